Source: an optimization exercise on an open RTL-to-GDS flow (aim: small area, a short achievable clock period and few clock cycles). Production flows keep margins and buffers that such runs may drop. RTL that was checked went through simulation tests only; none was proved equivalent to the original. The runs stand in the order in which they began. Some may have run side by side, so a run need not build on the results above it, and the first need not be the original design. The series may have gaps, and a smaller design here may also do less where the tests do not look. Only the layout flow was run in run 2; the RTL was not checked for function there.

`flow/run.sh`:
```
#!/bin/bash
# synth_recipe.tcl (not shown) runs the flow's synth.tcl, then flattens the netlist and writes it again
# the make line also repeats each setting of config.mk as NAME=value (left out here)
make -C /OpenROAD-flow-scripts/flow DESIGN_CONFIG=/design/flow/config.mk WORK_HOME=/design/flow/orfs CLKGATE_MAP_FILE= SYNTH_SCRIPT=/design/flow/synth_recipe.tcl finish
```
`flow/config.mk`:
```
export PLATFORM = sky130hd
export DESIGN_NAME = dmd_draw
export DESIGN_NICKNAME = dmd_draw
export VERILOG_FILES = /design/flow/design.v
export SDC_FILE = /design/flow/constraint.sdc
export NUM_CORES = 4
export LEC_CHECK = 0
export CAP_MARGIN = 20
export CORE_MARGIN = 2
export CORE_UTILIZATION = 40
export SLEW_MARGIN = 20
```
`flow/constraint.sdc`:
```
create_clock -name core_clock -period 12.0 [get_ports {clk}]
set_input_delay 2.4000 -clock core_clock [delete_from_list [all_inputs] [get_ports {clk}]]
set_output_delay 2.4000 -clock core_clock [all_outputs]
set_load 0.01 [all_outputs]
```
`flow/design.v`:
```
module dmd_draw (
    input  wire        clk,
    input  wire        rst,
    input  wire        cmd_valid,
    output wire        cmd_ready,
    input  wire [31:0] cmd_data,
    output wire        busy,
    output wire        ill,
    input  wire [6:0]  rd_addr,
    output wire [7:0]  rd_data
);
    localparam [7:0] OP_WRITEPIXEL = 8'h01;
    localparam [7:0] OP_CLEAR      = 8'h02;
    localparam [7:0] OP_LINE       = 8'h10;
    localparam [7:0] OP_CIRCLE     = 8'h11;
    localparam [7:0] OP_BOX        = 8'h12;
    localparam [7:0] OP_FBOX       = 8'h13;
    localparam [7:0] OP_TEST       = 8'h14;
    localparam [2:0] M_NORMAL  = 3'd0;
    localparam [2:0] M_INVERSE = 3'd1;
    localparam [2:0] M_TOGGLE  = 3'd2;
    localparam [2:0] M_OR      = 3'd3;
    localparam [2:0] M_NOR     = 3'd4;
    localparam [2:0] S_IDLE   = 3'd0;
    localparam [2:0] S_PIX    = 3'd1;
    localparam [2:0] S_FILL   = 3'd2;
    localparam [2:0] S_LSETUP = 3'd3;
    localparam [2:0] S_LINE   = 3'd4;
    localparam [2:0] S_FSETUP = 3'd5;
    localparam [2:0] S_FBOX   = 3'd6;
    localparam [2:0] S_CIRC   = 3'd7;
    reg [7:0] mem [0:127];
    assign rd_data = mem[rd_addr];
    reg  [2:0]  state;
    reg  [1:0]  wcnt;           
    reg  [31:0] w0, w1;         
    reg         ill_q;
    reg  [7:0]  op;             
    reg  [2:0]  mode;
    reg  [1:0]  imm;            
    reg  signed [17:0] ax1, ay1, ax2, ay2;
    reg  [1:0]  seg;
    reg  signed [17:0] lx, ly, lx2, ly2;
    reg  signed [20:0] ldx, ldy, lf;
    reg         lneg;           
    reg         lxmaj;          
    reg  signed [17:0] fx, fy, fx1, fy0, fy1;
    reg  signed [17:0] cx_i, cy_i;
    reg  signed [20:0] cp;
    reg  [2:0]  ck;
    reg  [6:0]  fcnt;
    assign busy      = (state != S_IDLE);
    assign cmd_ready = (state == S_IDLE);
    assign ill       = ill_q;
    wire [31:0] pk0 = (wcnt == 2'd0) ? cmd_data : w0;
    wire [31:0] pk1 = (wcnt == 2'd1) ? cmd_data : w1;
    wire [31:0] pk2 = cmd_data;
    wire [7:0]  pop = pk0[31:24];
    reg [1:0] plen;             
    always @(*) begin
        case (pop)
            OP_WRITEPIXEL:                     plen = 2'd1;
            OP_LINE, OP_CIRCLE, OP_BOX, OP_FBOX: plen = 2'd2;
            default:                           plen = 2'd0;
        endcase
    end
    wire accept   = cmd_valid & cmd_ready;
    wire last_wd  = accept & (wcnt == plen);
    wire mode_ok  = (pk0[18:16] <= 3'd4);
    reg legal;
    always @(*) begin
        case (pop)
            OP_WRITEPIXEL: legal = ((pk0 & 32'hFFF8FFFE) == 32'h01000000) & mode_ok;
            OP_CLEAR:      legal = ((pk0 & 32'hFFFFFFFE) == 32'h02000000);
            OP_LINE:       legal = ((pk0 & 32'hFFF8FFFF) == 32'h10000000) & mode_ok;
            OP_CIRCLE:     legal = ((pk0 & 32'hFFF8FFFF) == 32'h11000000) & mode_ok
                                   & (pk2[31:16] == 16'd0);
            OP_BOX:        legal = ((pk0 & 32'hFFF8FFFF) == 32'h12000000) & mode_ok;
            OP_FBOX:       legal = ((pk0 & 32'hFFF8FFFF) == 32'h13000000) & mode_ok;
            OP_TEST:       legal = ((pk0 & 32'hFFFFFFFC) == 32'h14000000);
            default:       legal = 1'b0;
        endcase
    end
    wire signed [17:0] xa = (ax1 < ax2) ? ax1 : ax2;
    wire signed [17:0] xb = (ax1 < ax2) ? ax2 : ax1;
    wire signed [17:0] ya = (ay1 < ay2) ? ay1 : ay2;
    wire signed [17:0] yb = (ay1 < ay2) ? ay2 : ay1;
    reg signed [17:0] sx1, sy1, sx2, sy2;
    always @(*) begin
        if (op == OP_LINE) begin
            sx1 = ax1; sy1 = ay1; sx2 = ax2; sy2 = ay2;
        end else begin
            case (seg)
                2'd0: begin sx1 = xa; sy1 = ya; sx2 = xb; sy2 = ya; end
                2'd1: begin sx1 = xb; sy1 = ya; sx2 = xb; sy2 = yb; end
                2'd2: begin sx1 = xb; sy1 = yb; sx2 = xa; sy2 = yb; end
                default: begin sx1 = xa; sy1 = yb; sx2 = xa; sy2 = ya; end
            endcase
        end
    end
    wire swap = (sx1 > sx2) || ((sx1 == sx2) && (sy1 > sy2));
    wire signed [17:0] cx1 = swap ? sx2 : sx1;
    wire signed [17:0] cy1 = swap ? sy2 : sy1;
    wire signed [17:0] cx2 = swap ? sx1 : sx2;
    wire signed [17:0] cy2 = swap ? sy1 : sy2;
    wire signed [20:0] sdx = cx2 - cx1;
    wire signed [20:0] sdy_raw = cy2 - cy1;
    wire signed [20:0] sdy = sdy_raw[20] ? -sdy_raw : sdy_raw;
    wire signed [17:0] fxa  = xa + 18'sd1;
    wire signed [17:0] fxb  = xb - 18'sd1;
    wire signed [17:0] fya  = ya + 18'sd1;
    wire signed [17:0] fyb  = yb - 18'sd1;
    wire signed [17:0] fx0c = fxa[17] ? 18'sd0  : fxa;
    wire signed [17:0] fx1c = (fxb > 18'sd63) ? 18'sd63 : fxb;
    wire signed [17:0] fy0c = fya[17] ? 18'sd0  : fya;
    wire signed [17:0] fy1c = (fyb > 18'sd15) ? 18'sd15 : fyb;
    reg  [3:0] cnpts;
    always @(*) begin
        if (cx_i > cy_i)              cnpts = 4'd0;
        else if (cy_i == 18'sd0)      cnpts = 4'd1;
        else if (cx_i == 18'sd0)      cnpts = 4'd4;
        else if (cx_i == cy_i)        cnpts = 4'd4;
        else                          cnpts = 4'd8;
    end
    reg signed [17:0] cpx, cpy;
    always @(*) begin
        if (cx_i == 18'sd0) begin
            case (ck[1:0])
                2'd0: begin cpx = ax1;        cpy = ay1 + cy_i; end
                2'd1: begin cpx = ax1 - cy_i; cpy = ay1;        end
                2'd2: begin cpx = ax1;        cpy = ay1 - cy_i; end
                default: begin cpx = ax1 + cy_i; cpy = ay1;     end
            endcase
        end else begin
            case (ck)
                3'd0: begin cpx = ax1 + cx_i; cpy = ay1 + cy_i; end
                3'd1: begin cpx = ax1 - cx_i; cpy = ay1 + cy_i; end
                3'd2: begin cpx = ax1 + cx_i; cpy = ay1 - cy_i; end
                3'd3: begin cpx = ax1 - cx_i; cpy = ay1 - cy_i; end
                3'd4: begin cpx = ax1 + cy_i; cpy = ay1 + cx_i; end
                3'd5: begin cpx = ax1 - cy_i; cpy = ay1 + cx_i; end
                3'd6: begin cpx = ax1 + cy_i; cpy = ay1 - cx_i; end
                default: begin cpx = ax1 - cy_i; cpy = ay1 - cx_i; end
            endcase
        end
    end
    wire c_plot = ({1'b0, ck} < cnpts);
    wire c_last = (cnpts == 4'd0) || ({1'b0, ck} == cnpts - 4'd1);
    wire signed [17:0] cx_n = cx_i + 18'sd1;
    wire signed [17:0] cy_n = cy_i - 18'sd1;
    reg               p_en;
    reg signed [17:0] p_x, p_y;
    reg               p_v;
    always @(*) begin
        p_en = 1'b0;
        p_x  = lx;
        p_y  = ly;
        p_v  = 1'b1;
        case (state)
            S_PIX:  begin p_en = 1'b1;   p_x = ax1; p_y = ay1; p_v = imm[0]; end
            S_LINE: begin p_en = 1'b1;   p_x = lx;  p_y = ly;  end
            S_FBOX: begin p_en = 1'b1;   p_x = fx;  p_y = fy;  end
            S_CIRC: begin p_en = c_plot; p_x = cpx; p_y = cpy; end
            default: ;
        endcase
    end
    wire       p_in   = (p_x[17:6] == 12'd0) && (p_y[17:4] == 14'd0);
    wire [6:0] p_addr = {p_y[3:0], p_x[5:3]};
    wire [2:0] p_bit  = 3'd7 - p_x[2:0];
    wire [7:0] p_old  = mem[p_addr];
    wire       p_e    = p_old[p_bit];
    reg p_n;
    always @(*) begin
        case (mode)
            M_NORMAL:  p_n = p_v;
            M_INVERSE: p_n = ~p_v;
            M_TOGGLE:  p_n = ~p_e;
            M_OR:      p_n = p_e | p_v;
            default:   p_n = ~(p_e | p_v);
        endcase
    end
    reg [7:0] p_new;
    always @(*) begin
        p_new        = p_old;
        p_new[p_bit] = p_n;
    end
    reg [7:0] f_byte;
    always @(*) begin
        if (op == OP_CLEAR)
            f_byte = imm[0] ? 8'h00 : 8'hFF;
        else begin
            case (imm)
                2'd0: f_byte = fcnt[3] ? 8'hAA : 8'h55;
                2'd1: f_byte = fcnt[3] ? 8'h55 : 8'hAA;
                2'd2: f_byte = 8'h55;
                default: f_byte = 8'hAA;
            endcase
        end
    end
    wire       m_we    = (state == S_FILL) | (p_en & p_in);
    wire [6:0] m_waddr = (state == S_FILL) ? fcnt   : p_addr;
    wire [7:0] m_wdata = (state == S_FILL) ? f_byte : p_new;
    always @(posedge clk) begin
        if (m_we)
            mem[m_waddr] <= m_wdata;
    end
    wire l_done = lxmaj ? (lx == lx2) : (ly == ly2);
    always @(posedge clk) begin
        if (rst) begin
            state <= S_IDLE;
            wcnt  <= 2'd0;
            ill_q <= 1'b0;
        end else begin
            case (state)
                S_IDLE: begin
                    if (accept) begin
                        if (!last_wd) begin
                            wcnt <= wcnt + 2'd1;
                            if (wcnt == 2'd0) w0 <= cmd_data;
                            else              w1 <= cmd_data;
                        end else begin
                            wcnt <= 2'd0;
                            if (!legal) begin
                                ill_q <= 1'b1;
                            end else begin
                                op   <= pop;
                                mode <= pk0[18:16];
                                imm  <= pk0[1:0];
                                ax1  <= {{2{pk1[15]}}, pk1[15:0]};
                                ay1  <= {{2{pk1[31]}}, pk1[31:16]};
                                ax2  <= {{2{pk2[15]}}, pk2[15:0]};
                                ay2  <= {{2{pk2[31]}}, pk2[31:16]};
                                seg  <= 2'd0;
                                fcnt <= 7'd0;
                                case (pop)
                                    OP_WRITEPIXEL: state <= S_PIX;
                                    OP_CLEAR, OP_TEST: state <= S_FILL;
                                    OP_CIRCLE: begin
                                        cx_i <= 18'sd0;
                                        cy_i <= {{2{pk2[15]}}, pk2[15:0]};
                                        cp   <= 21'sd1 - {{5{pk2[15]}}, pk2[15:0]};
                                        ck   <= 3'd0;
                                        if (!pk2[15]) state <= S_CIRC;
                                    end
                                    default: state <= S_LSETUP;
                                endcase
                            end
                        end
                    end
                end
                S_PIX: state <= S_IDLE;
                S_FILL: begin
                    fcnt <= fcnt + 7'd1;
                    if (fcnt == 7'd127) state <= S_IDLE;
                end
                S_LSETUP: begin
                    lx    <= cx1;
                    ly    <= cy1;
                    lx2   <= cx2;
                    ly2   <= cy2;
                    ldx   <= sdx;
                    ldy   <= sdy;
                    lneg  <= sdy_raw[20];
                    lxmaj <= (sdx > sdy);
                    lf    <= (sdx > sdy) ? ((sdy <<< 1) - sdx) : ((sdx <<< 1) - sdy);
                    state <= S_LINE;
                end
                S_LINE: begin
                    if (l_done) begin
                        if (op == OP_LINE || seg == 2'd3)
                            state <= (op == OP_FBOX) ? S_FSETUP : S_IDLE;
                        else begin
                            seg   <= seg + 2'd1;
                            state <= S_LSETUP;
                        end
                    end else if (lxmaj) begin
                        if (!lf[20]) begin
                            ly <= lneg ? ly - 18'sd1 : ly + 18'sd1;
                            lf <= lf - (ldx <<< 1) + (ldy <<< 1);
                        end else
                            lf <= lf + (ldy <<< 1);
                        lx <= lx + 18'sd1;
                    end else begin
                        if (!lf[20]) begin
                            lx <= lx + 18'sd1;
                            lf <= lf - (ldy <<< 1) + (ldx <<< 1);
                        end else
                            lf <= lf + (ldx <<< 1);
                        ly <= lneg ? ly - 18'sd1 : ly + 18'sd1;
                    end
                end
                S_FSETUP: begin
                    fx  <= fx0c;
                    fy  <= fy0c;
                    fx1 <= fx1c;
                    fy0 <= fy0c;
                    fy1 <= fy1c;
                    if (fx0c > fx1c || fy0c > fy1c) state <= S_IDLE;
                    else                            state <= S_FBOX;
                end
                S_FBOX: begin
                    if (fy == fy1) begin
                        fy <= fy0;
                        if (fx == fx1) state <= S_IDLE;
                        else           fx <= fx + 18'sd1;
                    end else
                        fy <= fy + 18'sd1;
                end
                S_CIRC: begin
                    if (c_last) begin
                        ck <= 3'd0;
                        if (cx_i < cy_i) begin
                            cx_i <= cx_n;
                            if (cp[20])
                                cp <= cp + (cx_n <<< 1) + 21'sd1;
                            else begin
                                cy_i <= cy_n;
                                cp   <= cp + ((cx_n - cy_n) <<< 1) + 21'sd1;
                            end
                        end else
                            state <= S_IDLE;
                    end else
                        ck <= ck + 3'd1;
                end
                default: state <= S_IDLE;
            endcase
        end
    end
endmodule
```
==> flow_metrics.tcl, run 1 <==
set metrics [dict create \
    finalNetCount 9382 \
    io-pin-count 53 \
    ys.flop_type "edfxtp_1" \
    clock_sinks 1458 \
    max_freq_mhz 89.9 \
    ys_ff_latch 1458 \
    cts_hold_repair.buffers 0 \
    drv_cap 0 \
    ctsRootBufferMaster "clkbuf_16" \
    place_hpwl_mm 223 \
    grt_pass1_wl_mm 469 \
    chipHeight_microns 490 \
    avgSynthCellArea_sq_um 10.7 \
    setup_tns_ps 0 \
    hold_viol 0 \
    n_fill_cell 21651 \
    synth_most_common_cell "edfxtp_1" \
    cts_tree "built" \
    ys.warnings.count 1 \
    syn-instance-count 8862 \
    dpl_cell_area_sq_mm 0.0993 \
    finalCriticalPeriod_ps 11130 \
    synth_edf_count 1452 \
    grtUsageTotal_pct 25.8 \
    slew_viol_final 0 \
    clk_pin_slew_ps 60 \
    cpPeakStageDelay_ps 490 \
    skew_ps 80.5 \
    synthTopCellsByArea "edfxtp_1 (46%), mux4_2 (8.4%), ha_1 (6.0%)" \
    rsz0062_at_grt "no" \
    yosysSeqAreaShare_pct 46.3 \
    vias_per_cell 6.05 \
    async_flop_share_pct 0 \
    synthTopCellsByCount "edfxtp_1 (1,452), nand2_1 (1,347), nor2_1 (622)" \
    drc 0 \
    slowest_stage "a2111oi_4" \
    numPortBuffers 52 \
    crit_fanout 13 \
    dr_total_vias 73325 \
    drt_iter0_drc 8767 \
    finalSetupViolCount 0 \
    worst_pin_slew_ps 1190 \
    wire_per_inst_microns 26.3 \
    core_area_sq_mm 0.235 \
    path_buf_inv 8 \
    utilization_pct 44.6 \
    clk_latency_ps 860 \
    fin_area_sq_mm 0.105 \
    synth_area_sq_mm 0.0945 \
    register_area_sq_mm 0.0437 \
    start_util_pct 40.2 \
    cts_buffer_depth 3 \
    worstPathRequired_ps 12540 \
    synth_top_area_share_pct 46.1 \
    grt-ovfl-total 0 \
    first_global_vias 70803 \
    drive_gt1_share_pct 11.6 \
    slew-limit-headroom_pct 20.6 \
    antenna_found_initial 20 \
    syn_to_final_growth_pct 10.8 \
    final_antenna_net_count 0 \
    critPathKind "reg -> reg" \
    htree_levels 4 \
    die_w_microns 490 \
    multi_input_area_sq_mm 0.0475 \
    dr.pass1.iters 8 \
    place.gp.congestion 0.956 \
    crit_family "compound AO/OA/AOI/OAI gates" \
    hold_class "reg -> reg" \
    die_area_sq_mm 0.240 \
    status "timing/DRC/antenna clean" \
    arrival_ps 11660 \
    startpoint_type "flip-flop" \
    hold_ws_ps 503 \
    wirelength_mm 319 \
    endpoint_kind "flip-flop" \
    num_rows 178 \
    grt_max_degree 154 \
    ys_types 103 \
    cts_inserted_buffers 161 \
    yosysTopAreaCell "edfxtp_1" \
    period_share_pct 92.7 \
]
## registers in the layout, summed over array words and instances, names as in the netlist, 19 cells and up
register	cells
w1	32
cp	21
lf	20
ldx	19
ldy	20
w0	32
mem	1024
## worst register-to-register path, delay by kind of cell (launching register included)
family                   cells  cell delay, ps
buffers and inverters        8            1100
flip-flops                   1             450
XOR/XNOR                     2             460
AND/OR/NAND/NOR             10            2010
AO/OA/AOI/OAI               24            4820
adder cells (fa/ha/maj)      4            1050
multiplexers                 4             910
## what timing repair did
item	in CTS	in global routing
endpoints found under the hold margin	0	0
setup buffers	0	3
resized for setup	0	22
endpoints found under the setup margin	0	6
## per-layer routing
layer	vias to the layer above	GRT usage (%)	part of all wire [%]
li1	32670	-	-
met4	6	10.2	4.3
met2	3675	40.4	45
met5	-	0	0.013
met3	689	5.03	9.7
met1	36285	35.3	41
## layout by cell type, fill, tap and decap left out, types with 37 or more instances in the layout
cell and instances:
nor2b_1 66, a21boi_0 44, o21bai_1 40, or3_1 45, o21a_1 48, clkdlybuf4s50_1 48, xor2_1 178, nand2b_1 62
edfxtp_1 1452, nor3_1 112, buf_4 217, nor2_1 607, a21oi_1 405, mux2i_1 241, clkbuf_1 39, nor4_1 57
ha_1 451, a211oi_1 48, and3_1 131, nand4_1 76, inv_1 460, a31oi_1 110, mux2_2 94, o211ai_1 37
xnor2_1 326, nand2_1 1346, clkbuf_16 162, mux4_2 352, nand3_1 475, a21o_1 90, o21ai_0 399, and2_1 48
fa_1 54
## stage by stage
| stage | std cells | worst slack [ps] |
|---|---|---|
| 2_1_floorplan | 8867 | 7.40 |
| 5_1_grt | 12121 | 18.9 |
| 3_5_place_dp | 11817 | 551 |
| 3_3_place_gp | 11816 | 703 |
| 6_report | 12125 | 873 |
| 4_1_cts | 12115 | 457 |
## cell families after synthesis
logic type,Yosys count,share of synthesized area (%)
compound gates,1612,10.9
xor+xnor,509,4.78
fa+ha+maj,505,7.12
buf+inv,951,3.90
flops,1458,46.3
mux,694,12.1
other cells,2,0.00795
simple gates,3131,14.8
## path summary, 6_finish.rpt
check | from | endpoint | slack [ps] | depth (start not counted)
setup reg to reg | ay2[5]$_DFFE_PP_ | lf[19]$_DFFE_PP_ | 870 | 52
setup / recovery | ay2[5]$_DFFE_PP_ | lf[19]$_DFFE_PP_ | 870 | 52
hold reg to reg | wcnt[1]$_SDFFE_PP0P_ | wcnt[1]$_SDFFE_PP0P_ | 500 | 2
hold / removal | wcnt[1]$_SDFFE_PP0P_ | wcnt[1]$_SDFFE_PP0P_ | 500 | 2
## area by class of cell
type                    instances  share of cell area [%]
repair buffers                290                    2.48
multi-input cells            6458                    45.3
diodes                          5                  0.0119
clock buffers                 204                    4.05
inverters                     466                    1.67
clock inverters                94                   0.961
well taps                    3150                    3.76
flip-flops and latches       1458                    41.8
Testbench counts, summed over its fixed seeds: cycles 48,450.
Power of run 1 is not shown: the default activity estimate is doubtful for this run.
==> inputs of run 2 (changes only) <==
==> flow/design.v (replaced) <==
module dmd_draw (
    input  wire        clk,
    input  wire        rst,
    input  wire        cmd_valid,
    output wire        cmd_ready,
    input  wire [31:0] cmd_data,
    output wire        busy,
    output wire        ill,
    input  wire [6:0]  rd_addr,
    output wire [7:0]  rd_data
);
    localparam [2:0] C_PIX  = 3'd0;
    localparam [2:0] C_CLR  = 3'd1;
    localparam [2:0] C_LINE = 3'd2;
    localparam [2:0] C_CIRC = 3'd3;
    localparam [2:0] C_BOX  = 3'd4;
    localparam [2:0] C_FBOX = 3'd5;
    localparam [2:0] C_TEST = 3'd6;
    localparam [2:0] E_IDLE = 3'd0;
    localparam [2:0] E_PIX  = 3'd1;
    localparam [2:0] E_FILL = 3'd2;
    localparam [2:0] E_LINE = 3'd3;
    localparam [2:0] E_BOX  = 3'd4;
    localparam [2:0] E_CIRC = 3'd5;
    localparam [1:0] K_RANGE = 2'd0;    
    localparam [1:0] K_EXCL  = 2'd1;    
    localparam [1:0] K_PTS   = 2'd2;    
    localparam [1:0] K_NONE  = 2'd3;
    reg [63:0] pix [0:15];
    wire [63:0] rrow = pix[rd_addr[6:3]];
    reg  [7:0]  rbyte;
    integer rb;
    always @(*) begin
        for (rb = 0; rb < 8; rb = rb + 1)
            rbyte[7 - rb] = rrow[{rd_addr[2:0], 3'd0} + rb];
    end
    assign rd_data = rbyte;
    reg  [1:0]  wcnt;
    reg  [1:0]  a_len;
    reg  [2:0]  a_cls;
    reg  [2:0]  a_mode;
    reg  [1:0]  a_imm;
    reg         a_leg;
    reg  [31:0] w1;
    reg         ill_q;
    reg         q_valid;
    reg  [2:0]  q_cls;
    reg  [2:0]  q_mode;
    reg  [1:0]  q_imm;
    reg  [15:0] q_x1, q_y1, q_x2, q_y2;
    assign ill = ill_q;
    wire [7:0] d_op   = cmd_data[31:24];
    wire       d_mok  = (cmd_data[18:16] <= 3'd4);
    reg  [2:0] d_cls;
    reg  [1:0] d_len;
    reg        d_leg;
    always @(*) begin
        d_cls = C_PIX; d_len = 2'd0; d_leg = 1'b0;
        case (d_op)
            8'h01: begin d_cls = C_PIX;  d_len = 2'd1; d_leg = ((cmd_data & 32'h00F8FFFE) == 32'h0) & d_mok; end
            8'h02: begin d_cls = C_CLR;  d_len = 2'd0; d_leg = ((cmd_data & 32'h00FFFFFE) == 32'h0); end
            8'h10: begin d_cls = C_LINE; d_len = 2'd2; d_leg = ((cmd_data & 32'h00F8FFFF) == 32'h0) & d_mok; end
            8'h11: begin d_cls = C_CIRC; d_len = 2'd2; d_leg = ((cmd_data & 32'h00F8FFFF) == 32'h0) & d_mok; end
            8'h12: begin d_cls = C_BOX;  d_len = 2'd2; d_leg = ((cmd_data & 32'h00F8FFFF) == 32'h0) & d_mok; end
            8'h13: begin d_cls = C_FBOX; d_len = 2'd2; d_leg = ((cmd_data & 32'h00F8FFFF) == 32'h0) & d_mok; end
            8'h14: begin d_cls = C_TEST; d_len = 2'd0; d_leg = ((cmd_data & 32'h00FFFFFC) == 32'h0); end
            default: ;
        endcase
    end
    wire        first   = (wcnt == 2'd0);
    wire [1:0]  p_len   = first ? d_len : a_len;
    wire        p_last  = (wcnt == p_len);
    wire [2:0]  p_cls   = first ? d_cls : a_cls;
    wire        p_leg   = first ? d_leg : (a_leg & ((a_cls != C_CIRC) | (cmd_data[31:16] == 16'd0)));
    wire [31:0] p_w1    = (wcnt == 2'd1) ? cmd_data : w1;
    assign cmd_ready = ~q_valid | ~p_last;
    wire        accept  = cmd_valid & cmd_ready;
    wire        take;                       
    always @(posedge clk) begin
        if (rst) begin
            wcnt    <= 2'd0;
            ill_q   <= 1'b0;
            q_valid <= 1'b0;
        end else begin
            if (take) q_valid <= 1'b0;
            if (accept) begin
                if (first) begin
                    a_len  <= d_len;
                    a_cls  <= d_cls;
                    a_mode <= cmd_data[18:16];
                    a_imm  <= cmd_data[1:0];
                    a_leg  <= d_leg;
                end
                if (wcnt == 2'd1) w1 <= cmd_data;
                if (p_last) begin
                    wcnt <= 2'd0;
                    if (p_leg) begin
                        q_valid <= 1'b1;
                        q_cls   <= p_cls;
                        q_mode  <= first ? cmd_data[18:16] : a_mode;
                        q_imm   <= first ? cmd_data[1:0]   : a_imm;
                        q_x1    <= p_w1[15:0];
                        q_y1    <= p_w1[31:16];
                        q_x2    <= cmd_data[15:0];
                        q_y2    <= cmd_data[31:16];
                    end else
                        ill_q <= 1'b1;
                end else
                    wcnt <= wcnt + 2'd1;
            end
        end
    end
    reg  [2:0]  es;
    reg  [1:0]  ph;
    reg         opA, opB;           
    reg         tog, filled;
    reg  [1:0]  pat;
    reg         fclr;               
    reg         xmaj, sa_neg, sb_neg;
    reg  signed [17:0] ra, rb_, rc, rd;
    reg  signed [21:0] rf;
    reg  [18:0] rD2, rM2;
    reg  [16:0] rrem;
    reg         w_valid;
    assign busy = q_valid | (es != E_IDLE) | w_valid;
    wire signed [17:0] sx1 = {{2{q_x1[15]}}, q_x1};
    wire signed [17:0] sy1 = {{2{q_y1[15]}}, q_y1};
    wire signed [17:0] sx2 = {{2{q_x2[15]}}, q_x2};
    wire signed [17:0] sy2 = {{2{q_y2[15]}}, q_y2};
    wire       q_v = (q_cls == C_PIX) ? q_imm[0] : 1'b1;
    reg        s_opA, s_opB;
    always @(*) begin
        case (q_mode)
            3'd0: begin s_opA = q_v;  s_opB = ~q_v; end    
            3'd1: begin s_opA = ~q_v; s_opB = q_v;  end    
            3'd2: begin s_opA = 1'b1; s_opB = 1'b1; end    
            3'd3: begin s_opA = q_v;  s_opB = 1'b0; end    
            default: begin s_opA = ~q_v; s_opB = 1'b1; end  
        endcase
    end
    wire signed [17:0] l_dxr = sx2 - sx1;
    wire signed [17:0] l_dyr = sy2 - sy1;
    wire signed [17:0] l_dxn = sx1 - sx2;
    wire signed [17:0] l_dyn = sy1 - sy2;
    wire        l_swap = l_dxr[17] | ((l_dxr == 18'sd0) & l_dyr[17]);
    wire [16:0] l_dx   = l_dxr[17] ? l_dxn[16:0] : l_dxr[16:0];
    wire [16:0] l_dy   = l_dyr[17] ? l_dyn[16:0] : l_dyr[16:0];
    wire        l_syn  = l_swap ? (~l_dyr[17] & (l_dyr != 18'sd0)) : l_dyr[17];
    wire        l_xmaj = (l_dx > l_dy);
    wire [16:0] l_maj  = l_xmaj ? l_dx : l_dy;
    wire [16:0] l_min  = l_xmaj ? l_dy : l_dx;
    wire signed [17:0] l_X1 = l_swap ? sx2 : sx1;
    wire signed [17:0] l_Y1 = l_swap ? sy2 : sy1;
    wire signed [21:0] l_min2 = {4'd0, l_min, 1'b0};
    wire signed [21:0] l_majs = {5'd0, l_maj};
    wire signed [21:0] l_f  = l_min2 - l_majs;
    wire        b_xs = (sx1 < sx2);
    wire        b_ys = (sy1 < sy2);
    wire        b_deg = (q_x1 == q_x2) | (q_y1 == q_y2);
    wire        g_last;
    assign take = q_valid & ((es == E_IDLE) | g_last);
    wire signed [21:0] lD2  = {3'd0, rD2};
    wire signed [21:0] lM2  = {3'd0, rM2};
    wire signed [21:0] lc4  = rf + (lD2 <<< 2);
    wire        l_big = lc4[21];                      
    wire signed [21:0] lg   = l_big ? lc4 : rf;
    wire signed [21:0] le1  = lg + lD2;
    wire signed [21:0] le2  = lg + (lD2 <<< 1);
    wire signed [21:0] le3  = lg + lD2 + (lD2 <<< 1);
    wire signed [21:0] le4  = lg + (lD2 <<< 2);
    wire ng = lg[21], n1 = le1[21], n2 = le2[21], n3 = le3[21];
    reg  [1:0] l_j;                  
    reg  signed [21:0] l_ej;
    always @(*) begin
        if (!ng)      begin l_j = 2'd0; l_ej = le1; end
        else if (!n1) begin l_j = 2'd1; l_ej = le2; end
        else if (!n2) begin l_j = 2'd2; l_ej = le3; end
        else          begin l_j = 2'd3; l_ej = le4; end
    end
    wire        l_step = ~(ng & n1 & n2 & n3);
    wire [3:0]  l_L    = {1'b0, l_big, l_j} + 4'd1;           
    wire        l_end  = (rrem < {13'd0, l_L});
    wire [3:0]  l_P    = l_end ? (rrem[3:0] + 4'd1) : l_L;
    wire signed [21:0] l_fn = l_step ? (l_ej - lM2) : le4;
    wire [2:0]  l_Pm1 = l_P[2:0] - 3'd1;
    wire signed [17:0] l_pm = {15'd0, l_Pm1};
    wire signed [17:0] l_aend = sa_neg ? (ra - l_pm) : (ra + l_pm);
    reg         g_we;
    reg  [1:0]  g_rk, g_ck;
    reg  signed [17:0] g_rlo, g_rhi, g_clo, g_chi;
    reg         g_rpe, g_rpv, g_cpe, g_cpv;    
    reg         g_lastr;
    assign g_last = g_lastr;
    wire signed [17:0] cu = ph[0] ? rd : rc;      
    wire signed [17:0] cv = ph[0] ? rc : rd;      
    wire        c_gt  = (rc > rd);                
    wire        c_eq  = (rc == rd);
    wire        c_lt  = ~c_gt & ~c_eq;
    wire signed [17:0] c_xn = rc + 18'sd1;
    wire signed [17:0] c_yn = rd - 18'sd1;
    wire signed [21:0] c_pa = rf + {{3{c_xn[17]}}, c_xn, 1'b0} + 22'sd1;
    wire signed [21:0] c_pb = rf + {{3{c_xn[17]}}, c_xn, 1'b0} - {{3{c_yn[17]}}, c_yn, 1'b0} + 22'sd1;
    always @(*) begin
        g_we = 1'b0; g_rk = K_NONE; g_ck = K_NONE;
        g_rlo = rb_; g_rhi = rb_; g_clo = ra; g_chi = ra;
        g_rpe = 1'b0; g_rpv = 1'b0; g_cpe = 1'b0; g_cpv = 1'b0;
        g_lastr = 1'b1;
        case (es)
            E_PIX: begin
                g_we = 1'b1; g_rk = K_PTS; g_ck = K_PTS;
            end
            E_FILL: begin
                g_we = 1'b1; g_rk = K_RANGE; g_ck = K_RANGE;
                g_rlo = 18'sd0; g_rhi = 18'sd15; g_clo = 18'sd0; g_chi = 18'sd63;
                g_lastr = fclr | (ph == 2'd2);
                if (ph == 2'd1) begin
                    g_rpe = 1'b1; g_rpv = 1'b0;
                    g_cpe = 1'b1; g_cpv = ~pat[0];
                end else if (ph == 2'd2) begin
                    g_rpe = 1'b1; g_rpv = 1'b1;
                    g_cpe = 1'b1; g_cpv = pat[1] ^ pat[0];
                end
            end
            E_LINE: begin
                g_we = 1'b1;
                g_lastr = l_end;
                g_rk = K_PTS; g_ck = K_PTS;
                if (xmaj) begin
                    g_ck = K_RANGE; g_clo = ra; g_chi = l_aend;
                end else begin
                    g_clo = rb_; g_chi = rb_;
                    g_rk = K_RANGE;
                    g_rlo = sa_neg ? l_aend : ra;
                    g_rhi = sa_neg ? ra : l_aend;
                end
            end
            E_BOX: begin
                g_we = 1'b1;
                g_clo = ra; g_chi = rc; g_rlo = rb_; g_rhi = rd;
                if (ph == 2'd0) begin
                    g_rk = filled ? K_RANGE : K_PTS;
                    g_ck = tog ? K_EXCL : K_RANGE;
                    g_lastr = ~tog & filled;
                end else if (ph == 2'd1) begin
                    g_rk = tog ? K_EXCL : K_RANGE;
                    g_ck = K_PTS;
                end else begin
                    g_rk = K_PTS; g_ck = K_PTS;
                end
            end
            E_CIRC: begin
                g_we  = ~c_gt;
                g_rk  = K_PTS; g_ck = K_PTS;
                g_clo = ra - cu; g_chi = ra + cu;
                g_rlo = rb_ - cv; g_rhi = rb_ + cv;
                g_lastr = ~c_lt;
            end
            default: g_lastr = 1'b1;
        endcase
    end
    function [15:0] r_oh; input signed [17:0] v; integer i;
        begin for (i = 0; i < 16; i = i + 1) r_oh[i] = (v[17:4] == 14'd0) && (v[3:0] == i); end
    endfunction
    function [15:0] r_ge; input signed [17:0] v; integer i;    
        begin for (i = 0; i < 16; i = i + 1) r_ge[i] = v[17] | ((v[16:4] == 13'd0) && (v[3:0] <= i)); end
    endfunction
    function [15:0] r_le; input signed [17:0] v; integer i;    
        begin for (i = 0; i < 16; i = i + 1) r_le[i] = ~v[17] & ((v[16:4] != 13'd0) || (v[3:0] >= i)); end
    endfunction
    function [63:0] c_oh; input signed [17:0] v; integer i;
        begin for (i = 0; i < 64; i = i + 1) c_oh[i] = (v[17:6] == 12'd0) && (v[5:0] == i); end
    endfunction
    function [63:0] c_ge; input signed [17:0] v; integer i;
        begin for (i = 0; i < 64; i = i + 1) c_ge[i] = v[17] | ((v[16:6] == 11'd0) && (v[5:0] <= i)); end
    endfunction
    function [63:0] c_le; input signed [17:0] v; integer i;
        begin for (i = 0; i < 64; i = i + 1) c_le[i] = ~v[17] & ((v[16:6] != 11'd0) || (v[5:0] >= i)); end
    endfunction
    wire [15:0] r_pts = r_oh(g_rlo) | r_oh(g_rhi);
    wire [63:0] c_pts = c_oh(g_clo) | c_oh(g_chi);
    wire [15:0] r_rng = r_ge(g_rlo) & r_le(g_rhi);
    wire [63:0] c_rng = c_ge(g_clo) & c_le(g_chi);
    reg [15:0] rmask;
    reg [63:0] cmask;
    integer mi;
    always @(*) begin
        case (g_rk)
            K_RANGE: rmask = r_rng;
            K_EXCL:  rmask = r_rng & ~r_pts;
            K_PTS:   rmask = r_pts;
            default: rmask = 16'd0;
        endcase
        case (g_ck)
            K_RANGE: cmask = c_rng;
            K_EXCL:  cmask = c_rng & ~c_pts;
            K_PTS:   cmask = c_pts;
            default: cmask = 64'd0;
        endcase
        for (mi = 0; mi < 16; mi = mi + 1)
            if (g_rpe && (mi[0] != g_rpv)) rmask[mi] = 1'b0;
        for (mi = 0; mi < 64; mi = mi + 1)
            if (g_cpe && (mi[0] != g_cpv)) cmask[mi] = 1'b0;
    end
    reg  [15:0] wA, wB;
    reg  [63:0] wC;
    always @(posedge clk) begin
        if (rst) begin
            w_valid <= 1'b0;
            wA <= 16'd0;
            wB <= 16'd0;
        end else begin
            w_valid <= g_we;
            wA <= rmask & {16{g_we & opA}};
            wB <= rmask & {16{g_we & opB}};
        end
        wC <= cmask;
    end
    integer py, px;
    always @(posedge clk) begin
        for (py = 0; py < 16; py = py + 1)
            for (px = 0; px < 64; px = px + 1)
                pix[py][px] <= pix[py][px] ? ~(wC[px] & wB[py]) : (wC[px] & wA[py]);
    end
    always @(posedge clk) begin
        if (rst) begin
            es <= E_IDLE;
        end else begin
            case (es)
                E_FILL: begin
                    ph  <= ph + 2'd1;
                    opA <= 1'b1;
                    opB <= 1'b0;
                end
                E_LINE: begin
                    rrem <= rrem - {13'd0, l_P};
                    ra   <= sa_neg ? (l_aend - 18'sd1) : (l_aend + 18'sd1);
                    if (l_step) rb_ <= sb_neg ? (rb_ - 18'sd1) : (rb_ + 18'sd1);
                    rf   <= l_fn;
                end
                E_BOX: ph <= ph + 2'd1;
                E_CIRC: begin
                    if (ph[0] | ~c_lt) begin
                        ph <= 2'd0;
                        rc <= c_xn;
                        if (rf[21]) rf <= c_pa;
                        else begin rd <= c_yn; rf <= c_pb; end
                    end else
                        ph <= 2'd1;
                end
                default: ;
            endcase
            if (es != E_IDLE && g_last) es <= E_IDLE;
            if (take) begin
                opA  <= s_opA;
                opB  <= s_opB;
                ph   <= 2'd0;
                tog  <= (q_mode == 3'd2);
                filled <= (q_cls == C_FBOX);
                pat  <= q_imm;
                fclr <= (q_cls == C_CLR);
                case (q_cls)
                    C_PIX: begin
                        es <= E_PIX; ra <= sx1; rb_ <= sy1;
                    end
                    C_CLR: begin
                        es <= E_FILL;
                        opA <= ~q_imm[0]; opB <= q_imm[0];
                    end
                    C_TEST: begin
                        es <= E_FILL;
                        opA <= 1'b0; opB <= 1'b1;
                    end
                    C_LINE: begin
                        es     <= E_LINE;
                        xmaj   <= l_xmaj;
                        sa_neg <= ~l_xmaj & l_syn;
                        sb_neg <= l_xmaj & l_syn;
                        ra     <= l_xmaj ? l_X1 : l_Y1;
                        rb_    <= l_xmaj ? l_Y1 : l_X1;
                        rD2    <= {1'b0, l_min, 1'b0};
                        rM2    <= {1'b0, l_maj, 1'b0};
                        rf     <= l_f;
                        rrem   <= l_maj;
                    end
                    C_CIRC: begin
                        ra <= sx1; rb_ <= sy1;
                        rc <= 18'sd0;
                        rd <= {2'b00, q_x2};
                        rf <= 22'sd1 - {6'd0, q_x2};
                        es <= q_x2[15] ? E_IDLE : E_CIRC;
                    end
                    default: begin
                        es  <= E_BOX;
                        ra  <= b_xs ? sx1 : sx2;
                        rc  <= b_xs ? sx2 : sx1;
                        rb_ <= b_ys ? sy1 : sy2;
                        rd  <= b_ys ? sy2 : sy1;
                        if (q_mode == 3'd2 && b_deg) begin
                            ph <= 2'd2;
                            if (q_x1 == q_x2 && q_y1 == q_y2) es <= E_IDLE;
                        end
                    end
                endcase
            end
        end
    end
endmodule
--- a/flow/config.mk
+++ b/flow/config.mk
@@ -8,4 +8,5 @@
 export CAP_MARGIN = 20
 export CORE_MARGIN = 2
 export CORE_UTILIZATION = 40
+export SETUP_SLACK_MARGIN = 5
 export SLEW_MARGIN = 20
==> flow_metrics.tcl, run 2 <==
set metrics [dict create \
    layout_common_cells "a21oi_1 (1,574), a31oi_1 (1,075), dfxtp_1 (1,055)" \
    wire_per_inst_microns 29.5 \
    critPathMostFrequentCell "buf_6" \
    syn_to_final_growth_pct 15.3 \
    ys.warnings.count 2 \
    grt_max_degree 74 \
    largest_register_ffs 1024 \
    avgSynthCellArea_sq_um 8.34 \
    clock_sinks 1400 \
    wirelength_mm 375 \
    die_w_microns 459 \
    skew_ps 81.4 \
    finalWorstSetupSlack_ps 506 \
    cts_hold_repair.buffers 0 \
    synth_edf_count 272 \
    yosysTopAreaCell "dfxtp_1" \
    clk_latency_ps 890 \
    chipHeight_microns 459 \
    yosysSeqAreaShare_pct 37.1 \
    crit_family "compound AO/OA/AOI/OAI gates" \
    endpoint_kind "flip-flop" \
    cts_inserted_buffers 157 \
    die_area_sq_mm 0.211 \
    numPortBuffers 52 \
    core_area_sq_mm 0.206 \
    vias_per_cell 6.66 \
    crit_fanout 6 \
    synth_top_area_share_pct 27.3 \
    finalNetCount 10361 \
    r2r-end "wC[18]$_SDFF_PP0_" \
    ctsRootBufferMaster "clkbuf_16" \
    slew-limit-headroom_pct 13.6 \
    hold_class "reg -> reg" \
    endpoint "wC[18]$_SDFF_PP0_" \
    startpoint "lD2[1]$_DFFE_PP_" \
    met1_length_mm 149 \
    reg2reg_depth 62 \
    dp_slack_ps -172 \
    numPlacedInstances 12327 \
    n_fill_cell 19918 \
    hold_viol 0 \
    hold_start "pix[1][15]$_DFF_P_" \
    r2r-start "lD2[1]$_DFFE_PP_" \
    place_hpwl_mm 245 \
    regMostFlops "pix" \
    worst_pin_slew_ps 1290 \
    final_cells 12709 \
    layout.cells.most_common "a21oi_1" \
    met3_length_mm 38.1 \
    drt_iter0_drc 11869 \
    synthTopCellsByCount "a21oi_1 (1,597), dfxtp_1 (1,128), a31oi_1 (1,082)" \
    synthTopCellsByArea "dfxtp_1 (27%), edfxtp_1 (9.9%), a21oi_1 (9.6%)" \
    syn-instance-count 9936 \
    num_rows 167 \
    ys.flop_type "dfxtp_1" \
    top_layer_used "met5" \
    synth_area_sq_mm 0.0829 \
    top_regs "pix: 1024 flops, wC: 64 flops, w1: 32 flops" \
    cpPeakStageDelay_ps 450 \
    synth_most_common_cell "a21oi_1" \
    cts_buffer_depth 3 \
    first_global_vias 77839 \
    critPathKind "reg -> reg" \
    status "timing/DRC/antenna clean" \
    path_buf_inv 15 \
    dpl_cell_area_sq_mm 0.0879 \
    rrSetupSlack_ps 510 \
    start_util_pct 40.1 \
    drv_cap 0 \
    dr_total_vias 84671 \
    dr.pass1.iters 9 \
    clk_pin_slew_ps 60 \
    worstPathRequired_ps 12700 \
    rsz0062_at_grt "yes" \
    startpoint_type "flip-flop" \
    grt_pass1_wl_mm 536 \
    period_share_pct 95.8 \
    grtUsageTotal_pct 33.9 \
    place.gp.congestion 1.05 \
    grt-ovfl-total 0 \
    async_flop_share_pct 0 \
    finalSetupViolCount 0 \
    ys_types 109 \
    antenna_found_initial 9 \
    ys_ff_latch 1400 \
    arrival_ps 12190 \
    utilization_pct 46.3 \
    slowest_stage "o41ai_4" \
    htree_levels 4 \
    final_antenna_net_count 0 \
    fin_area_sq_mm 0.0956 \
    io-pin-count 53 \
    finalCriticalPeriod_ps 11490 \
    slew_viol_final 0 \
    cts_tree "built" \
    drive_gt1_share_pct 12.6 \
    drc 0 \
    dr_wl_met2_mm 167 \
    cp.depth 62 \
    max_freq_mhz 87.0 \
]
run 2: changes by cell type after synthesis, sizes merged, moves of 87 or more:
cell	previous run	this run
clkbuf	321	726
mux4	352	8
inv	462	340
a22oi	26	379
edfxtp	1452	272
nand3	476	212
o22ai	28	123
a31oi	113	1086
mux2i	246	118
dfxtp	6	1128
buf	164	75
a21oi	412	1599
nand2	1347	520
xnor2	328	241
run 2: metrics by stage:
step	hold WS, ps	TNS, ps
2_1_floorplan	400	0
3_3_place_gp	447	-3.91
3_5_place_dp	456	-1620
4_1_cts	464	0
5_1_grt	476	0
6_report	462	0
run 2: worst reg2reg max path: cells and delay by family, from the launching register on:
family          cells  cell delay [ps]
compound gates     22             4250
mux                 2              740
buf+inv            15             1940
fa+ha+maj           8             2150
flops               1              390
simple gates       13             1530
xor+xnor            2              350
run 2: logic make-up after synthesis:
| kind of cell | count (synthesis) | synth area share, % |
|---|---|---|
| xor gates and xnor gates | 387 | 4.12 |
| adders and majority gates | 442 | 6.87 |
| and+or+nand+nor | 1960 | 11.1 |
| buffers and inverters | 1143 | 5.23 |
| muxes | 192 | 2.54 |
| AOI/OAI and AO/OA | 4412 | 33.0 |
| DFF | 1400 | 37.1 |
run 2: what timing repair did:
action                     in CTS  in global routing
resized for setup             158                153
setup buffers                  60                 32
gates cloned                    1                  1
setup endpoints to repair     301                305
pin swaps                      92                129
run 2: how the worst min path moves through the flow:
stage | end | slack, ps | cells past startpoint
detailed placement | pix[15][1]$_DFF_P_ | 460 | 1
floorplan | pat[1]$_DFFE_PP_ | 400 | 0
global route | pix[5][61]$_DFF_P_ | 480 | 1
global placement | pix[12][13]$_DFF_P_ | 450 | 1
CTS | pix[1][15]$_DFF_P_ | 460 | 1
finish | pix[1][15]$_DFF_P_ | 460 | 1
run 2: metal layers:
layer  vias up  global-route usage, %
met5         -                      0
met4        10                   16.7
met3      1071                   6.45
met2      5118                   53.7
met1     40844                   44.2
li1      37628                      -
run 2: area by class of cell:
type / instances / area (sq um) / share of cell area [%]
multi-input combinational: 7395 / 49700 / 52.0
sequential: 1400 / 30900 / 32.4
timing repair buffer: 581 / 4920 / 5.15
clock buffer: 227 / 4520 / 4.73
tap: 2704 / 3380 / 3.54
inverter: 342 / 1290 / 1.35
clock inverter: 55 / 823 / 0.862
antenna: 5 / 12.5 / 0.0131
Power of run 2 is not shown: the default activity estimate is doubtful for this run.
==> inputs of run 3 (changes only) <==
==> flow/design.v (replaced) <==
module dmd_draw (
    input  wire        clk,
    input  wire        rst,
    input  wire        cmd_valid,
    output wire        cmd_ready,
    input  wire [31:0] cmd_data,
    output wire        busy,
    output wire        ill,
    input  wire [6:0]  rd_addr,
    output wire [7:0]  rd_data
);
    localparam [2:0] C_PIX  = 3'd0;
    localparam [2:0] C_CLR  = 3'd1;
    localparam [2:0] C_LINE = 3'd2;
    localparam [2:0] C_CIRC = 3'd3;
    localparam [2:0] C_BOX  = 3'd4;
    localparam [2:0] C_FBOX = 3'd5;
    localparam [2:0] C_TEST = 3'd6;
    localparam [2:0] E_IDLE = 3'd0;
    localparam [2:0] E_PIX  = 3'd1;
    localparam [2:0] E_FILL = 3'd2;
    localparam [2:0] E_LINE = 3'd3;
    localparam [2:0] E_BOX  = 3'd4;
    localparam [2:0] E_CIRC = 3'd5;
    localparam [1:0] K_RANGE = 2'd0;    
    localparam [1:0] K_EXCL  = 2'd1;    
    localparam [1:0] K_PTS   = 2'd2;    
    localparam [1:0] K_PAIRS = 2'd3;    
    reg [63:0] pix [0:15];
    wire [63:0] rrow = pix[rd_addr[6:3]];
    reg  [7:0]  rbyte;
    integer rb;
    always @(*) begin
        for (rb = 0; rb < 8; rb = rb + 1)
            rbyte[7 - rb] = rrow[{rd_addr[2:0], 3'd0} + rb];
    end
    assign rd_data = rbyte;
    reg  [1:0]  wcnt;
    reg  [1:0]  a_len;
    reg  [2:0]  a_cls;
    reg  [2:0]  a_mode;
    reg  [1:0]  a_imm;
    reg         a_leg;
    reg  [31:0] w1;
    reg         ill_q;
    reg         q_valid;
    reg  [2:0]  q_cls;
    reg  [2:0]  q_mode;
    reg  [1:0]  q_imm;
    reg  [15:0] q_x1, q_y1, q_x2, q_y2;
    reg         q_rdy;                  
    reg  [16:0] q_dx, q_dy;             
    reg         q_dxn, q_dxz, q_dyn, q_dyz;
    reg  [17:0] q_y1f, q_y2f;           
    assign ill = ill_q;
    wire [7:0] d_op   = cmd_data[31:24];
    wire       d_mok  = (cmd_data[18:16] <= 3'd4);
    reg  [2:0] d_cls;
    reg  [1:0] d_len;
    reg        d_leg;
    always @(*) begin
        d_cls = C_PIX; d_len = 2'd0; d_leg = 1'b0;
        case (d_op)
            8'h01: begin d_cls = C_PIX;  d_len = 2'd1; d_leg = ((cmd_data & 32'h00F8FFFE) == 32'h0) & d_mok; end
            8'h02: begin d_cls = C_CLR;  d_len = 2'd0; d_leg = ((cmd_data & 32'h00FFFFFE) == 32'h0); end
            8'h10: begin d_cls = C_LINE; d_len = 2'd2; d_leg = ((cmd_data & 32'h00F8FFFF) == 32'h0) & d_mok; end
            8'h11: begin d_cls = C_CIRC; d_len = 2'd2; d_leg = ((cmd_data & 32'h00F8FFFF) == 32'h0) & d_mok; end
            8'h12: begin d_cls = C_BOX;  d_len = 2'd2; d_leg = ((cmd_data & 32'h00F8FFFF) == 32'h0) & d_mok; end
            8'h13: begin d_cls = C_FBOX; d_len = 2'd2; d_leg = ((cmd_data & 32'h00F8FFFF) == 32'h0) & d_mok; end
            8'h14: begin d_cls = C_TEST; d_len = 2'd0; d_leg = ((cmd_data & 32'h00FFFFFC) == 32'h0); end
            default: ;
        endcase
    end
    wire        first   = (wcnt == 2'd0);
    wire [1:0]  p_len   = first ? d_len : a_len;
    wire        p_last  = (wcnt == p_len);
    wire [2:0]  p_cls   = first ? d_cls : a_cls;
    wire        p_leg   = first ? d_leg : (a_leg & ((a_cls != C_CIRC) | (cmd_data[31:16] == 16'd0)));
    wire [31:0] p_w1    = (wcnt == 2'd1) ? cmd_data : w1;
    wire [16:0] p_dxa = {q_x2[15], q_x2} - {q_x1[15], q_x1};
    wire [16:0] p_dxb = {q_x1[15], q_x1} - {q_x2[15], q_x2};
    wire [16:0] p_dya = {q_y2[15], q_y2} - {q_y1[15], q_y1};
    wire [16:0] p_dyb = {q_y1[15], q_y1} - {q_y2[15], q_y2};
    assign cmd_ready = ~q_valid | ~p_last;
    wire        accept  = cmd_valid & cmd_ready;
    always @(posedge clk) begin
        q_dxn <= p_dxa[16];
        q_dyn <= p_dya[16];
        q_dxz <= (q_x1 == q_x2);
        q_dyz <= (q_y1 == q_y2);
        q_dx  <= p_dxa[16] ? p_dxb : p_dxa;
        q_dy  <= p_dya[16] ? p_dyb : p_dya;
        q_y1f <= {~q_y1[15], ~q_y1[15], ~q_y1} + 18'd16;
        q_y2f <= {~q_y2[15], ~q_y2[15], ~q_y2} + 18'd16;
    end
    wire        take;                       
    always @(posedge clk) begin
        if (rst) begin
            wcnt    <= 2'd0;
            ill_q   <= 1'b0;
            q_valid <= 1'b0;
            q_rdy   <= 1'b0;
        end else begin
            if (take) q_valid <= 1'b0;
            q_rdy <= q_valid & ~take;
            if (accept) begin
                if (first) begin
                    a_len  <= d_len;
                    a_cls  <= d_cls;
                    a_mode <= cmd_data[18:16];
                    a_imm  <= cmd_data[1:0];
                    a_leg  <= d_leg;
                end
                if (wcnt == 2'd1) w1 <= cmd_data;
                if (p_last) begin
                    wcnt <= 2'd0;
                    if (p_leg) begin
                        q_valid <= 1'b1;
                        q_cls   <= p_cls;
                        q_mode  <= first ? cmd_data[18:16] : a_mode;
                        q_imm   <= first ? cmd_data[1:0]   : a_imm;
                        q_x1    <= p_w1[15:0];
                        q_y1    <= p_w1[31:16];
                        q_x2    <= cmd_data[15:0];
                        q_y2    <= cmd_data[31:16];
                    end else
                        ill_q <= 1'b1;
                end else
                    wcnt <= wcnt + 2'd1;
            end
        end
    end
    reg  [2:0]  es;
    reg  [1:0]  ph;
    reg         opA, opB;           
    reg         tog, filled;
    reg  [1:0]  pat;
    reg         fclr;               
    reg         xmaj, flip, sb_neg, narrow;
    reg  signed [17:0] ra, rb_, rc, rd;
    reg  signed [17:0] rdiff;       
    reg         cpr;                
    reg  signed [21:0] rf;
    reg  [18:0] rD2, rM2;
    reg  [16:0] rrem;
    reg         g_we, g_opA, g_opB;
    reg  [1:0]  g_rk, g_ck;
    reg  signed [7:0] g_rlo, g_rhi, g_clo, g_chi;
    reg         g_rpe, g_rpv, g_cpe, g_cpv, g_rflip;
    assign busy = q_valid | (es != E_IDLE) | g_we;
    wire signed [17:0] sx1 = {{2{q_x1[15]}}, q_x1};
    wire signed [17:0] sy1 = {{2{q_y1[15]}}, q_y1};
    wire signed [17:0] sx2 = {{2{q_x2[15]}}, q_x2};
    wire signed [17:0] sy2 = {{2{q_y2[15]}}, q_y2};
    wire       q_v = (q_cls == C_PIX) ? q_imm[0] : 1'b1;
    reg        s_opA, s_opB;
    always @(*) begin
        case (q_mode)
            3'd0: begin s_opA = q_v;  s_opB = ~q_v; end    
            3'd1: begin s_opA = ~q_v; s_opB = q_v;  end    
            3'd2: begin s_opA = 1'b1; s_opB = 1'b1; end    
            3'd3: begin s_opA = q_v;  s_opB = 1'b0; end    
            default: begin s_opA = ~q_v; s_opB = 1'b1; end  
        endcase
    end
    wire        l_swap = q_dxn | (q_dxz & q_dyn);
    wire        l_syn  = l_swap ? (~q_dyn & ~q_dyz) : q_dyn;   
    wire        l_xmaj = (q_dx > q_dy);
    wire [16:0] l_maj  = l_xmaj ? q_dx : q_dy;
    wire [16:0] l_min  = l_xmaj ? q_dy : q_dx;
    wire signed [17:0] l_X1  = l_swap ? sx2 : sx1;
    wire signed [17:0] l_Y1  = l_swap ? sy2 : sy1;
    wire signed [17:0] l_Y1f = l_swap ? q_y2f : q_y1f;
    wire signed [21:0] l_fx = {4'd0, q_dy, 1'b0} - {5'd0, q_dx};
    wire signed [21:0] l_fy = {4'd0, q_dx, 1'b0} - {5'd0, q_dy};
    wire        g_last;
    assign take = q_valid & (q_rdy | (q_cls != C_LINE)) & ((es == E_IDLE) | g_last);
    wire        b_xs  = (sx2 < sx1);
    wire        b_ys  = (sy2 < sy1);
    wire        b_xeq = (q_x1 == q_x2);
    wire        b_yeq = (q_y1 == q_y2);
    wire signed [13:0] f14  = rf[13:0];
    wire signed [13:0] D14  = {1'b0, rD2[12:0]};
    wire signed [13:0] M14  = {1'b0, rM2[12:0]};
    wire signed [13:0] fc1  = f14 + D14;
    wire signed [13:0] fc2  = f14 + (D14 <<< 1);
    wire signed [13:0] fc3  = f14 + D14 + (D14 <<< 1);
    wire signed [13:0] fc4  = f14 + (D14 <<< 2);
    wire signed [13:0] fd1  = f14 + D14 - M14;
    wire signed [13:0] fd2  = f14 + (D14 <<< 1) - M14;
    wire signed [13:0] fd3  = f14 + D14 + (D14 <<< 1) - M14;
    wire signed [13:0] fd4  = f14 + (D14 <<< 2) - M14;
    wire n0 = f14[13], n1 = fc1[13], n2 = fc2[13], n3 = fc3[13];
    reg  [1:0]  f_j;
    reg  signed [13:0] f_dj;
    always @(*) begin
        if (!n0)      begin f_j = 2'd0; f_dj = fd1; end
        else if (!n1) begin f_j = 2'd1; f_dj = fd2; end
        else if (!n2) begin f_j = 2'd2; f_dj = fd3; end
        else          begin f_j = 2'd3; f_dj = fd4; end
    end
    wire        f_step = ~(n0 & n1 & n2 & n3);
    wire signed [13:0] f_fn = f_step ? f_dj : fc4;
    wire signed [21:0] lD2  = {3'd0, rD2};
    wire signed [21:0] lM2  = {3'd0, rM2};
    wire signed [21:0] s_a  = rf + lD2;
    wire signed [21:0] s_b  = rf + lD2 - lM2;
    wire        s_step = ~rf[21];
    wire        l_step = narrow ? f_step : s_step;
    wire [1:0]  l_Lm1  = narrow ? f_j : 2'd0;               
    wire signed [21:0] l_fn = narrow ? {{8{f_fn[13]}}, f_fn} : (s_step ? s_b : s_a);
    wire        l_end  = (rrem[16:2] == 15'd0) && (rrem[1:0] <= l_Lm1);
    wire [1:0]  l_Pm1  = l_end ? rrem[1:0] : l_Lm1;         
    wire signed [17:0] ra1 = ra + 18'sd1;
    wire signed [17:0] ra2 = ra + 18'sd2;
    wire signed [17:0] ra3 = ra + 18'sd3;
    wire signed [17:0] ra4 = ra + 18'sd4;
    reg  signed [17:0] l_aend, l_anext;
    always @(*) begin
        case (l_Pm1)
            2'd0: begin l_aend = ra;  l_anext = ra1; end
            2'd1: begin l_aend = ra1; l_anext = ra2; end
            2'd2: begin l_aend = ra2; l_anext = ra3; end
            default: begin l_aend = ra3; l_anext = ra4; end
        endcase
    end
    reg         n_we;
    reg  [1:0]  n_rk, n_ck;
    reg  signed [17:0] n_rlo, n_rhi, n_clo, n_chi;
    reg         n_rpe, n_rpv, n_cpe, n_cpv, n_rflip;
    reg         n_last;
    assign g_last = n_last;
    wire signed [17:0] cu = ph[0] ? rd : rc;      
    wire signed [17:0] cv = ph[0] ? rc : rd;      
    wire        c_gt  = rdiff[17];                
    wire        c_eq  = (rdiff == 18'sd0);
    wire        c_lt  = ~c_gt & ~c_eq;
    wire signed [21:0] c_x2 = {{3{rc[17]}}, rc, 1'b0};
    wire signed [21:0] c_d2 = {{3{rdiff[17]}}, rdiff, 1'b0};
    wire signed [21:0] c_pa = rf + c_x2 + 22'sd3;                
    wire signed [21:0] c_pb = rf - c_d2 + 22'sd5;                
    wire signed [21:0] c_p2a = rf + (c_x2 <<< 1) + 22'sd8;       
    wire signed [21:0] c_p2b = rf + c_x2 - c_d2 + 22'sd10;       
    wire        c_pair = rf[21] & c_lt;               
    wire        c_diag2 = (rdiff == 18'sd1);          
    wire        c_cp = ~ph[0] & c_pair;               
    wire        c_rp = ph[0] & cpr & ~c_diag2;        
    wire signed [17:0] c_cu = cu + {17'd0, c_cp};
    wire signed [17:0] c_cv = cv + {17'd0, c_rp};
    always @(*) begin
        n_we = 1'b0; n_rk = K_PTS; n_ck = K_PTS;
        n_rlo = rb_; n_rhi = rb_; n_clo = ra; n_chi = ra;
        n_rpe = 1'b0; n_rpv = 1'b0; n_cpe = 1'b0; n_cpv = 1'b0; n_rflip = 1'b0;
        n_last = 1'b1;
        case (es)
            E_PIX: begin
                n_we = 1'b1; n_rk = K_PTS; n_ck = K_PTS;
            end
            E_FILL: begin
                n_we = 1'b1; n_rk = K_RANGE; n_ck = K_RANGE;
                n_rlo = 18'sd0; n_rhi = 18'sd15; n_clo = 18'sd0; n_chi = 18'sd63;
                n_last = fclr | (ph == 2'd2);
                if (ph == 2'd1) begin
                    n_rpe = 1'b1; n_rpv = 1'b0;
                    n_cpe = 1'b1; n_cpv = ~pat[0];
                end else if (ph == 2'd2) begin
                    n_rpe = 1'b1; n_rpv = 1'b1;
                    n_cpe = 1'b1; n_cpv = pat[1] ^ pat[0];
                end
            end
            E_LINE: begin
                n_we = 1'b1;
                n_last = l_end;
                if (xmaj) begin
                    n_rk = K_PTS;   n_rlo = rb_; n_rhi = rb_;
                    n_ck = K_RANGE; n_clo = ra;  n_chi = l_aend;
                end else begin
                    n_ck = K_PTS;   n_clo = rb_; n_chi = rb_;
                    n_rk = K_RANGE; n_rlo = ra;  n_rhi = l_aend;
                    n_rflip = flip;
                end
            end
            E_BOX: begin
                n_we = 1'b1;
                n_clo = ra; n_chi = rc; n_rlo = rb_; n_rhi = rd;
                if (ph == 2'd0) begin
                    n_rk = filled ? K_RANGE : K_PTS;
                    n_ck = tog ? K_EXCL : K_RANGE;
                    n_last = ~tog & filled;
                end else if (ph == 2'd1) begin
                    n_rk = tog ? K_EXCL : K_RANGE;
                    n_ck = K_PTS;
                end else begin
                    n_rk = K_PTS; n_ck = K_PTS;
                end
            end
            E_CIRC: begin
                n_we  = ~c_gt;
                n_rk  = c_rp ? K_PAIRS : K_PTS;
                n_ck  = c_cp ? K_PAIRS : K_PTS;
                n_clo = ra - c_cu; n_chi = ra + c_cu;
                n_rlo = rb_ - c_cv; n_rhi = rb_ + c_cv;
                n_last = ph[0] ? (cpr & c_diag2) : ~c_lt;
            end
            default: n_last = 1'b1;
        endcase
    end
    function [7:0] clampc; input signed [17:0] v;
        begin
            if (v[17])                   clampc = (v[16:1] == 16'hFFFF) ? v[7:0] : 8'hFE;
            else if (v[16:7] != 0)       clampc = 8'd65;
            else if (v[6] && v[5:1] != 0) clampc = 8'd65;
            else                         clampc = v[7:0];
        end
    endfunction
    always @(posedge clk) begin
        if (rst) begin
            g_we <= 1'b0;
        end else begin
            g_we <= n_we;
        end
        g_opA <= opA; g_opB <= opB;
        g_rk  <= n_rk;  g_ck  <= n_ck;
        g_rlo <= clampc(n_rlo); g_rhi <= clampc(n_rhi);
        g_clo <= clampc(n_clo); g_chi <= clampc(n_chi);
        g_rpe <= n_rpe; g_rpv <= n_rpv; g_cpe <= n_cpe; g_cpv <= n_cpv;
        g_rflip <= n_rflip;
    end
    function [17:0] r_ox; input signed [7:0] v; integer i;
        begin for (i = -1; i < 17; i = i + 1) r_ox[i + 1] = (v == i); end
    endfunction
    function [15:0] r_ge; input signed [7:0] v; integer i;    
        begin for (i = 0; i < 16; i = i + 1) r_ge[i] = v[7] | ((v[6:4] == 3'd0) && (v[3:0] <= i)); end
    endfunction
    function [15:0] r_le; input signed [7:0] v; integer i;    
        begin for (i = 0; i < 16; i = i + 1) r_le[i] = ~v[7] & ((v[6:4] != 3'd0) || (v[3:0] >= i)); end
    endfunction
    function [65:0] c_ox; input signed [7:0] v; integer i;
        begin for (i = -1; i < 65; i = i + 1) c_ox[i + 1] = (v == i); end
    endfunction
    function [63:0] c_ge; input signed [7:0] v; integer i;
        begin for (i = 0; i < 64; i = i + 1) c_ge[i] = v[7] | (~v[6] && (v[5:0] <= i)); end
    endfunction
    function [63:0] c_le; input signed [7:0] v; integer i;
        begin for (i = 0; i < 64; i = i + 1) c_le[i] = ~v[7] & (v[6] || (v[5:0] >= i)); end
    endfunction
    wire [17:0] r_xlo = r_ox(g_rlo), r_xhi = r_ox(g_rhi);
    wire [65:0] c_xlo = c_ox(g_clo), c_xhi = c_ox(g_chi);
    wire [15:0] r_pts = r_xlo[16:1] | r_xhi[16:1];
    wire [63:0] c_pts = c_xlo[64:1] | c_xhi[64:1];
    wire [15:0] r_prs = r_pts | r_xlo[15:0] | r_xhi[17:2];
    wire [63:0] c_prs = c_pts | c_xlo[63:0] | c_xhi[65:2];
    wire [15:0] r_rng = r_ge(g_rlo) & r_le(g_rhi);
    wire [63:0] c_rng = c_ge(g_clo) & c_le(g_chi);
    reg [15:0] rmask0, rmask;
    reg [63:0] cmask;
    integer mi;
    always @(*) begin
        case (g_rk)
            K_RANGE: rmask0 = r_rng;
            K_EXCL:  rmask0 = r_rng & ~r_pts;
            K_PTS:   rmask0 = r_pts;
            default: rmask0 = r_prs;
        endcase
        case (g_ck)
            K_RANGE: cmask = c_rng;
            K_EXCL:  cmask = c_rng & ~c_pts;
            K_PTS:   cmask = c_pts;
            default: cmask = c_prs;
        endcase
        for (mi = 0; mi < 16; mi = mi + 1)
            if (g_rpe && (mi[0] != g_rpv)) rmask0[mi] = 1'b0;
        for (mi = 0; mi < 64; mi = mi + 1)
            if (g_cpe && (mi[0] != g_cpv)) cmask[mi] = 1'b0;
        for (mi = 0; mi < 16; mi = mi + 1)
            rmask[mi] = g_rflip ? rmask0[15 - mi] : rmask0[mi];
    end
    wire [15:0] rowA = rmask & {16{g_we & g_opA}};
    wire [15:0] rowB = rmask & {16{g_we & g_opB}};
    integer py, px;
    always @(posedge clk) begin
        for (py = 0; py < 16; py = py + 1)
            for (px = 0; px < 64; px = px + 1)
                pix[py][px] <= pix[py][px] ? ~(cmask[px] & rowB[py]) : (cmask[px] & rowA[py]);
    end
    always @(posedge clk) begin
        if (rst) begin
            es <= E_IDLE;
        end else begin
            case (es)
                E_FILL: begin
                    ph  <= ph + 2'd1;
                    opA <= 1'b1;
                    opB <= 1'b0;
                end
                E_LINE: begin
                    rrem <= rrem - {15'd0, l_Pm1} - 17'd1;
                    ra   <= l_anext;
                    if (l_step) rb_ <= sb_neg ? (rb_ - 18'sd1) : (rb_ + 18'sd1);
                    rf   <= l_fn;
                end
                E_BOX: ph <= ph + 2'd1;
                E_CIRC: begin
                    if (!ph[0]) begin
                        ph  <= 2'd1;
                        cpr <= c_pair;
                    end else begin
                        ph <= 2'd0;
                        if (!cpr) begin
                            rc <= rc + 18'sd1;
                            rd <= rd - 18'sd1;
                            rf <= c_pb;
                            rdiff <= rdiff - 18'sd2;
                        end else begin
                            rc <= rc + 18'sd2;
                            if (c_pa[21]) begin
                                rf <= c_p2a;
                                rdiff <= rdiff - 18'sd2;
                            end else begin
                                rd <= rd - 18'sd1;
                                rf <= c_p2b;
                                rdiff <= rdiff - 18'sd3;
                            end
                        end
                    end
                end
                default: ;
            endcase
            if (es != E_IDLE && g_last) es <= E_IDLE;
            if (take) begin
                opA  <= s_opA;
                opB  <= s_opB;
                ph   <= 2'd0;
                tog  <= (q_mode == 3'd2);
                filled <= (q_cls == C_FBOX);
                pat  <= q_imm;
                fclr <= (q_cls == C_CLR);
                case (q_cls)
                    C_PIX: begin
                        es <= E_PIX; ra <= sx1; rb_ <= sy1;
                    end
                    C_CLR: begin
                        es <= E_FILL;
                        opA <= ~q_imm[0]; opB <= q_imm[0];
                    end
                    C_TEST: begin
                        es <= E_FILL;
                        opA <= 1'b0; opB <= 1'b1;
                    end
                    C_LINE: begin
                        es     <= E_LINE;
                        xmaj   <= l_xmaj;
                        flip   <= ~l_xmaj & l_syn;
                        sb_neg <= l_xmaj & l_syn;
                        narrow <= (l_maj[16:8] == 9'd0);
                        ra     <= l_xmaj ? l_X1 : (l_syn ? l_Y1f : l_Y1);
                        rb_    <= l_xmaj ? l_Y1 : l_X1;
                        rD2    <= {1'b0, l_min, 1'b0};
                        rM2    <= {1'b0, l_maj, 1'b0};
                        rf     <= l_xmaj ? l_fx : l_fy;
                        rrem   <= l_maj;
                    end
                    C_CIRC: begin
                        ra <= sx1; rb_ <= sy1;
                        rc <= 18'sd0;
                        rd <= {2'b00, q_x2};
                        rdiff <= {2'b00, q_x2};
                        rf <= 22'sd1 - {6'd0, q_x2};
                        es <= q_x2[15] ? E_IDLE : E_CIRC;
                    end
                    default: begin
                        es  <= E_BOX;
                        ra  <= b_xs ? sx2 : sx1;
                        rc  <= b_xs ? sx1 : sx2;
                        rb_ <= b_ys ? sy2 : sy1;
                        rd  <= b_ys ? sy1 : sy2;
                        if (q_mode == 3'd2 && (b_xeq | b_yeq)) begin
                            ph <= 2'd2;
                            if (b_xeq & b_yeq) es <= E_IDLE;
                        end
                    end
                endcase
            end
        end
    end
endmodule
--- a/flow/config.mk
+++ b/flow/config.mk
@@ -7,6 +7,6 @@
 export LEC_CHECK = 0
 export CAP_MARGIN = 20
 export CORE_MARGIN = 2
-export CORE_UTILIZATION = 40
+export CORE_UTILIZATION = 55
 export SETUP_SLACK_MARGIN = 5
 export SLEW_MARGIN = 20
==> flow_metrics.tcl, run 3 <==
set metrics [dict create \
    num_rows 148 \
    critPathKind "in -> out" \
    multi_input_area_sq_mm 0.0553 \
    startpoint_type "input pin" \
    drc 0 \
    async_flop_share_pct 0 \
    vias_per_cell 7.40 \
    core_area_sq_mm 0.163 \
    yosysTopAreaCell "dfxtp_1" \
    n_fill_cell 13879 \
    ys.warnings.count 2 \
    slew-limit-headroom_pct 15.2 \
    drv_cap 0 \
    worst_pin_slew_ps 1270 \
    layout_common_cells "o21ai_0 (1,534), dfxtp_1 (1,146), o31ai_1 (1,050)" \
    die_w_microns 409 \
    grtUsageTotal_pct 46.9 \
    clk_pin_slew_ps 60 \
    cts_tree "built" \
    max_freq_mhz 137 \
    grt_max_degree 91 \
    cts_buffer_depth 3 \
    period_share_pct 60.6 \
    largest_register_ffs 1024 \
    drive_gt1_share_pct 9.84 \
    first_global_vias 86585 \
    crit_fanout 18 \
    worstPathRequired_ps 9600 \
    finalCriticalPeriod_ps 7280 \
    numPortBuffers 52 \
    layout.cells.most_common "o21ai_0" \
    cts_inserted_buffers 155 \
    skew_ps 48.7 \
    ctsRootBufferMaster "clkbuf_16" \
    rsz0062_at_grt "yes" \
    start_util_pct 55.3 \
    register_area_sq_mm 0.0318 \
    finalNetCount 10935 \
    synth_most_common_cell "o21ai_0" \
    slew_viol_final 0 \
    finalSetupViolCount 0 \
    synth_area_sq_mm 0.0901 \
    wire_per_inst_microns 32.3 \
    ys.flop_type "dfxtp_1" \
    die_area_sq_mm 0.167 \
    hold_viol 0 \
    dr.pass1.iters 11 \
    grt_pass1_wl_mm 589 \
    synthTopCellsByCount "o21ai_0 (1,607), dfxtp_1 (1,149), o31ai_1 (1,055)" \
    grt-ovfl-total 0 \
    synth_edf_count 292 \
    yosysSeqAreaShare_pct 35.3 \
    synthTopCellsByArea "dfxtp_1 (26%), edfxtp_1 (9.7%), o21ai_0 (8.9%)" \
    clock_sinks 1441 \
    place.gp.congestion 1.08 \
    wirelength_mm 411 \
    synth_top_area_share_pct 25.5 \
    dr_total_vias 94322 \
    place_hpwl_mm 253 \
    avgSynthCellArea_sq_um 8.33 \
    status "timing/DRC/antenna clean" \
    regMostFlops "pix" \
    chipHeight_microns 409 \
    setup_tns_ps 0 \
    drt_iter0_drc 15883 \
    syn_to_final_growth_pct 11.7 \
    ys_types 104 \
    syn-instance-count 10808 \
    io-pin-count 53 \
    endpoint_kind "primary output" \
    top_regs "pix: 1024 flops, w1: 32 flops, rf: 22 flops" \
    hold_class "reg -> reg" \
    clk_latency_ps 850 \
    ys_ff_latch 1441 \
    final_antenna_net_count 0 \
    htree_levels 4 \
    antenna_found_initial 14 \
    arrival_ps 4880 \
]
[run 3: changes by cell type after synthesis, moves of 32 or more]
cell / change
o21ai_0: +1229
o31ai_1: +1028
a31oi_1: -975
a21oi_1: -967
clkbuf_1: +122
nor2_1: +70
or2_2: +50
a211oi_1: +39
a22oi_1: -36
nand2_1: +36
nor2b_1: +33
a221oi_1: +32
a222oi_1: +32
or3_1: +32
[run 3: path summary, 6_finish.rpt]
kind / start / endpoint / slack [ps] / cells after the start
setup / recovery: rd_addr[5] / rd_data[1] / 4720 / 13
hold / removal: opB$_SDFFCE_PN0P_ / g_opB$_DFF_P_ / 360 / 0
setup reg to reg: D14[1]$_DFFE_PP_ / g_chi[0]$_DFF_P_ / 5060 / 34
hold reg to reg: opB$_SDFFCE_PN0P_ / g_opB$_DFF_P_ / 360 / 0
[run 3: area by class of cell]
| cell class | instances | area share, % |
|---|---|---|
| Antenna cell | 13 | 0.0323 |
| Clock buffer | 219 | 4.44 |
| Clock inverter | 60 | 0.770 |
| Inverter | 331 | 1.27 |
| Multi-Input combinational cell | 8115 | 55.0 |
| Sequential cell | 1441 | 31.6 |
| Tap cell | 2175 | 2.70 |
| Timing Repair Buffer | 384 | 4.21 |
[run 3: worst max-delay path: stages]
cell,delay (ps)
buf_12,100
nand2b_4,140
buf_12,110
buf_4,120
nor2_4,70
buf_12,180
a22o_1,280
a221oi_2,190
nand3_1,120
o22ai_1,190
o21ai_0,110
mux4_2,660
buf_6,180
[run 3: metal layers]
layer	global-route usage, %	vias up	share of wire, %
met5	0	-	0.017
met4	37.0	10	9.7
met3	10.9	2024	12
met2	71.4	7349	43
met1	56.9	44447	35
li1	-	40492	-
[run 3: cells by family after synthesis]
logic type | after synthesis | share of synthesized area [%]
AO/OA/AOI/OAI | 4793 | 34.3
AND/OR/NAND/NOR | 2260 | 12.0
flip-flops | 1441 | 35.3
buffers and inverters | 1256 | 5.25
adder cells (fa/ha/maj) | 466 | 6.66
XOR/XNOR | 381 | 3.71
multiplexers | 211 | 2.75
[run 3: timing repair]
action,CTS,global route
setup buffers,73,28
hold buffers,0,0
endpoints found under the setup margin,145,136
pin swaps,56,53
resized for setup,270,107
cloned,25,3
hold endpoints to repair,0,0
[run 3: metrics by stage]
step / setup slack, ps / hold WS (ps) / instance area [sq um] / instances / util, %
detailed placement: 2740 / 338 / 92100 / 12314 / 56.6
finish: 4720 / 356 / 101000 / 12738 / 61.8
floorplan: 5020 / 323 / 90100 / 10808 / -
CTS: 4850 / 354 / 99600 / 12691 / 61.2
global placement: 2850 / 325 / 92000 / 12314 / 56.5
global route: 4720 / 357 / 101000 / 12732 / 61.8
Testbench counts for the RTL of run 3, summed over its fixed seeds: cycles 3,229.
Power of run 3 is not shown: the default activity estimate is doubtful for this run.
==> inputs of run 4 (changes only) <==
--- a/flow/design.v
+++ b/flow/design.v
@@ -51,7 +51,6 @@
     reg         q_rdy;                  
     reg  [16:0] q_dx, q_dy;             
     reg         q_dxn, q_dxz, q_dyn, q_dyz;
-    reg  [17:0] q_y1f, q_y2f;           
     assign ill = ill_q;
     wire [7:0] d_op   = cmd_data[31:24];
     wire       d_mok  = (cmd_data[18:16] <= 3'd4);
@@ -90,8 +89,6 @@
         q_dyz <= (q_y1 == q_y2);
         q_dx  <= p_dxa[16] ? p_dxb : p_dxa;
         q_dy  <= p_dya[16] ? p_dyb : p_dya;
-        q_y1f <= {~q_y1[15], ~q_y1[15], ~q_y1} + 18'd16;
-        q_y2f <= {~q_y2[15], ~q_y2[15], ~q_y2} + 18'd16;
     end
     wire        take;                       
     always @(posedge clk) begin
@@ -140,13 +137,15 @@
     reg  signed [17:0] ra, rb_, rc, rd;
     reg  signed [17:0] rdiff;       
     reg         cpr;                
-    reg  signed [21:0] rf;
+    reg  signed [18:0] rf;
     reg  [18:0] rD2, rM2;
     reg  [16:0] rrem;
     reg         g_we, g_opA, g_opB;
     reg  [1:0]  g_rk, g_ck;
     reg  signed [7:0] g_rlo, g_rhi, g_clo, g_chi;
     reg         g_rpe, g_rpv, g_cpe, g_cpv, g_rflip;
+    reg         g_rrun, g_crun;
+    reg  [2:0]  g_run;
     assign busy = q_valid | (es != E_IDLE) | g_we;
     wire signed [17:0] sx1 = {{2{q_x1[15]}}, q_x1};
     wire signed [17:0] sy1 = {{2{q_y1[15]}}, q_y1};
@@ -170,64 +169,80 @@
     wire [16:0] l_min  = l_xmaj ? q_dy : q_dx;
     wire signed [17:0] l_X1  = l_swap ? sx2 : sx1;
     wire signed [17:0] l_Y1  = l_swap ? sy2 : sy1;
-    wire signed [17:0] l_Y1f = l_swap ? q_y2f : q_y1f;
-    wire signed [21:0] l_fx = {4'd0, q_dy, 1'b0} - {5'd0, q_dx};
-    wire signed [21:0] l_fy = {4'd0, q_dx, 1'b0} - {5'd0, q_dy};
+    wire signed [17:0] l_Y1f = {~l_Y1[17:4] + 14'd1, ~l_Y1[3:0]};    
+    wire signed [18:0] l_fx = {1'b0, q_dy, 1'b0} - {2'd0, q_dx};
+    wire signed [18:0] l_fy = {1'b0, q_dx, 1'b0} - {2'd0, q_dy};
     wire        g_last;
     assign take = q_valid & (q_rdy | (q_cls != C_LINE)) & ((es == E_IDLE) | g_last);
     wire        b_xs  = (sx2 < sx1);
     wire        b_ys  = (sy2 < sy1);
     wire        b_xeq = (q_x1 == q_x2);
     wire        b_yeq = (q_y1 == q_y2);
-    wire signed [13:0] f14  = rf[13:0];
-    wire signed [13:0] D14  = {1'b0, rD2[12:0]};
-    wire signed [13:0] M14  = {1'b0, rM2[12:0]};
-    wire signed [13:0] fc1  = f14 + D14;
-    wire signed [13:0] fc2  = f14 + (D14 <<< 1);
-    wire signed [13:0] fc3  = f14 + D14 + (D14 <<< 1);
-    wire signed [13:0] fc4  = f14 + (D14 <<< 2);
-    wire signed [13:0] fd1  = f14 + D14 - M14;
-    wire signed [13:0] fd2  = f14 + (D14 <<< 1) - M14;
-    wire signed [13:0] fd3  = f14 + D14 + (D14 <<< 1) - M14;
-    wire signed [13:0] fd4  = f14 + (D14 <<< 2) - M14;
-    wire n0 = f14[13], n1 = fc1[13], n2 = fc2[13], n3 = fc3[13];
-    reg  [1:0]  f_j;
-    reg  signed [13:0] f_dj;
+    wire signed [12:0] f13  = rf[12:0];
+    wire signed [12:0] D13  = {1'b0, rD2[11:0]};
+    wire signed [12:0] M13  = {1'b0, rM2[11:0]};
+    wire signed [12:0] Dx2  = D13 <<< 1;
+    wire signed [12:0] Dx4  = D13 <<< 2;
+    wire signed [12:0] Dx8  = D13 <<< 3;
+    wire signed [12:0] fc1 = f13 + D13;
+    wire signed [12:0] fc2 = f13 + Dx2;
+    wire signed [12:0] fc3 = f13 + D13 + Dx2;
+    wire signed [12:0] fc4 = f13 + Dx4;
+    wire signed [12:0] fc5 = f13 + D13 + Dx4;
+    wire signed [12:0] fc6 = f13 + Dx2 + Dx4;
+    wire signed [12:0] fc7 = f13 + Dx8 - D13;
+    wire signed [12:0] fc8 = f13 + Dx8;
+    wire signed [12:0] fd1 = fc1 - M13;
+    wire signed [12:0] fd2 = f13 + Dx2 - M13;
+    wire signed [12:0] fd3 = f13 + D13 + Dx2 - M13;
+    wire signed [12:0] fd4 = f13 + Dx4 - M13;
+    wire signed [12:0] fd5 = f13 + D13 + Dx4 - M13;
+    wire signed [12:0] fd6 = f13 + Dx2 + Dx4 - M13;
+    wire signed [12:0] fd7 = f13 + Dx8 - D13 - M13;
+    wire signed [12:0] fd8 = f13 + Dx8 - M13;
+    wire n0 = f13[12], n1 = fc1[12], n2 = fc2[12], n3 = fc3[12];
+    wire n4 = fc4[12], n5 = fc5[12], n6 = fc6[12], n7 = fc7[12];
+    reg  [2:0]  f_j;
+    reg  signed [12:0] f_dj;
     always @(*) begin
-        if (!n0)      begin f_j = 2'd0; f_dj = fd1; end
-        else if (!n1) begin f_j = 2'd1; f_dj = fd2; end
-        else if (!n2) begin f_j = 2'd2; f_dj = fd3; end
-        else          begin f_j = 2'd3; f_dj = fd4; end
+        if (!n0)      begin f_j = 3'd0; f_dj = fd1; end
+        else if (!n1) begin f_j = 3'd1; f_dj = fd2; end
+        else if (!n2) begin f_j = 3'd2; f_dj = fd3; end
+        else if (!n3) begin f_j = 3'd3; f_dj = fd4; end
+        else if (!n4) begin f_j = 3'd4; f_dj = fd5; end
+        else if (!n5) begin f_j = 3'd5; f_dj = fd6; end
+        else if (!n6) begin f_j = 3'd6; f_dj = fd7; end
+        else          begin f_j = 3'd7; f_dj = fd8; end
     end
-    wire        f_step = ~(n0 & n1 & n2 & n3);
-    wire signed [13:0] f_fn = f_step ? f_dj : fc4;
-    wire signed [21:0] lD2  = {3'd0, rD2};
-    wire signed [21:0] lM2  = {3'd0, rM2};
-    wire signed [21:0] s_a  = rf + lD2;
-    wire signed [21:0] s_b  = rf + lD2 - lM2;
-    wire        s_step = ~rf[21];
+    wire        f_step = ~(n0 & n1 & n2 & n3 & n4 & n5 & n6 & n7);
+    wire signed [12:0] f_fn = f_step ? f_dj : fc8;
+    wire signed [18:0] lD2  = rD2;
+    wire signed [18:0] lM2  = rM2;
+    wire signed [18:0] s_a  = rf + lD2;
+    wire signed [18:0] s_b  = rf + lD2 - lM2;
+    wire        s_step = ~rf[18];
     wire        l_step = narrow ? f_step : s_step;
-    wire [1:0]  l_Lm1  = narrow ? f_j : 2'd0;               
-    wire signed [21:0] l_fn = narrow ? {{8{f_fn[13]}}, f_fn} : (s_step ? s_b : s_a);
-    wire        l_end  = (rrem[16:2] == 15'd0) && (rrem[1:0] <= l_Lm1);
-    wire [1:0]  l_Pm1  = l_end ? rrem[1:0] : l_Lm1;         
-    wire signed [17:0] ra1 = ra + 18'sd1;
-    wire signed [17:0] ra2 = ra + 18'sd2;
-    wire signed [17:0] ra3 = ra + 18'sd3;
-    wire signed [17:0] ra4 = ra + 18'sd4;
-    reg  signed [17:0] l_aend, l_anext;
+    wire [2:0]  l_Lm1  = narrow ? f_j : 3'd0;               
+    wire signed [18:0] l_fn = narrow ? {{6{f_fn[12]}}, f_fn} : (s_step ? s_b : s_a);
+    wire        l_end  = (rrem[16:3] == 14'd0) && (rrem[2:0] <= l_Lm1);
+    wire [2:0]  l_Pm1  = l_end ? rrem[2:0] : l_Lm1;         
+    reg  signed [17:0] l_anext;
     always @(*) begin
         case (l_Pm1)
-            2'd0: begin l_aend = ra;  l_anext = ra1; end
-            2'd1: begin l_aend = ra1; l_anext = ra2; end
-            2'd2: begin l_aend = ra2; l_anext = ra3; end
-            default: begin l_aend = ra3; l_anext = ra4; end
+            3'd0: l_anext = ra + 18'sd1;
+            3'd1: l_anext = ra + 18'sd2;
+            3'd2: l_anext = ra + 18'sd3;
+            3'd3: l_anext = ra + 18'sd4;
+            3'd4: l_anext = ra + 18'sd5;
+            3'd5: l_anext = ra + 18'sd6;
+            3'd6: l_anext = ra + 18'sd7;
+            default: l_anext = ra + 18'sd8;
         endcase
     end
     reg         n_we;
     reg  [1:0]  n_rk, n_ck;
     reg  signed [17:0] n_rlo, n_rhi, n_clo, n_chi;
-    reg         n_rpe, n_rpv, n_cpe, n_cpv, n_rflip;
+    reg         n_rpe, n_rpv, n_cpe, n_cpv, n_rflip, n_rrun, n_crun;
     reg         n_last;
     assign g_last = n_last;
     wire signed [17:0] cu = ph[0] ? rd : rc;      
@@ -235,13 +250,13 @@
     wire        c_gt  = rdiff[17];                
     wire        c_eq  = (rdiff == 18'sd0);
     wire        c_lt  = ~c_gt & ~c_eq;
-    wire signed [21:0] c_x2 = {{3{rc[17]}}, rc, 1'b0};
-    wire signed [21:0] c_d2 = {{3{rdiff[17]}}, rdiff, 1'b0};
-    wire signed [21:0] c_pa = rf + c_x2 + 22'sd3;                
-    wire signed [21:0] c_pb = rf - c_d2 + 22'sd5;                
-    wire signed [21:0] c_p2a = rf + (c_x2 <<< 1) + 22'sd8;       
-    wire signed [21:0] c_p2b = rf + c_x2 - c_d2 + 22'sd10;       
-    wire        c_pair = rf[21] & c_lt;               
+    wire signed [18:0] c_x2 = {rc, 1'b0};
+    wire signed [18:0] c_d2 = {rdiff, 1'b0};
+    wire signed [18:0] c_pa = rf + c_x2 + 19'sd3;                
+    wire signed [18:0] c_pb = rf - c_d2 + 19'sd5;                
+    wire signed [18:0] c_p2a = rf + (c_x2 <<< 1) + 19'sd8;       
+    wire signed [18:0] c_p2b = rf + c_x2 - c_d2 + 19'sd10;       
+    wire        c_pair = rf[18] & c_lt;               
     wire        c_diag2 = (rdiff == 18'sd1);          
     wire        c_cp = ~ph[0] & c_pair;               
     wire        c_rp = ph[0] & cpr & ~c_diag2;        
@@ -251,6 +266,7 @@
         n_we = 1'b0; n_rk = K_PTS; n_ck = K_PTS;
         n_rlo = rb_; n_rhi = rb_; n_clo = ra; n_chi = ra;
         n_rpe = 1'b0; n_rpv = 1'b0; n_cpe = 1'b0; n_cpv = 1'b0; n_rflip = 1'b0;
+        n_rrun = 1'b0; n_crun = 1'b0;
         n_last = 1'b1;
         case (es)
             E_PIX: begin
@@ -273,10 +289,10 @@
                 n_last = l_end;
                 if (xmaj) begin
                     n_rk = K_PTS;   n_rlo = rb_; n_rhi = rb_;
-                    n_ck = K_RANGE; n_clo = ra;  n_chi = l_aend;
+                    n_ck = K_RANGE; n_clo = ra;  n_crun = 1'b1;
                 end else begin
                     n_ck = K_PTS;   n_clo = rb_; n_chi = rb_;
-                    n_rk = K_RANGE; n_rlo = ra;  n_rhi = l_aend;
+                    n_rk = K_RANGE; n_rlo = ra;  n_rrun = 1'b1;
                     n_rflip = flip;
                 end
             end
@@ -307,10 +323,12 @@
     end
     function [7:0] clampc; input signed [17:0] v;
         begin
-            if (v[17])                   clampc = (v[16:1] == 16'hFFFF) ? v[7:0] : 8'hFE;
-            else if (v[16:7] != 0)       clampc = 8'd65;
-            else if (v[6] && v[5:1] != 0) clampc = 8'd65;
-            else                         clampc = v[7:0];
+            if (v[17])                clampc = (v[16:3] == 14'h3FFF) ? v[7:0] : 8'hF7;
+            else if (v[16:7] != 0)    clampc = 8'd72;
+            else if (v[6:3] == 4'hF)  clampc = 8'd72;     
+            else if (v[6] & v[3])     clampc = 8'd72;     
+            else if (v[6] & (v[5:4] != 2'd0)) clampc = 8'd72;
+            else                      clampc = v[7:0];
         end
     endfunction
     always @(posedge clk) begin
@@ -325,6 +343,7 @@
         g_clo <= clampc(n_clo); g_chi <= clampc(n_chi);
         g_rpe <= n_rpe; g_rpv <= n_rpv; g_cpe <= n_cpe; g_cpv <= n_cpv;
         g_rflip <= n_rflip;
+        g_rrun <= n_rrun; g_crun <= n_crun; g_run <= l_Pm1;
     end
     function [17:0] r_ox; input signed [7:0] v; integer i;
         begin for (i = -1; i < 17; i = i + 1) r_ox[i + 1] = (v == i); end
@@ -344,14 +363,16 @@
     function [63:0] c_le; input signed [7:0] v; integer i;
         begin for (i = 0; i < 64; i = i + 1) c_le[i] = ~v[7] & (v[6] || (v[5:0] >= i)); end
     endfunction
-    wire [17:0] r_xlo = r_ox(g_rlo), r_xhi = r_ox(g_rhi);
-    wire [65:0] c_xlo = c_ox(g_clo), c_xhi = c_ox(g_chi);
+    wire signed [7:0] e_rhi = g_rrun ? (g_rlo + {5'd0, g_run}) : g_rhi;
+    wire signed [7:0] e_chi = g_crun ? (g_clo + {5'd0, g_run}) : g_chi;
+    wire [17:0] r_xlo = r_ox(g_rlo), r_xhi = r_ox(e_rhi);
+    wire [65:0] c_xlo = c_ox(g_clo), c_xhi = c_ox(e_chi);
     wire [15:0] r_pts = r_xlo[16:1] | r_xhi[16:1];
     wire [63:0] c_pts = c_xlo[64:1] | c_xhi[64:1];
     wire [15:0] r_prs = r_pts | r_xlo[15:0] | r_xhi[17:2];
     wire [63:0] c_prs = c_pts | c_xlo[63:0] | c_xhi[65:2];
-    wire [15:0] r_rng = r_ge(g_rlo) & r_le(g_rhi);
-    wire [63:0] c_rng = c_ge(g_clo) & c_le(g_chi);
+    wire [15:0] r_rng = r_ge(g_rlo) & r_le(e_rhi);
+    wire [63:0] c_rng = c_ge(g_clo) & c_le(e_chi);
     reg [15:0] rmask0, rmask;
     reg [63:0] cmask;
     integer mi;
@@ -394,7 +415,7 @@
                     opB <= 1'b0;
                 end
                 E_LINE: begin
-                    rrem <= rrem - {15'd0, l_Pm1} - 17'd1;
+                    rrem <= rrem - {14'd0, l_Pm1} - 17'd1;
                     ra   <= l_anext;
                     if (l_step) rb_ <= sb_neg ? (rb_ - 18'sd1) : (rb_ + 18'sd1);
                     rf   <= l_fn;
@@ -413,7 +434,7 @@
                             rdiff <= rdiff - 18'sd2;
                         end else begin
                             rc <= rc + 18'sd2;
-                            if (c_pa[21]) begin
+                            if (c_pa[18]) begin
                                 rf <= c_p2a;
                                 rdiff <= rdiff - 18'sd2;
                             end else begin
@@ -452,7 +473,7 @@
                         xmaj   <= l_xmaj;
                         flip   <= ~l_xmaj & l_syn;
                         sb_neg <= l_xmaj & l_syn;
-                        narrow <= (l_maj[16:8] == 9'd0);
+                        narrow <= (l_maj[16:7] == 10'd0);
                         ra     <= l_xmaj ? l_X1 : (l_syn ? l_Y1f : l_Y1);
                         rb_    <= l_xmaj ? l_Y1 : l_X1;
                         rD2    <= {1'b0, l_min, 1'b0};
@@ -465,7 +486,7 @@
                         rc <= 18'sd0;
                         rd <= {2'b00, q_x2};
                         rdiff <= {2'b00, q_x2};
-                        rf <= 22'sd1 - {6'd0, q_x2};
+                        rf <= 19'sd1 - {3'd0, q_x2};
                         es <= q_x2[15] ? E_IDLE : E_CIRC;
                     end
                     default: begin
==> flow_metrics.tcl, run 4 <==
set metrics [dict create \
    slowest_stage "or4_4" \
    grt_max_degree 77 \
    ys_types 130 \
    worst_pin_slew_ps 1340 \
    wire_per_inst_microns 31.5 \
    ctsRootBufferMaster "clkbuf_16" \
    status "timing/DRC/antenna clean" \
    hold_class "reg -> reg" \
    grt_pass1_wl_mm 573 \
    synth_most_common_cell "o21ai_0" \
    place.gp.congestion 1.03 \
    die_area_sq_mm 0.165 \
    startpoint_type "flip-flop" \
    drv_cap 0 \
    wirelength_mm 400 \
    synth_area_sq_mm 0.0891 \
    clock_sinks 1407 \
    cts_buffer_depth 3 \
    slew-limit-headroom_pct 10.9 \
    worstPathRequired_ps 12600 \
    finalNetCount 10961 \
    io-pin-count 53 \
    grtUsageTotal_pct 46.3 \
    synth_compound_area_share_pct 34.8 \
    syn_to_final_growth_pct 14.3 \
    syn-instance-count 10612 \
    chipHeight_microns 406 \
    largest_register_ffs 1024 \
    die_w_microns 406 \
    vias_per_cell 7.30 \
    n_fill_cell 13752 \
    synth_mux_area_share_pct 2.53 \
    finalWorstSetupSlack_ps 4550 \
    yosysTopAreaCell "dfxtp_1" \
    avgSynthCellArea_sq_um 8.40 \
    synth_xor_xnor_area_share_pct 4.13 \
    top_regs "pix: 1024 flops, w1: 32 flops, rf: 19 flops" \
    htree_levels 4 \
    cts_inserted_buffers 153 \
    first_global_vias 85655 \
    cts_hold_repair.buffers 0 \
    skew_ps 54.4 \
    clk_latency_ps 860 \
    hold_ws_ps 468 \
    drc 0 \
    synth_edf_count 289 \
    crit_fanout 5 \
    critPathKind "reg -> reg" \
    layout_common_cells "o21ai_0 (1,273), dfxtp_1 (1,116), o31ai_1 (1,048)" \
    synthTopCellsByCount "o21ai_0 (1,335), dfxtp_1 (1,118), o31ai_1 (1,049)" \
    async_flop_share_pct 0 \
    max_freq_mhz 134 \
    drt_iter0_drc 15167 \
    finalSetupViolCount 0 \
    synth_top_area_share_pct 25.1 \
    multi_input_area_sq_mm 0.0558 \
    endpoint_kind "flip-flop" \
    layout.cells.most_common "o21ai_0" \
    dr.pass1.iters 9 \
    ys.flop_type "dfxtp_1" \
    critPathMostFrequentCell "o21ai_2" \
    final_antenna_net_count 0 \
    regMostFlops "pix" \
    dr_total_vias 92825 \
    place_hpwl_mm 243 \
    synthAdderAreaFrac_pct 7.20 \
    synthTopCellsByArea "dfxtp_1 (25%), edfxtp_1 (9.7%), o31ai_1 (8.8%)" \
    synth_comb_area_leader "compound AO/OA/AOI/OAI gates" \
    core_area_sq_mm 0.161 \
    slew_viol_final 0 \
    whs_path_depth 1 \
    reg2reg_depth 39 \
    numPortBuffers 52 \
    clk_pin_slew_ps 60 \
    hold_viol 0 \
    grt-ovfl-total 0 \
    cpPeakStageDelay_ps 520 \
    rsz0062_at_grt "yes" \
    antenna_found_initial 8 \
    setup_tns_ps 0 \
    dp_slack_ps 2760 \
    arrival_ps 8040 \
    ys.warnings.count 2 \
    start_util_pct 55.4 \
    drive_gt1_share_pct 12.5 \
    register_area_sq_mm 0.0311 \
    finalCriticalPeriod_ps 7450 \
    synth_simple_gate_area_share_pct 11.0 \
    num_rows 147 \
    period_share_pct 62.0 \
    ys_ff_latch 1407 \
    cts_tree "built" \
    yosysSeqAreaShare_pct 34.9 \
]
==> run 4: cell count changes after synthesis, sizes merged, moves of 21 or more <==
cell    before   now
a211oi      80    59
nor3       181   143
a21o        99   129
ha         442   463
or3         63    33
a311o        9    35
nor2       667   700
nand2      557   511
xor2       115   147
clkbuf     846   685
dfxtp     1149  1118
buf         79   183
or2         77    28
inv        324   369
==> run 4: layout make-up <==
class	count	share of cell area, %
repair buffers	525	5.45
well taps	2160	2.65
diodes	7	0.0172
clock inverters	66	0.816
flip-flops and latches	1407	30.5
inverters	370	1.39
repair inverters	1	0.00492
multi-input cells	7968	54.8
clock buffers	214	4.35
==> run 4: repair_timing <==
item                                    in CTS  in global routing
cloned                                      28                  3
endpoints found under the setup margin     191                162
setup buffers                              172                 49
endpoints found under the hold margin        0                  0
resized for setup                          424                171
pin swaps                                  162                113
==> run 4: kinds of logic (layout without fill, tap and decap cells) <==
| family | count (synthesis) | in the layout |
|---|---|---|
| adders and majority gates | 495 | 495 |
| DFF | 1407 | 1407 |
| other | 0 | 7 |
| and+or+nand+nor | 2076 | 2077 |
| muxes | 206 | 206 |
| xor gates and xnor gates | 415 | 415 |
| AOI/OAI and AO/OA | 4775 | 4775 |
| buffers and inverters | 1238 | 1176 |
==> run 4: per-layer routing <==
metal / wire length, microns / part of all wire, % / track usage [%] / vias to the layer above
met4: 40400 / 10 / 37.6 / 6
met2: 170000 / 42 / 70.9 / 7011
met1: 142000 / 35 / 55.6 / 43751
met5: 41 / 0.010 / 0 / -
li1: - / - / - / 40023
met3: 47900 / 12 / 10.9 / 2034
==> run 4: per-stage QoR <==
step / cell area (sq um) / cells / util, %
after detailed placement: 91400 / 12177 / 56.8
after floorplan: 89200 / 10612 / -
final: 102000 / 12718 / 63.3
after global routing: 102000 / 12711 / 63.3
after CTS: 101000 / 12657 / 62.5
after global placement: 91300 / 12172 / 56.8
==> run 4: path summary, 6_finish.rpt <==
kind | start | to | slack [ps]
setup / recovery | D13[2]$_DFFE_PP_ | rf[11]$_DFFE_PN_ | 4550
hold / removal | pix[1][4]$_DFF_P_ | pix[1][4]$_DFF_P_ | 470
hold reg to reg | pix[1][4]$_DFF_P_ | pix[1][4]$_DFF_P_ | 470
setup reg to reg | D13[2]$_DFFE_PP_ | rf[11]$_DFFE_PN_ | 4550
==> run 4: critical path: cells and delay by family (launching register included) <==
kind	cells	cell delay, ps
flops	1	470
xor+xnor	2	290
fa+ha+maj	3	860
mux	1	170
simple gates	7	1290
buf+inv	5	720
compound gates	21	3380
Testbench counts for the RTL of run 4, summed over its fixed seeds: cycles 2,915.
Power of run 4 is not shown: the default activity estimate is doubtful for this run.
==> inputs of run 5 (changes only) <==
--- a/flow/config.mk
+++ b/flow/config.mk
@@ -7,6 +7,6 @@
 export LEC_CHECK = 0
 export CAP_MARGIN = 20
 export CORE_MARGIN = 2
-export CORE_UTILIZATION = 55
-export SETUP_SLACK_MARGIN = 5
+export CORE_UTILIZATION = 65
+export SETUP_SLACK_MARGIN = 4.7
 export SLEW_MARGIN = 20
==> flow_metrics.tcl, run 5 <==
set metrics [dict create \
    ctsRootBufferMaster "clkbuf_16" \
    cts_buffer_depth 3 \
    async_flop_share_pct 0 \
    synth_comb_area_leader "compound AO/OA/AOI/OAI gates" \
    place_hpwl_mm 250 \
    synth_most_common_cell "o21ai_0" \
    start_util_pct 65.6 \
    place.gp.congestion 1.10 \
    ys_types 130 \
    htree_levels 4 \
    synth_area_sq_mm 0.0891 \
    grtUsageTotal_pct 69.4 \
    syn-instance-count 10612 \
    synth_top_area_share_pct 25.1 \
    grt-ovfl-total 168 \
    synthTopCellsByArea "dfxtp_1 (25%), edfxtp_1 (9.7%), o31ai_1 (8.8%)" \
    synth_edf_count 289 \
    cts_inserted_buffers 147 \
    grt_max_degree 79 \
    ys_ff_latch 1407 \
    synth_simple_gate_area_share_pct 11.0 \
    synth_compound_area_share_pct 34.8 \
    io-pin-count 53 \
    worstEndpointType "sequential cell input" \
    numPortBuffers 52 \
    synthAdderAreaFrac_pct 7.20 \
    yosysTopAreaCell "dfxtp_1" \
    synthTopCellsByCount "o21ai_0 (1,335), dfxtp_1 (1,118), o31ai_1 (1,049)" \
    synth_xor_xnor_area_share_pct 4.13 \
    chipHeight_microns 374 \
    clock_sinks 1407 \
    worst_endpoint "rf[7]$_DFFE_PN_/D" \
    ys.flop_type "dfxtp_1" \
    yosysSeqAreaShare_pct 34.9 \
    die_w_microns 374 \
    status "did not finish" \
    synth_mux_area_share_pct 2.53 \
    ys.warnings.count 2 \
    num_rows 135 \
    error_line "[ERROR GRT-0232] Routing congestion too high. Check the congestion heatmap in the GUI." \
    avgSynthCellArea_sq_um 8.40 \
    lastStage "global routing" \
]
-- run 5: logic make-up after synthesis --
group / Yosys count
AO/OA/AOI/OAI: 4775
AND/OR/NAND/NOR: 2076
flip-flops: 1407
buffers and inverters: 1238
adder cells (fa/ha/maj): 495
XOR/XNOR: 415
multiplexers: 206
-- run 5: per-layer routing --
metal | track usage (%) | overflow
met4 | 68.3 | 67
met2 | 88.8 | 83
met1 | 71.5 | 10
met3 | 48.0 | 7
met5 | 22.2 | 1
-- run 5: through the flow --
stage	utilization [%]	setup slack (ps)	hold slack [ps]	std cells	cell area, sq um
after global placement	66.7	2710	331	11795	90600
after CTS	71.9	4610	336	12175	97600
after detailed placement	66.8	2830	341	11797	90700
after floorplan	-	4710	323	10612	89100
-- run 5: timing repair --
action / in CTS
cloned: 10
pin swaps: 84
hold buffers: 0
setup buffers: 104
resized for setup: 265
setup endpoints to repair: 209
-- run 5: worst min path at each step --
stage / start / endpoint / slack (ps) / depth (start not counted)
after CTS: opA$_SDFFCE_PN1P_ / g_opA$_DFF_P_ / 340 / 0
after detailed placement: opB$_SDFFCE_PN0P_ / g_opB$_DFF_P_ / 340 / 0
after global placement: opA$_SDFFCE_PN1P_ / g_opA$_DFF_P_ / 330 / 0
after floorplan: opA$_SDFFCE_PN1P_ / g_opA$_DFF_P_ / 320 / 0
==> inputs of run 6 (changes only) <==
--- a/flow/config.mk
+++ b/flow/config.mk
@@ -7,6 +7,7 @@
 export LEC_CHECK = 0
 export CAP_MARGIN = 20
 export CORE_MARGIN = 2
-export CORE_UTILIZATION = 65
+export CORE_UTILIZATION = 55
+export CTS_BUF_LIST = sky130_fd_sc_hd__clkbuf_4 sky130_fd_sc_hd__clkbuf_8
 export SETUP_SLACK_MARGIN = 4.7
 export SLEW_MARGIN = 20
==> flow_metrics.tcl, run 6 <==
set metrics [dict create \
    slew-limit-headroom_pct 17.4 \
    synthTopCellsByArea "dfxtp_1 (25%), edfxtp_1 (9.7%), o31ai_1 (8.8%)" \
    vias_per_cell 7.22 \
    io-pin-count 53 \
    final_antenna_net_count 0 \
    ys_ff_latch 1407 \
    grt_pass1_wl_mm 556 \
    ctsRootBufferMaster "clkbuf_8" \
    hold_class "reg -> reg" \
    crit_fanout 9 \
    clock_sinks 1407 \
    whs_path_depth 0 \
    rsz0062_at_grt "yes" \
    antenna_found_initial 13 \
    drv_cap 0 \
    wire_per_inst_microns 30.5 \
    synthTopCellsByCount "o21ai_0 (1,335), dfxtp_1 (1,118), o31ai_1 (1,049)" \
    numPortBuffers 52 \
    r2r-end "ra[11]$_DFFE_PN_" \
    dr.pass1.iters 10 \
    ys.flop_type "dfxtp_1" \
    max_freq_mhz 134 \
    layout.cells.most_common "o21ai_0" \
    syn-instance-count 10612 \
    ys_types 130 \
    drt_iter0_drc 15178 \
    syn_to_final_growth_pct 12.7 \
    hold_start "opB$_SDFFCE_PN0P_" \
    dr_total_vias 92287 \
    place.gp.congestion 1.05 \
    slew_viol_final 0 \
    finalSetupViolCount 0 \
    first_global_vias 85286 \
    worst_pin_slew_ps 1240 \
    die_w_microns 406 \
    arrival_ps 5090 \
    cts_hold_repair.buffers 0 \
    synth_most_common_cell "o21ai_0" \
    ys.warnings.count 2 \
    grt-ovfl-total 0 \
    drc 0 \
    wirelength_mm 390 \
    cts_buffer_depth 3 \
    hold_viol 0 \
    startpoint_type "input pin" \
    hold_end "g_opB$_DFF_P_" \
    regMostFlops "pix" \
    place_hpwl_mm 241 \
    skew_ps 132 \
    cts_inserted_buffers 230 \
    die_area_sq_mm 0.165 \
    layout_common_cells "o21ai_0 (1,283), dfxtp_1 (1,116), o31ai_1 (1,048)" \
    finalNetCount 10963 \
    clk_latency_ps 1100 \
    avgSynthCellArea_sq_um 8.40 \
    endpoint_kind "primary output" \
    chipHeight_microns 406 \
    synth_area_sq_mm 0.0891 \
    grtUsageTotal_pct 44.7 \
    period_share_pct 62.4 \
    start_util_pct 55.4 \
    worstPathRequired_ps 9600 \
    cts_tree "built" \
    critPathKind "in -> out" \
    htree_levels 4 \
    setup_tns_ps 0 \
    reg2reg_depth 35 \
    synth_top_area_share_pct 25.1 \
    largest_register_ffs 1024 \
    async_flop_share_pct 0 \
    clk_pin_slew_ps 60 \
    drive_gt1_share_pct 12.7 \
    rrSetupSlack_ps 4550 \
    core_area_sq_mm 0.161 \
    status "timing/DRC/antenna clean" \
    r2r-start "rf[1]$_DFFE_PN_" \
    yosysTopAreaCell "dfxtp_1" \
    synth_edf_count 289 \
    top_regs "pix: 1024 flops, w1: 32 flops, rf: 19 flops" \
    yosysSeqAreaShare_pct 34.9 \
    num_rows 147 \
    finalCriticalPeriod_ps 7490 \
    grt_max_degree 78 \
]
run 6: logic make-up after synthesis:
family | after synthesis | synth area share, %
DFF | 1407 | 34.9
muxes | 206 | 2.53
adders and majority gates | 495 | 7.20
buffers and inverters | 1238 | 5.44
xor gates and xnor gates | 415 | 4.13
AOI/OAI and AO/OA | 4775 | 34.8
and+or+nand+nor | 2076 | 11.0
run 6: worst max-delay path, cell delays in order:
cell,delay (ps)
buf_12,120
nand2b_4,130
buf_4,150
buf_12,130
nor2_4,420
buf_6,180
buf_12,200
a22o_1,170
a221oi_2,40
nand3_1,110
o22ai_1,80
o21ai_2,270
mux4_2,490
buf_6,150
run 6: how the worst max path moves through the flow:
stage | to | slack, ps | from
final | rd_data[3] | 4510 | rd_addr[4]
after detailed placement | rrem[15]$_DFFE_PN_ | 2350 | D13[2]$_DFFE_PP_
after global placement | rrem[15]$_DFFE_PN_ | 2320 | D13[2]$_DFFE_PP_
after CTS | rd_data[7] | 4620 | rd_addr[6]
after global routing | rf[12]$_DFFE_PN_ | 4350 | rf[2]$_DFFE_PN_
after floorplan | ra[4]$_DFFE_PN_ | 4710 | D13[1]$_DFFE_PP_
run 6: per-stage QoR:
step                instance area (sq um)  worst slack (ps)  instances  util, %  hold slack, ps
floorplan                           89100              4710      10612        -             323
global placement                    91100              2320      12174     56.7             325
detailed placement                  91200              2350      12176     56.7             330
CTS                                 98600              4620      12686     61.3             327
global route                       100000              4350      12783     62.4             332
finish                             100000              4510      12788     62.4             325
run 6: layer usage:
layer / GRT usage (%) / vias to the layer above / routed length (microns)
li1: - / 40020 / -
met1: 55.2 / 43636 / 142000
met2: 68.6 / 6776 / 167000
met3: 10.6 / 1841 / 46500
met4: 31.7 / 14 / 34100
met5: 0 / - / 129
run 6: final cells by class:
cell class / count / area, sq um
flip-flops and latches: 1407 / 31100
clock buffers: 338 / 4330
multi-input cells: 7970 / 55300
inverters: 370 / 1410
diodes: 10 / 25.0
well taps: 2160 / 2700
repair buffers: 449 / 4380
clock inverters: 84 / 1160
fillers: 13710 / 60400
run 6: repair_timing:
item | 4_1_cts | 5_1_grt
pin swaps | 71 | 122
setup endpoints to repair | 207 | 146
setup buffers | 76 | 83
cloned | 12 | 8
resized for setup | 280 | 197
Power of run 6 is not shown: the default activity estimate is doubtful for this run.
==> inputs of run 7 (changes only) <==
--- a/flow/design.v
+++ b/flow/design.v
@@ -192,14 +192,15 @@
     wire signed [12:0] fc6 = f13 + Dx2 + Dx4;
     wire signed [12:0] fc7 = f13 + Dx8 - D13;
     wire signed [12:0] fc8 = f13 + Dx8;
-    wire signed [12:0] fd1 = fc1 - M13;
-    wire signed [12:0] fd2 = f13 + Dx2 - M13;
-    wire signed [12:0] fd3 = f13 + D13 + Dx2 - M13;
-    wire signed [12:0] fd4 = f13 + Dx4 - M13;
-    wire signed [12:0] fd5 = f13 + D13 + Dx4 - M13;
-    wire signed [12:0] fd6 = f13 + Dx2 + Dx4 - M13;
-    wire signed [12:0] fd7 = f13 + Dx8 - D13 - M13;
-    wire signed [12:0] fd8 = f13 + Dx8 - M13;
+    wire signed [12:0] fg  = f13 - M13;
+    wire signed [12:0] fd1 = fg + D13;
+    wire signed [12:0] fd2 = fg + Dx2;
+    wire signed [12:0] fd3 = fg + D13 + Dx2;
+    wire signed [12:0] fd4 = fg + Dx4;
+    wire signed [12:0] fd5 = fg + D13 + Dx4;
+    wire signed [12:0] fd6 = fg + Dx2 + Dx4;
+    wire signed [12:0] fd7 = fg + Dx8 - D13;
+    wire signed [12:0] fd8 = fg + Dx8;
     wire n0 = f13[12], n1 = fc1[12], n2 = fc2[12], n3 = fc3[12];
     wire n4 = fc4[12], n5 = fc5[12], n6 = fc6[12], n7 = fc7[12];
     reg  [2:0]  f_j;
==> flow_metrics.tcl, run 7 <==
set metrics [dict create \
    regMostFlops "pix" \
    drc 0 \
    grt-ovfl-total 0 \
    whs_path_depth 1 \
    top_regs "pix: 1024 flops, w1: 32 flops, rf: 19 flops" \
    dr_total_vias 95290 \
    die_area_sq_mm 0.169 \
    cts_tree "built" \
    slew-limit-headroom_pct 14.3 \
    synth_most_common_cell "a21oi_1" \
    finalCriticalPeriod_ps 7400 \
    clock_sinks 1407 \
    hold_class "reg -> reg" \
    drive_gt1_share_pct 11.6 \
    ys_ff_latch 1407 \
    ys.warnings.count 2 \
    endpoint_kind "primary output" \
    finalSetupViolCount 0 \
    drt_iter0_drc 15771 \
    finalNetCount 11394 \
    place_hpwl_mm 267 \
    grt_max_degree 75 \
    first_global_vias 87627 \
    wirelength_mm 405 \
    cts_hold_repair.buffers 0 \
    syn-instance-count 11024 \
    yosysTopAreaCell "dfxtp_1" \
    setup_tns_ps 0 \
    worstPathRequired_ps 9600 \
    dr.pass1.iters 10 \
    synthTopCellsByArea "dfxtp_1 (25%), edfxtp_1 (9.5%), a21oi_1 (8.6%)" \
    grtUsageTotal_pct 45.5 \
    hold_start "pix[10][22]$_DFF_P_" \
    period_share_pct 61.7 \
    slew_viol_final 0 \
    clk_latency_ps 1080 \
    synth_edf_count 289 \
    vias_per_cell 7.23 \
    start_util_pct 55.4 \
    synth_top_area_share_pct 24.5 \
    ys_types 121 \
    reg2reg_depth 33 \
    cts_buffer_depth 3 \
    avgSynthCellArea_sq_um 8.28 \
    rrSetupSlack_ps 4870 \
    cts_inserted_buffers 230 \
    yosysSeqAreaShare_pct 34.0 \
    arrival_ps 5000 \
    hold_viol 0 \
    io-pin-count 53 \
    core_area_sq_mm 0.165 \
    antenna_found_initial 11 \
    numPortBuffers 52 \
    ctsRootBufferMaster "clkbuf_8" \
    htree_levels 4 \
    die_w_microns 411 \
    r2r-start "D13[1]$_DFFE_PP_" \
    crit_fanout 17 \
    grt_pass1_wl_mm 581 \
    clk_pin_slew_ps 60 \
    syn_to_final_growth_pct 12.1 \
    max_freq_mhz 135 \
    final_antenna_net_count 0 \
    critPathKind "in -> out" \
    async_flop_share_pct 0 \
    ys.flop_type "dfxtp_1" \
    largest_register_ffs 1024 \
    chipHeight_microns 411 \
    r2r-end "ra[14]$_DFFE_PN_" \
    status "timing/DRC/antenna clean" \
    num_rows 149 \
    rsz0062_at_grt "yes" \
    wire_per_inst_microns 30.7 \
    layout_common_cells "a21oi_1 (1,547), dfxtp_1 (1,116), a31oi_1 (1,049)" \
    synthTopCellsByCount "a21oi_1 (1,563), dfxtp_1 (1,118), a31oi_1 (1,052)" \
    skew_ps 99.2 \
    startpoint_type "input pin" \
    layout.cells.most_common "a21oi_1" \
    hold_end "pix[10][22]$_DFF_P_" \
    place.gp.congestion 1.05 \
    synth_area_sq_mm 0.0913 \
    worst_pin_slew_ps 1270 \
    drv_cap 0 \
]
run 7: cell count changes in the layout (fill, tap and decap cells not counted), moves of 25 or more:
cell,previous run,this run
a31oi_1,88,1049
a21oi_1,602,1547
o31ai_1,1048,122
o21ai_0,1283,550
o21ai_1,286,31
ha_1,448,524
a311oi_4,0,58
nor3_1,128,180
a311o_1,16,63
a221oi_1,57,85
a211oi_1,48,74
inv_1,359,384
o22ai_1,130,105
run 7: cell type report:
| class | instances | area [sq um] |
|---|---|---|
| fill | 14230 | 62500 |
| multi-input combinational | 8329 | 57800 |
| sequential | 1407 | 31100 |
| clock buffer | 354 | 4430 |
| timing repair buffer | 419 | 3750 |
| tap | 2189 | 2740 |
| inverter | 399 | 1520 |
| clock inverter | 75 | 1020 |
| antenna | 10 | 25.0 |
run 7: kinds of logic (layout without fill, tap and decap cells):
logic type	Yosys count	count (layout)	share of synthesized area, %
adder cells (fa/ha/maj)	567	567	8.04
AND/OR/NAND/NOR	2234	2236	11.7
XOR/XNOR	433	433	4.22
flip-flops	1407	1407	34.0
AO/OA/AOI/OAI	4872	4872	33.9
multiplexers	221	221	2.63
buffers and inverters	1290	1247	5.50
other	0	10	0
run 7: timing repair:
action | 4_1_cts | 5_1_grt
endpoints found under the setup margin | 168 | 68
resized for setup | 167 | 125
setup buffers | 44 | 33
cloned | 5 | 3
pin swaps | 30 | 57
run 7: worst max path at each step:
stage,startpoint,endpoint,slack (ps),cells after the start
finish,rd_addr[4],rd_data[7],4600,12
global route,D13[2]$_DFFE_PP_,ra[15]$_DFFE_PN_,4580,36
CTS,rd_addr[6],rd_data[4],4580,12
detailed placement,D13[1]$_DFFE_PP_,ra[14]$_DFFE_PN_,2810,33
global placement,D13[1]$_DFFE_PP_,ra[14]$_DFFE_PN_,2920,33
floorplan,D13[2]$_DFFE_PP_,ra[14]$_DFFE_PN_,4620,35
run 7: metrics by stage:
stage / setup slack [ps] / util (%) / cells / cell area [sq um] / hold WS, ps
2_1_floorplan: 4620 / - / 11024 / 91500 / 323
3_3_place_gp: 2920 / 57.5 / 12633 / 94800 / 447
3_5_place_dp: 2810 / 57.5 / 12637 / 94800 / 456
4_1_cts: 4580 / 61.3 / 13115 / 101000 / 465
5_1_grt: 4580 / 62.1 / 13177 / 102000 / 475
6_report: 4600 / 62.1 / 13182 / 102000 / 467
run 7: metal layers:
layer | vias up | wire [microns] | GRT usage (%)
li1 | 41783 | - | -
met1 | 44466 | 147000 | 56.5
met2 | 7187 | 170000 | 68.5
met3 | 1844 | 51000 | 11.0
met4 | 10 | 36500 | 33.8
met5 | - | 75 | 0
run 7: worst max-delay path, stage by stage:
cell and delay [ps]:
buf_8 150, nand2b_4 190, buf_4 160, nor2_4 110
buf_12 190, a22o_1 250, a221oi_1 240, nand3_1 150
o221ai_2 230, o21ai_2 120, mux4_2 480, dlygate4sd2_1 300
Testbench counts for the RTL of run 7, summed over its fixed seeds: cycles 2,915.
Power of run 7 is not shown: the default activity estimate is doubtful for this run.
==> inputs of run 8 (changes only) <==
--- a/flow/design.v
+++ b/flow/design.v
@@ -192,15 +192,14 @@
     wire signed [12:0] fc6 = f13 + Dx2 + Dx4;
     wire signed [12:0] fc7 = f13 + Dx8 - D13;
     wire signed [12:0] fc8 = f13 + Dx8;
-    wire signed [12:0] fg  = f13 - M13;
-    wire signed [12:0] fd1 = fg + D13;
-    wire signed [12:0] fd2 = fg + Dx2;
-    wire signed [12:0] fd3 = fg + D13 + Dx2;
-    wire signed [12:0] fd4 = fg + Dx4;
-    wire signed [12:0] fd5 = fg + D13 + Dx4;
-    wire signed [12:0] fd6 = fg + Dx2 + Dx4;
-    wire signed [12:0] fd7 = fg + Dx8 - D13;
-    wire signed [12:0] fd8 = fg + Dx8;
+    wire signed [12:0] fd1 = fc1 - M13;
+    wire signed [12:0] fd2 = f13 + Dx2 - M13;
+    wire signed [12:0] fd3 = f13 + D13 + Dx2 - M13;
+    wire signed [12:0] fd4 = f13 + Dx4 - M13;
+    wire signed [12:0] fd5 = f13 + D13 + Dx4 - M13;
+    wire signed [12:0] fd6 = f13 + Dx2 + Dx4 - M13;
+    wire signed [12:0] fd7 = f13 + Dx8 - D13 - M13;
+    wire signed [12:0] fd8 = f13 + Dx8 - M13;
     wire n0 = f13[12], n1 = fc1[12], n2 = fc2[12], n3 = fc3[12];
     wire n4 = fc4[12], n5 = fc5[12], n6 = fc6[12], n7 = fc7[12];
     reg  [2:0]  f_j;
--- a/flow/config.mk
+++ b/flow/config.mk
@@ -7,7 +7,7 @@
 export LEC_CHECK = 0
 export CAP_MARGIN = 20
 export CORE_MARGIN = 2
-export CORE_UTILIZATION = 55
+export CORE_UTILIZATION = 50
 export CTS_BUF_LIST = sky130_fd_sc_hd__clkbuf_4 sky130_fd_sc_hd__clkbuf_8
-export SETUP_SLACK_MARGIN = 4.7
+export SETUP_SLACK_MARGIN = 5
 export SLEW_MARGIN = 20
==> flow_metrics.tcl, run 8 <==
set metrics [dict create \
    drv_cap 0 \
    grtUsageTotal_pct 42.6 \
    synth_top_area_share_pct 25.1 \
    htree_levels 4 \
    layout.cells.most_common "o21ai_0" \
    place.gp.congestion 1.01 \
    ctsRootBufferMaster "clkbuf_8" \
    drt_iter0_drc 13642 \
    drc 0 \
    layout_common_cells "o21ai_0 (1,278), dfxtp_1 (1,116), o31ai_1 (1,049)" \
    chipHeight_microns 426 \
    endpoint_kind "flip-flop" \
    utilization_pct 57.9 \
    rsz0062_at_grt "yes" \
    path_buf_inv 2 \
    synthTopCellsByCount "o21ai_0 (1,335), dfxtp_1 (1,118), o31ai_1 (1,049)" \
    max_freq_mhz 136 \
    cts_tree "built" \
    finalWorstSetupSlack_ps 4660 \
    crit_fanout 7 \
    synth_edf_count 289 \
    syn_to_final_growth_pct 14.6 \
    numPortBuffers 52 \
    io-pin-count 53 \
    start_util_pct 50.5 \
    clk_latency_ps 1080 \
    finalCriticalPeriod_ps 7340 \
    setup_tns_ps 0 \
    hold_class "reg -> reg" \
    core_area_sq_mm 0.176 \
    top_regs "pix: 1024 flops, w1: 32 flops, rf: 19 flops" \
    critPathKind "reg -> reg" \
    drive_gt1_share_pct 14.0 \
    avgSynthCellArea_sq_um 8.40 \
    multi_input_area_sq_mm 0.0558 \
    clock_sinks 1407 \
    worstPathRequired_ps 12920 \
    hold_viol 0 \
    period_share_pct 61.2 \
    slowest_stage "or4_4" \
    cts_buffer_depth 3 \
    largest_register_ffs 1024 \
    worst_pin_slew_ps 1290 \
    n_fill_cell 15720 \
    skew_ps 116 \
    crit_family "compound AO/OA/AOI/OAI gates" \
    vias_per_cell 7.03 \
    cpPeakStageDelay_ps 520 \
    wirelength_mm 405 \
    syn-instance-count 10612 \
    grt_pass1_wl_mm 577 \
    first_global_vias 85377 \
    clk_pin_slew_ps 60 \
    dpl_cell_area_sq_mm 0.0915 \
    die_w_microns 426 \
    synth_most_common_cell "o21ai_0" \
    place_hpwl_mm 244 \
    cts_hold_repair.buffers 0 \
    slew-limit-headroom_pct 13.9 \
    fin_area_sq_mm 0.102 \
    synth_area_sq_mm 0.0891 \
    status "timing/DRC/antenna clean" \
    arrival_ps 8260 \
    dp_slack_ps 2630 \
    dr.pass1.iters 12 \
    dr_total_vias 91765 \
    grt_max_degree 76 \
    ys_ff_latch 1407 \
    final_antenna_net_count 0 \
    ys.flop_type "dfxtp_1" \
    ys_types 130 \
    synthTopCellsByArea "dfxtp_1 (25%), edfxtp_1 (9.7%), o31ai_1 (8.8%)" \
    num_rows 154 \
    regMostFlops "pix" \
    critPathMostFrequentCell "a21oi_2" \
    finalSetupViolCount 0 \
    die_area_sq_mm 0.182 \
    slew_viol_final 0 \
    rrSetupSlack_ps 4660 \
    yosysTopAreaCell "dfxtp_1" \
    grt-ovfl-total 0 \
    startpoint_type "flip-flop" \
    register_area_sq_mm 0.0311 \
    antenna_found_initial 16 \
    yosysSeqAreaShare_pct 34.9 \
    finalNetCount 11041 \
    cts_inserted_buffers 235 \
    ys.warnings.count 2 \
    async_flop_share_pct 0 \
    wire_per_inst_microns 31.0 \
]
==> run 8: cell types whose count changed after synthesis, sizes merged, moves of 57 or more <==
cell | before | now
a21oi | 1567 | 631
o31ai | 123 | 1052
ha | 533 | 463
a311oi | 73 | 16
a31oi | 1052 | 94
o21ai | 602 | 1619
==> run 8: cells by family after synthesis <==
logic type / Yosys count / share of synthesized area, %
buf+inv: 1238 / 5.44
mux: 206 / 2.53
flops: 1407 / 34.9
xor+xnor: 415 / 4.13
simple gates: 2076 / 11.0
compound gates: 4775 / 34.8
fa+ha+maj: 495 / 7.20
==> run 8: repair_timing <==
| item | CTS | global route |
|---|---|---|
| setup buffers | 161 | 62 |
| resized for setup | 431 | 154 |
| pin swaps | 165 | 105 |
| setup endpoints to repair | 213 | 167 |
| gates cloned | 28 | 7 |
==> run 8: worst paths after layout <==
path,endpoint,cells after the start,startpoint
min reg2reg,g_opA$_DFF_P_,0,opA$_SDFFCE_PN1P_
max,rf[17]$_DFFE_PN_,34,rf[3]$_DFFE_PN_
min,g_opA$_DFF_P_,0,opA$_SDFFCE_PN1P_
max reg2reg,rf[17]$_DFFE_PN_,34,rf[3]$_DFFE_PN_
==> run 8: layout make-up <==
cell class / instances / area share (%)
antenna: 13 / 0.0319
sequential: 1407 / 30.4
clock buffer: 368 / 4.48
clock inverter: 69 / 0.831
tap: 2340 / 2.87
multi-input combinational: 7973 / 54.6
timing repair buffer: 519 / 5.34
inverter: 370 / 1.38
==> run 8: stage by stage <==
| stage | instances | hold WS [ps] |
|---|---|---|
| after detailed placement | 12350 | 334 |
| final | 13059 | 344 |
| after floorplan | 10612 | 323 |
| after global placement | 12349 | 328 |
| after global routing | 13057 | 351 |
| after CTS | 12976 | 348 |
==> run 8: per-layer routing <==
layer  share of wire (%)  GRT usage (%)  up-vias
met4                 8.1           29.3       12
met2                  44           66.6     6067
li1                    -              -    40245
met1                  38           52.7    43979
met3                  11           8.52     1462
met5               0.017              0        -
==> run 8: worst register-to-register path: cells and delay by family (launching register included) <==
| kind | cells | cell delay (ps) |
|---|---|---|
| and+or+nand+nor | 9 | 1540 |
| adders and majority gates | 3 | 1030 |
| AOI/OAI and AO/OA | 18 | 3420 |
| buffers and inverters | 2 | 320 |
| xor gates and xnor gates | 2 | 440 |
| DFF | 1 | 470 |
Testbench counts for the RTL of run 8, summed over its fixed seeds: cycles 2,915.
Power of run 8 is not shown: the default activity estimate is doubtful for this run.

[what the ideal ports hide]
Ports are ideal in the flow. The routed layouts listed here were re-timed in OpenROAD.
Step 1 sets driving cells, clkbuf_16 on the clock port and buf_2 on the other inputs (assumed; they add their load-dependent delay and slew).
Step 2 adds t to the input delays and takes it off the output delays; t is the mean of the earliest and latest rising clock arrival at the registers after step 1. Input paths then give back, and output paths get back, about the clock's delay inside the block.
a / b / c = ideal ports / drivers / drivers and shift; a / b = the first two.
run	t, ns	setup WS [ns]	hold slack, ns
run 1	0.904	0.873 / 0.873 / 0.873	0.503 / 0.503 / 0.503
run 2	0.948	0.506 / 0.506 / 0.506	0.462 / 0.462 / 0.462
run 3	0.924	4.723 / 4.641 / 4.641	0.356 / 0.356 / 0.356
run 4	0.930	4.555 / 4.555 / 4.555	0.468 / 0.468 / 0.468
run 6	1.122	4.510 / 4.436 / 4.436	0.325 / 0.325 / 0.325
run 7	1.126	4.601 / 4.548 / 4.548	0.467 / 0.467 / 0.467
run 8	1.112	4.658 / 4.658 / 4.658	0.344 / 0.344 / 0.344
After both steps setup and hold are still met in every run listed. The setup slack of run 3, which loses most, moves by -0.082 ns with the drivers and by -0.082 ns with both steps.
